Context: an optimization exercise on an open-source flow, tuned for small area, a short achievable clock period and few clock cycles per item. The choices shown serve that exercise and are no tape-out recipe. Where RTL was checked, it was by simulation tests only, not by an equivalence proof against the original. Runs are listed by start time; runs that overlapped did not see each other's results, and the first one shown may already differ from the original design. Some runs may be left out. An edit can pass the tests and still lose a function that they never use. Only the layout flow was run in runs 1 and 5; the RTL was not checked for function there.

**flow/design.v**
```verilog
module gcr62_codec (
    input  wire       clk,
    input  wire       rst,
    input  wire       in_valid,
    output wire       in_ready,
    input  wire [7:0] in_data,
    input  wire       in_mode,
    output wire       out_valid,
    input  wire       out_ready,
    output wire [7:0] out_data,
    output wire       out_last,
    output wire       out_err,
    output wire       out_ckerr
);
    localparam S_LOAD = 1'b0;
    localparam S_OUT  = 1'b1;
    function [7:0] nib_rom;
        input [5:0] v;
        begin
            case (v)
                6'd0:  nib_rom = 8'h96;  6'd1:  nib_rom = 8'h97;
                6'd2:  nib_rom = 8'h9A;  6'd3:  nib_rom = 8'h9B;
                6'd4:  nib_rom = 8'h9D;  6'd5:  nib_rom = 8'h9E;
                6'd6:  nib_rom = 8'h9F;  6'd7:  nib_rom = 8'hA6;
                6'd8:  nib_rom = 8'hA7;  6'd9:  nib_rom = 8'hAB;
                6'd10: nib_rom = 8'hAC;  6'd11: nib_rom = 8'hAD;
                6'd12: nib_rom = 8'hAE;  6'd13: nib_rom = 8'hAF;
                6'd14: nib_rom = 8'hB2;  6'd15: nib_rom = 8'hB3;
                6'd16: nib_rom = 8'hB4;  6'd17: nib_rom = 8'hB5;
                6'd18: nib_rom = 8'hB6;  6'd19: nib_rom = 8'hB7;
                6'd20: nib_rom = 8'hB9;  6'd21: nib_rom = 8'hBA;
                6'd22: nib_rom = 8'hBB;  6'd23: nib_rom = 8'hBC;
                6'd24: nib_rom = 8'hBD;  6'd25: nib_rom = 8'hBE;
                6'd26: nib_rom = 8'hBF;  6'd27: nib_rom = 8'hCB;
                6'd28: nib_rom = 8'hCD;  6'd29: nib_rom = 8'hCE;
                6'd30: nib_rom = 8'hCF;  6'd31: nib_rom = 8'hD3;
                6'd32: nib_rom = 8'hD6;  6'd33: nib_rom = 8'hD7;
                6'd34: nib_rom = 8'hD9;  6'd35: nib_rom = 8'hDA;
                6'd36: nib_rom = 8'hDB;  6'd37: nib_rom = 8'hDC;
                6'd38: nib_rom = 8'hDD;  6'd39: nib_rom = 8'hDE;
                6'd40: nib_rom = 8'hDF;  6'd41: nib_rom = 8'hE5;
                6'd42: nib_rom = 8'hE6;  6'd43: nib_rom = 8'hE7;
                6'd44: nib_rom = 8'hE9;  6'd45: nib_rom = 8'hEA;
                6'd46: nib_rom = 8'hEB;  6'd47: nib_rom = 8'hEC;
                6'd48: nib_rom = 8'hED;  6'd49: nib_rom = 8'hEE;
                6'd50: nib_rom = 8'hEF;  6'd51: nib_rom = 8'hF2;
                6'd52: nib_rom = 8'hF3;  6'd53: nib_rom = 8'hF4;
                6'd54: nib_rom = 8'hF5;  6'd55: nib_rom = 8'hF6;
                6'd56: nib_rom = 8'hF7;  6'd57: nib_rom = 8'hF9;
                6'd58: nib_rom = 8'hFA;  6'd59: nib_rom = 8'hFB;
                6'd60: nib_rom = 8'hFC;  6'd61: nib_rom = 8'hFD;
                6'd62: nib_rom = 8'hFE;  default: nib_rom = 8'hFF;
            endcase
        end
    endfunction
    function [6:0] denib;
        input [7:0] b;
        begin
            case (b)
                8'h96: denib = {1'b1, 6'd0};   8'h97: denib = {1'b1, 6'd1};
                8'h9A: denib = {1'b1, 6'd2};   8'h9B: denib = {1'b1, 6'd3};
                8'h9D: denib = {1'b1, 6'd4};   8'h9E: denib = {1'b1, 6'd5};
                8'h9F: denib = {1'b1, 6'd6};   8'hA6: denib = {1'b1, 6'd7};
                8'hA7: denib = {1'b1, 6'd8};   8'hAB: denib = {1'b1, 6'd9};
                8'hAC: denib = {1'b1, 6'd10};  8'hAD: denib = {1'b1, 6'd11};
                8'hAE: denib = {1'b1, 6'd12};  8'hAF: denib = {1'b1, 6'd13};
                8'hB2: denib = {1'b1, 6'd14};  8'hB3: denib = {1'b1, 6'd15};
                8'hB4: denib = {1'b1, 6'd16};  8'hB5: denib = {1'b1, 6'd17};
                8'hB6: denib = {1'b1, 6'd18};  8'hB7: denib = {1'b1, 6'd19};
                8'hB9: denib = {1'b1, 6'd20};  8'hBA: denib = {1'b1, 6'd21};
                8'hBB: denib = {1'b1, 6'd22};  8'hBC: denib = {1'b1, 6'd23};
                8'hBD: denib = {1'b1, 6'd24};  8'hBE: denib = {1'b1, 6'd25};
                8'hBF: denib = {1'b1, 6'd26};  8'hCB: denib = {1'b1, 6'd27};
                8'hCD: denib = {1'b1, 6'd28};  8'hCE: denib = {1'b1, 6'd29};
                8'hCF: denib = {1'b1, 6'd30};  8'hD3: denib = {1'b1, 6'd31};
                8'hD6: denib = {1'b1, 6'd32};  8'hD7: denib = {1'b1, 6'd33};
                8'hD9: denib = {1'b1, 6'd34};  8'hDA: denib = {1'b1, 6'd35};
                8'hDB: denib = {1'b1, 6'd36};  8'hDC: denib = {1'b1, 6'd37};
                8'hDD: denib = {1'b1, 6'd38};  8'hDE: denib = {1'b1, 6'd39};
                8'hDF: denib = {1'b1, 6'd40};  8'hE5: denib = {1'b1, 6'd41};
                8'hE6: denib = {1'b1, 6'd42};  8'hE7: denib = {1'b1, 6'd43};
                8'hE9: denib = {1'b1, 6'd44};  8'hEA: denib = {1'b1, 6'd45};
                8'hEB: denib = {1'b1, 6'd46};  8'hEC: denib = {1'b1, 6'd47};
                8'hED: denib = {1'b1, 6'd48};  8'hEE: denib = {1'b1, 6'd49};
                8'hEF: denib = {1'b1, 6'd50};  8'hF2: denib = {1'b1, 6'd51};
                8'hF3: denib = {1'b1, 6'd52};  8'hF4: denib = {1'b1, 6'd53};
                8'hF5: denib = {1'b1, 6'd54};  8'hF6: denib = {1'b1, 6'd55};
                8'hF7: denib = {1'b1, 6'd56};  8'hF9: denib = {1'b1, 6'd57};
                8'hFA: denib = {1'b1, 6'd58};  8'hFB: denib = {1'b1, 6'd59};
                8'hFC: denib = {1'b1, 6'd60};  8'hFD: denib = {1'b1, 6'd61};
                8'hFE: denib = {1'b1, 6'd62};  8'hFF: denib = {1'b1, 6'd63};
                default: denib = 7'd0;
            endcase
        end
    endfunction
    function [1:0] swap2;
        input [1:0] x;
        swap2 = {x[0], x[1]};
    endfunction
    reg        state;
    reg        mode;        
    reg  [8:0] cnt;         
    reg  [6:0] sidx;        
    reg  [1:0] sect;        
    reg  [5:0] run;         
    reg        err;         
    reg        ckerr;       
    reg  [5:0] pri [0:255];
    reg  [5:0] sec [0:85];
    wire       in_fire  = in_valid && in_ready;
    wire       out_fire = out_valid && out_ready;
    wire       cur_mode = (cnt == 9'd0) ? in_mode : mode;
    wire       pri_late = (state == S_LOAD) ? cur_mode : !mode;
    wire [8:0] pidx_w   = pri_late ? (cnt - 9'd86) : cnt;
    wire [7:0] pidx     = pidx_w[7:0];
    wire [6:0] dn       = denib(in_data);
    wire [5:0] run_next = run ^ dn[5:0];
    wire [8:0] load_len = cur_mode ? 9'd343 : 9'd256;
    wire [8:0] out_len  = mode ? 9'd256 : 9'd343;
    wire       load_end = (cnt == load_len - 9'd1);
    wire       out_end  = (cnt == out_len - 9'd1);
    wire [5:0] enc_v    = (cnt < 9'd86)  ? sec[sidx] :
                          (cnt < 9'd342) ? pri[pidx] : 6'd0;
    wire [7:0] enc_byte = nib_rom(enc_v ^ run);
    wire [5:0] dec_sec  = sec[sidx];
    wire [1:0] dec_pair = (sect == 2'd0) ? dec_sec[1:0] :
                          (sect == 2'd1) ? dec_sec[3:2] : dec_sec[5:4];
    wire [7:0] dec_byte = {pri[pidx], swap2(dec_pair)};
    assign in_ready  = (state == S_LOAD);
    assign out_valid = (state == S_OUT);
    assign out_data  = mode ? dec_byte : enc_byte;
    assign out_last  = out_valid && out_end;
    assign out_err   = out_last && err;
    assign out_ckerr = out_last && ckerr && !err;
    always @(posedge clk) begin
        if (rst) begin
            state <= S_LOAD;
            mode  <= 1'b0;
            cnt   <= 9'd0;
            sidx  <= 7'd0;
            sect  <= 2'd0;
            run   <= 6'd0;
            err   <= 1'b0;
            ckerr <= 1'b0;
        end else if (state == S_LOAD) begin
            if (in_fire) begin
                mode <= cur_mode;
                if (cur_mode) begin
                    run <= run_next;
                    if (!dn[6])
                        err <= 1'b1;
                end
                if (load_end) begin
                    if (cur_mode)
                        ckerr <= (run_next != 6'd0);
                    state <= S_OUT;
                    cnt   <= 9'd0;
                    sidx  <= 7'd0;
                    sect  <= 2'd0;
                    run   <= 6'd0;
                end else begin
                    cnt <= cnt + 9'd1;
                    if (sidx == 7'd85) begin
                        sidx <= 7'd0;
                        sect <= sect + 2'd1;
                    end else begin
                        sidx <= sidx + 7'd1;
                    end
                end
            end
        end else begin
            if (out_fire) begin
                if (!mode)
                    run <= enc_v;
                if (out_end) begin
                    state <= S_LOAD;
                    cnt   <= 9'd0;
                    sidx  <= 7'd0;
                    sect  <= 2'd0;
                    run   <= 6'd0;
                    err   <= 1'b0;
                    ckerr <= 1'b0;
                end else begin
                    cnt <= cnt + 9'd1;
                    if (sidx == 7'd85) begin
                        sidx <= 7'd0;
                        sect <= sect + 2'd1;
                    end else begin
                        sidx <= sidx + 7'd1;
                    end
                end
            end
        end
    end
    always @(posedge clk) begin
        if (state == S_LOAD && in_fire) begin
            if (cur_mode) begin
                if (cnt < 9'd86)
                    sec[sidx] <= run_next;
                else if (cnt < 9'd342)
                    pri[pidx] <= run_next;
            end else begin
                pri[pidx] <= in_data[7:2];
                if (sect == 2'd0)
                    sec[sidx] <= {4'd0, swap2(in_data[1:0])};
                else if (sect == 2'd1)
                    sec[sidx] <= sec[sidx] | {2'd0, swap2(in_data[1:0]), 2'd0};
                else
                    sec[sidx] <= sec[sidx] | {swap2(in_data[1:0]), 4'd0};
            end
        end
    end
endmodule
```
**flow/run.sh**
```bash
#!/bin/bash
# synth_recipe.tcl (not shown) runs the flow's synth.tcl, then flattens the netlist and writes it again
# the make line also repeats each setting of config.mk as NAME=value (left out here)
make -C /OpenROAD-flow-scripts/flow DESIGN_CONFIG=/design/flow/config.mk WORK_HOME=/design/flow/orfs CLKGATE_MAP_FILE= SYNTH_SCRIPT=/design/flow/synth_recipe.tcl finish
```
**flow/constraint.sdc**
```tcl
create_clock -name core_clock -period 13.0 [get_ports {clk}]
set_input_delay 2.6000 -clock core_clock [delete_from_list [all_inputs] [get_ports {clk}]]
set_output_delay 2.6000 -clock core_clock [all_outputs]
set_load 0.01 [all_outputs]
```
**flow/config.mk**
```make
export PLATFORM = sky130hd
export DESIGN_NAME = gcr62_codec
export DESIGN_NICKNAME = gcr62_codec
export VERILOG_FILES = /design/flow/design.v
export SDC_FILE = /design/flow/constraint.sdc
export NUM_CORES = 4
export LEC_CHECK = 0
export CAP_MARGIN = 20
export CORE_MARGIN = 2
export CORE_UTILIZATION = 40
export SLEW_MARGIN = 20
```
==> results.yml, run 1 <==
floorplan:
  initial_core_util_pct: 40.1
  die_h_um: 470
  rows: 171
  core_area_um2: 217000
  die_x_um: 470
  io_pins: 26
  die_area_um2: 221000
routing:
  drtAntennaViolNets: 0
  first_iter_violations: 6974
  routedWlPerCell_um: 29.1
  drc: 0
  post_drt_via_cell_ratio: 6.06
  via_count: 51600
  drt-pass1-iter-count: 12
  totalWireLength_mm: 247
synthesis:
  syn_area_um2: 86800
  synth_edf_count: 2052
  yosys.area.top_type: "edfxtp_1"
  syn_inst: 5445
  async_reset_ff_share_pct: 0
  synth_area_leaders: "edfxtp_1 (71%), mux4_2 (8.7%), nand2_1 (2.3%)"
  synth_top_area_share_pct: 71.0
  syn_area_per_cell_um2: 15.9
  yosysMostFrequentCell: "edfxtp_1"
  syn-num-nets: 5476
  synthDistinctLibCells: 100
  yosys_warnings: 1
  synth-main-ff-cell: "edfxtp_1"
  synth_seq_cells: 2087
  synth_common_cells: "edfxtp_1 (2052), nand2_1 (522), nor2_1 (467)"
  ys_seq_area_share_pct: 71.8
timing:
  tightestPinTransition_ns: 1.29
  finalHoldWorstSlack_ns: 0.543
  finClkSkew_ns: 0.0701
  finalSetupViolations: 0
  fin_setup_tns_ns: 0
  timing.fmax_mhz: 79.1
  drv_slew: 0
  fin_crit_sh_pct: 97.3
  max_slew_margin_pct: 13.9
  rsz0062_at_grt: "false"
  finalHoldViolCount: 0
  fin_crit_ns: 12.65
worst_setup_path:
  rrSetupSlack_ns: 5.81
  crit_path_start: "in_mode"
  r2r-start: "cnt[0]$_SDFFE_PP0P_"
  cp_slowest_cell: "a31o_4"
  path_common_cell: "o21ai_0"
  cpPeakStageDelay_ns: 0.88
  start_kind: "primary input"
  r2r_cells: 16
  cp.arrival_ns: 10.05
  timing.rr.end: "run[4]$_SDFFE_PP0P_"
  cp-end-kind: "primary output"
  crit_required_ns: 10.40
  critPathKind: "primary input to primary output"
  crit_chain: "clkdlybuf4s50_1, nor2b_1, o21ai_0, a31o_4, buf_12, mux4_2, o22ai_1, nor2_1, o2111ai_1, nor4_2, buf_4, a21oi_2, xnor2_4, inv_1, ha_1, nand2_1, o21ai_0, nand2_1, o21ai_0, a311oi_1, o211ai_1, o2111a_1, or4_1, clkdlybuf4s50_1"
  crit_fanout: 67
global_routing:
  overflow: 0
  grt_pass1_wl_mm: 358
  grt_use_total_pct: 22.0
  antenna_found_initial: 11
  first_global_vias: 49900
  grt_max_degree: 205
cts:
  ctsHoldBuffers: 0
  clock_tree.root_cell: "clkbuf_16"
  clk-insertion-delay-late_ns: 0.89
  htreeDepth: 4
  post_cts_resize_count: 0
  clk_path_buf_depth: 3
  tritoncts: "built"
  cts_sinks: 2087
  clk_pin_slew_ns: 0.07
  cts_setup_buffers: 0
  numCtsBuffers: 208
run:
  drv_cap: 0
layout:
  drive_above_1_share_pct: 16.4
  nets: 5498
  design_area_um2: 97500
  area_growth_pct: 12.3
hold_path:
  hold_start: "err$_SDFFE_PP0P_"
  holdCritPathClass: "register to register"
  hold_depth: 2
  hold_end: "err$_SDFFE_PP0P_"
place:
  place_congestion: 0.871
  hpwl_mm: 150
  place_area_um2: 90700
  io_buffers: 25
outcome:
  status: "no timing/DRC/antenna violations"
## area by class of cell
| cell class | count | area, um^2 |
|---|---|---|
| clock inverters | 130 | 1350 |
| fillers | 18600 | 119000 |
| clock buffers | 264 | 5480 |
| diodes | 3 | 7.51 |
| inverters | 28 | 113 |
| repair buffers | 216 | 1910 |
| well taps | 2854 | 3570 |
| multi-input cells | 2926 | 22800 |
| flip-flops and latches | 2087 | 62300 |
## state kept, by name, summed over array words and instances (netlist names), named ones only
register	flops
sect	2
sidx	7
run	6
err	1
ckerr	1
sec	516
pri	1536
cnt	9
state	1
mode	1
## cells by family after synthesis
logic type,synth area share [%]
muxes,9.86
and+or+nand+nor,8.28
xor gates and xnor gates,0.481
DFF,71.8
AOI/OAI and AO/OA,7.01
adders and majority gates,0.271
buffers and inverters,2.32
## cells in the final DEF, fill, tap and decap left out, types with 23 or more instances in the layout
master,n
edfxtp_1,2052
nand2_1,512
nor2_1,465
mux4_2,334
nand3_1,300
clkbuf_16,208
buf_4,169
a21oi_1,146
nand4_1,120
a211oi_1,101
o22ai_1,95
o21ai_0,82
mux2i_1,82
o2bb2a_1,80
clkinv_1,53
o211ai_1,51
clkbuf_1,50
a2111oi_0,46
clkinv_2,37
a41oi_1,31
nor3_1,31
dfxtp_1,30
nor2b_1,29
a22oi_1,29
inv_1,26
and3_1,25
clkdlybuf4s50_1,25
nor4_1,23
## how the worst max path moves through the flow
stage | slack [ns] | cells past startpoint | endpoint
after floorplan | 0.20 | 13 | pri[0][1]$_DFFE_PP_
after global placement | 0.39 | 23 | out_data[2]
after detailed placement | 0.48 | 23 | out_data[2]
after CTS | 0.46 | 23 | out_data[2]
after global routing | 0.21 | 23 | out_data[2]
final | 0.35 | 24 | out_data[2]
## through the flow
stage / worst slack [ns] / instances / utilization [%]
floorplan: 0.202 / 5445 / -
global placement: 0.387 / 8108 / 41.9
detailed placement: 0.478 / 8111 / 41.9
CTS: 0.464 / 8505 / 45.0
global route: 0.212 / 8506 / 45.0
finish: 0.351 / 8508 / 45.0
## worst max-delay path, delay by kind of cell
kind	cells	cell delay (ns)
AOI/OAI and AO/OA	10	2.80
and+or+nand+nor	6	2.00
buffers and inverters	5	1.70
muxes	1	0.33
adders and majority gates	1	0.33
xor gates and xnor gates	1	0.17
## per-layer routing
metal  part of all wire [%]  wire length [um]  track usage, %
met2                     46            115000            34.2
met3                    9.4             23300            3.97
met4                    3.8              9520            8.34
met1                     40             99900            30.9
met5                  0.022                54               0
Power of run 1 is not shown: the default activity estimate is doubtful for this run.
==> inputs of run 2 (changes only) <==
--- a/flow/design.v
+++ b/flow/design.v
@@ -2,18 +2,16 @@
     input  wire       clk,
     input  wire       rst,
     input  wire       in_valid,
-    output wire       in_ready,
+    output reg        in_ready,
     input  wire [7:0] in_data,
     input  wire       in_mode,
-    output wire       out_valid,
+    output reg        out_valid,
     input  wire       out_ready,
-    output wire [7:0] out_data,
-    output wire       out_last,
-    output wire       out_err,
-    output wire       out_ckerr
+    output reg  [7:0] out_data,
+    output reg        out_last,
+    output reg        out_err,
+    output reg        out_ckerr
 );
-    localparam S_LOAD = 1'b0;
-    localparam S_OUT  = 1'b1;
     function [7:0] nib_rom;
         input [5:0] v;
         begin
@@ -97,117 +95,263 @@
         input [1:0] x;
         swap2 = {x[0], x[1]};
     endfunction
-    reg        state;
-    reg        mode;        
-    reg  [8:0] cnt;         
-    reg  [6:0] sidx;        
-    reg  [1:0] sect;        
-    reg  [5:0] run;         
-    reg        err;         
-    reg        ckerr;       
-    reg  [5:0] pri [0:255];
-    reg  [5:0] sec [0:85];
-    wire       in_fire  = in_valid && in_ready;
-    wire       out_fire = out_valid && out_ready;
-    wire       cur_mode = (cnt == 9'd0) ? in_mode : mode;
-    wire       pri_late = (state == S_LOAD) ? cur_mode : !mode;
-    wire [8:0] pidx_w   = pri_late ? (cnt - 9'd86) : cnt;
-    wire [7:0] pidx     = pidx_w[7:0];
-    wire [6:0] dn       = denib(in_data);
-    wire [5:0] run_next = run ^ dn[5:0];
-    wire [8:0] load_len = cur_mode ? 9'd343 : 9'd256;
-    wire [8:0] out_len  = mode ? 9'd256 : 9'd343;
-    wire       load_end = (cnt == load_len - 9'd1);
-    wire       out_end  = (cnt == out_len - 9'd1);
-    wire [5:0] enc_v    = (cnt < 9'd86)  ? sec[sidx] :
-                          (cnt < 9'd342) ? pri[pidx] : 6'd0;
-    wire [7:0] enc_byte = nib_rom(enc_v ^ run);
-    wire [5:0] dec_sec  = sec[sidx];
-    wire [1:0] dec_pair = (sect == 2'd0) ? dec_sec[1:0] :
-                          (sect == 2'd1) ? dec_sec[3:2] : dec_sec[5:4];
-    wire [7:0] dec_byte = {pri[pidx], swap2(dec_pair)};
-    assign in_ready  = (state == S_LOAD);
-    assign out_valid = (state == S_OUT);
-    assign out_data  = mode ? dec_byte : enc_byte;
-    assign out_last  = out_valid && out_end;
-    assign out_err   = out_last && err;
-    assign out_ckerr = out_last && ckerr && !err;
-    always @(posedge clk) begin
-        if (rst) begin
-            state <= S_LOAD;
-            mode  <= 1'b0;
-            cnt   <= 9'd0;
-            sidx  <= 7'd0;
-            sect  <= 2'd0;
-            run   <= 6'd0;
-            err   <= 1'b0;
-            ckerr <= 1'b0;
-        end else if (state == S_LOAD) begin
-            if (in_fire) begin
-                mode <= cur_mode;
-                if (cur_mode) begin
-                    run <= run_next;
-                    if (!dn[6])
-                        err <= 1'b1;
-                end
-                if (load_end) begin
-                    if (cur_mode)
-                        ckerr <= (run_next != 6'd0);
-                    state <= S_OUT;
-                    cnt   <= 9'd0;
-                    sidx  <= 7'd0;
-                    sect  <= 2'd0;
-                    run   <= 6'd0;
+    reg  [5:0] pq   [0:255];
+    reg  [1:0] sec0 [0:85];
+    reg  [1:0] sec1 [0:85];
+    reg  [1:0] sec2 [0:83];
+    reg  [1:0] iocc;
+    reg  [7:0] e0_d, e1_d;
+    reg        e0_m, e1_m;
+    wire       in_fire = in_valid & in_ready;
+    wire       p1_go;                        
+    always @(posedge clk) begin
+        if (rst) begin
+            iocc     <= 2'd0;
+            in_ready <= 1'b0;
+        end else begin
+            iocc     <= iocc + {1'b0, in_fire} - {1'b0, p1_go};
+            in_ready <= ({1'b0, iocc} + {2'b0, in_ready} - {2'b0, p1_go}) < 3'd2;
+        end
+    end
+    always @(posedge clk) begin
+        if (p1_go) begin
+            if (iocc == 2'd2) begin
+                e0_d <= e1_d; e0_m <= e1_m;
+            end else begin
+                e0_d <= in_data; e0_m <= in_mode;
+            end
+        end else if (iocc == 2'd0) begin
+            e0_d <= in_data; e0_m <= in_mode;
+        end
+        if (iocc == 2'd1 && !p1_go) begin
+            e1_d <= in_data; e1_m <= in_mode;
+        end
+    end
+    reg  [1:0] t_val, t_mode, t_done, t_err, t_ck;
+    reg        ip, op;
+    reg  [8:0] k;           
+    reg  [6:0] ki;          
+    reg  [1:0] ks;          
+    reg        kmode;       
+    reg  [5:0] run;
+    reg        rerr;
+    reg  [8:0] acnt;        
+    reg  [7:0] wp;
+    reg  [8:0] rb;          
+    wire       k0    = (k == 9'd0);
+    wire       mcur  = k0 ? e0_m : kmode;
+    wire [6:0] dn    = denib(e0_d);
+    wire [5:0] val   = run ^ dn[5:0];
+    wire       enc_last = (k == 9'd255);
+    wire       dec_last = (k == 9'd342);
+    wire       tlast    = mcur ? dec_last : enc_last;
+    wire       push  = !mcur || (k >= 9'd86 && k < 9'd342);
+    wire       wsec  = !mcur || (k < 9'd86);
+    wire       prev_on = t_val[~ip];
+    wire       pm      = t_mode[~ip];
+    wire [8:0] lim_e   = pm ? k : {2'b0, ki};
+    wire [8:0] lim_d   = !pm ? {2'b0, ki} :
+                         (ki < 7'd84) ? ({2'b0, ki} + 9'd172) : ({2'b0, ki} + 9'd86);
+    wire [8:0] lim     = mcur ? lim_d : lim_e;
+    wire       hz_ok   = !prev_on || !wsec || (rb > lim);
+    wire       slot_ok = !k0 || !t_val[ip];
+    wire       sp_ok   = !push || (acnt != 9'd256);
+    assign p1_go = (iocc != 2'd0) && hz_ok && slot_ok && sp_ok;
+    reg        p2_v, p2_push, p2_last, p2_err, p2_ck;
+    reg  [2:0] p2_pl;
+    reg  [6:0] p2_sa;
+    reg  [5:0] p2_sd, p2_pd;
+    reg  [7:0] p2_wp;
+    reg        p2_slot;
+    reg  [8:0] kc;          
+    wire       pop_iss;     
+    always @(posedge clk) begin
+        if (rst) begin
+            k <= 9'd0; ki <= 7'd0; ks <= 2'd0; kmode <= 1'b0;
+            run <= 6'd0; rerr <= 1'b0;
+            wp <= 8'd0;
+            p2_v <= 1'b0;
+            p2_push <= 1'b0;
+            p2_pl <= 3'd0;
+        end else begin
+            p2_v    <= p1_go;
+            p2_push <= p1_go && push;
+            p2_pl   <= 3'd0;
+            if (p1_go) begin
+                kmode   <= mcur;
+                p2_last <= tlast;
+                p2_sa   <= ki;
+                p2_wp   <= wp;
+                p2_slot <= ip;
+                if (push) wp <= wp + 8'd1;
+                if (!mcur) begin
+                    p2_pd <= e0_d[7:2];
+                    p2_sd <= {3{swap2(e0_d[1:0])}};
+                    p2_pl <= (ks == 2'd0) ? 3'b001 : (ks == 2'd1) ? 3'b010 : 3'b100;
+                    p2_err <= 1'b0;
+                    p2_ck  <= 1'b0;
                 end else begin
-                    cnt <= cnt + 9'd1;
-                    if (sidx == 7'd85) begin
-                        sidx <= 7'd0;
-                        sect <= sect + 2'd1;
+                    p2_pd <= val;
+                    p2_sd <= val;
+                    p2_pl <= (k < 9'd86) ? ((ki < 7'd84) ? 3'b111 : 3'b011) : 3'b000;
+                    p2_err <= rerr | !dn[6];
+                    p2_ck  <= (val != 6'd0);
+                end
+                if (mcur) begin
+                    run  <= val;
+                    rerr <= rerr | !dn[6];
+                end
+                if (tlast) begin
+                    k <= 9'd0; ki <= 7'd0; ks <= 2'd0;
+                    run <= 6'd0; rerr <= 1'b0;
+                end else begin
+                    k <= k + 9'd1;
+                    if (ki == 7'd85) begin
+                        ki <= 7'd0; ks <= ks + 2'd1;
                     end else begin
-                        sidx <= sidx + 7'd1;
+                        ki <= ki + 7'd1;
                     end
                 end
             end
-        end else begin
-            if (out_fire) begin
-                if (!mode)
-                    run <= enc_v;
-                if (out_end) begin
-                    state <= S_LOAD;
-                    cnt   <= 9'd0;
-                    sidx  <= 7'd0;
-                    sect  <= 2'd0;
-                    run   <= 6'd0;
-                    err   <= 1'b0;
-                    ckerr <= 1'b0;
+        end
+    end
+    always @(posedge clk) begin
+        if (rst)
+            acnt <= 9'd0;
+        else
+            acnt <= acnt + {8'd0, p1_go && push} - {8'd0, pop_iss};
+    end
+    always @(posedge clk) begin
+        if (p2_push)
+            pq[p2_wp] <= p2_pd;
+        if (p2_pl[0])
+            sec0[p2_sa] <= p2_sd[1:0];
+        if (p2_pl[1])
+            sec1[p2_sa] <= p2_sd[3:2];
+        if (p2_pl[2] && p2_sa < 7'd84)
+            sec2[p2_sa] <= p2_sd[5:4];
+    end
+    wire       iss_end;         
+    always @(posedge clk) begin
+        if (rst) begin
+            kc <= 9'd0;
+            t_val <= 2'b00; t_done <= 2'b00;
+            ip <= 1'b0;
+        end else begin
+            if (p1_go && k0) begin
+                t_val[ip]  <= 1'b1;
+                t_mode[ip] <= mcur;
+                t_done[ip] <= 1'b0;
+            end
+            if (p1_go && tlast)
+                ip <= ~ip;
+            if (p2_v) begin
+                if (p2_last) begin
+                    kc <= 9'd0;
+                    t_done[p2_slot] <= 1'b1;
+                    t_err[p2_slot]  <= p2_err;
+                    t_ck[p2_slot]   <= p2_ck && !p2_err;
                 end else begin
-                    cnt <= cnt + 9'd1;
-                    if (sidx == 7'd85) begin
-                        sidx <= 7'd0;
-                        sect <= sect + 2'd1;
+                    kc <= kc + 9'd1;
+                end
+            end
+            if (iss_end)
+                t_val[op] <= 1'b0;
+        end
+    end
+    reg  [6:0] ri;          
+    reg  [1:0] rs;          
+    reg  [7:0] rp;          
+    reg        r_v, r_mode, r_first, r_last, r_err, r_ck;
+    reg  [1:0] r_ksel;      
+    reg  [1:0] r_rs;
+    reg  [5:0] r_sec, r_pq;
+    reg  [1:0] qcnt;        
+    wire       om     = t_mode[op];
+    wire       odone  = t_done[op];
+    wire       ccnt_nz = (acnt > {8'd0, p2_push});
+    wire       kc_ok  = odone || (kc >= rb + 9'd173);
+    wire       o_avail = om ? (ccnt_nz && (rb != 9'd255 || odone)) :
+                         (rb < 9'd86)  ? kc_ok :
+                         (rb < 9'd342) ? ccnt_nz : 1'b1;
+    wire       cred_ok = ({1'b0, qcnt} + {2'b0, out_valid} + {2'b0, r_v}) < 3'd3;
+    wire       iss    = t_val[op] && o_avail && cred_ok;
+    wire       o_end  = om ? (rb == 9'd255) : (rb == 9'd342);
+    assign     iss_end = iss && o_end;
+    assign     pop_iss = iss && (om || (rb >= 9'd86 && rb < 9'd342));
+    always @(posedge clk) begin
+        if (rst) begin
+            rb <= 9'd0; ri <= 7'd0; rs <= 2'd0; rp <= 8'd0;
+            op <= 1'b0;
+            r_v <= 1'b0;
+        end else begin
+            r_v <= iss;
+            if (pop_iss)
+                rp <= rp + 8'd1;
+            if (iss) begin
+                if (o_end) begin
+                    rb <= 9'd0; ri <= 7'd0; rs <= 2'd0;
+                    op <= ~op;
+                end else begin
+                    rb <= rb + 9'd1;
+                    if (ri == 7'd85) begin
+                        ri <= 7'd0; rs <= rs + 2'd1;
                     end else begin
-                        sidx <= sidx + 7'd1;
+                        ri <= ri + 7'd1;
                     end
                 end
             end
         end
     end
     always @(posedge clk) begin
-        if (state == S_LOAD && in_fire) begin
-            if (cur_mode) begin
-                if (cnt < 9'd86)
-                    sec[sidx] <= run_next;
-                else if (cnt < 9'd342)
-                    pri[pidx] <= run_next;
-            end else begin
-                pri[pidx] <= in_data[7:2];
-                if (sect == 2'd0)
-                    sec[sidx] <= {4'd0, swap2(in_data[1:0])};
-                else if (sect == 2'd1)
-                    sec[sidx] <= sec[sidx] | {2'd0, swap2(in_data[1:0]), 2'd0};
-                else
-                    sec[sidx] <= sec[sidx] | {swap2(in_data[1:0]), 4'd0};
-            end
-        end
+        if (iss) begin
+            r_mode  <= om;
+            r_first <= (rb == 9'd0);
+            r_last  <= o_end;
+            r_err   <= t_err[op] && om;
+            r_ck    <= t_ck[op] && om;
+            r_ksel  <= (rb < 9'd86) ? 2'd0 : (rb < 9'd342) ? 2'd1 : 2'd2;
+            r_rs    <= rs;
+            r_sec   <= {(ri < 7'd84) ? sec2[ri] : 2'b00, sec1[ri], sec0[ri]};
+            r_pq    <= pq[rp];
+        end
+    end
+    reg  [5:0] cprev;
+    wire [5:0] ev     = (r_ksel == 2'd0) ? r_sec : (r_ksel == 2'd1) ? r_pq : 6'd0;
+    wire [5:0] ex     = ev ^ (r_first ? 6'd0 : cprev);
+    wire [1:0] dpair  = (r_rs == 2'd0) ? r_sec[1:0] : (r_rs == 2'd1) ? r_sec[3:2] : r_sec[5:4];
+    wire [7:0] c_data = r_mode ? {r_pq, swap2(dpair)} : nib_rom(ex);
+    always @(posedge clk) begin
+        if (r_v && !r_mode)
+            cprev <= ev;
+    end
+    reg  [10:0] m0, m1;
+    wire [10:0] c_ent = {c_data, r_last, r_last && r_err, r_last && r_ck && !r_err};
+    wire        h_free = !out_valid || out_ready;
+    wire        to_h   = h_free && (qcnt == 2'd0);           
+    wire        q_pop  = h_free && (qcnt != 2'd0);
+    always @(posedge clk) begin
+        if (rst) begin
+            out_valid <= 1'b0;
+            qcnt      <= 2'd0;
+        end else begin
+            if (h_free)
+                out_valid <= (qcnt != 2'd0) || r_v;
+            qcnt <= qcnt - {1'b0, q_pop} + {1'b0, r_v && !to_h};
+        end
+    end
+    always @(posedge clk) begin
+        if (q_pop) begin
+            {out_data, out_last, out_err, out_ckerr} <= m0;
+        end else if (to_h && r_v) begin
+            {out_data, out_last, out_err, out_ckerr} <= c_ent;
+        end
+        if (q_pop) begin
+            m0 <= (qcnt == 2'd2) ? m1 : c_ent;
+        end else if (qcnt == 2'd0) begin
+            m0 <= c_ent;
+        end
+        if (qcnt == 2'd1 && !q_pop || qcnt == 2'd2 && q_pop)
+            m1 <= c_ent;
     end
 endmodule
==> results.yml, run 2 <==
outcome:
  status: "no timing/DRC/antenna violations"
layout:
  nets: 5135
  regMostFlops: "pq"
  largest_reg_flops: 1536
  drive_above_1_share_pct: 21.0
  nFillCells: 19600
  area_growth_pct: 11.2
  layout_commonest_cell: "edfxtp_1"
  final_cells: 8257
  top_regs: "pq (1536), sec0 (172), sec1 (172)"
  final_cell_mix: "edfxtp_1 (2163), nor2_1 (721), mux4_2 (653)"
floorplan:
  die_h_um: 486
  initial_core_util_pct: 40.3
  die_x_um: 486
  core_area_um2: 230000
  io_pins: 26
  die_area_um2: 236000
  rows: 176
synthesis:
  yosys.area.top_type: "edfxtp_1"
  synth_edf_count: 2163
  syn_area_per_cell_um2: 18.5
  synthAdderAreaFrac_pct: 1.09
  syn_area_um2: 92800
  synth_top_area_share_pct: 70.0
  syn_inst: 5015
  synth_area_leaders: "edfxtp_1 (70%), mux4_2 (16%), nor2_1 (2.9%)"
  synth_common_cells: "edfxtp_1 (2163), nor2_1 (722), mux4_2 (653)"
  yosys_warnings: 1
  synthMuxAreaShare_pct: 16.8
  yosysMostFrequentCell: "edfxtp_1"
  syn-num-nets: 5107
  ys_seq_area_share_pct: 72.2
  synthDistinctLibCells: 83
  synth-main-ff-cell: "edfxtp_1"
  async_reset_ff_share_pct: 0
  synth-xor-area-share_pct: 0.538
  synth_simple_gate_area_share_pct: 5.34
  synth_compound_area_share_pct: 2.43
  synth_comb_area_leader: "multiplexers"
  synth_seq_cells: 2266
place:
  io_buffers: 25
  place_congestion: 0.807
  hpwl_mm: 126
  place_inst: 7846
  preCtsSetupSlack_ns: 6.33
cts:
  cts_setup_buffers: 0
  ctsHoldBuffers: 0
  clk-insertion-delay-late_ns: 0.85
  numCtsBuffers: 216
  post_cts_resize_count: 0
  clk_pin_slew_ns: 0.07
  cts_sinks: 2266
  clk_path_buf_depth: 3
  clock_tree.root_cell: "clkbuf_16"
  htreeDepth: 4
  tritoncts: "built"
hold_path:
  holdCritPathClass: "register to register"
routing:
  post_drt_via_cell_ratio: 5.64
  totalWireLength_mm: 213
  first_iter_violations: 4817
  via_count: 46600
  routedWlPerCell_um: 25.8
  drc: 0
  drt-pass1-iter-count: 5
  drtAntennaViolNets: 0
timing:
  finalHoldWorstSlack_ns: 0.443
  fin_setup_tns_ns: 0
  timing.fmax_mhz: 148
  tightestPinTransition_ns: 1.17
  drv_slew: 0
  fin_crit_ns: 6.77
  finalHoldViolCount: 0
  rsz0062_at_grt: "false"
  max_slew_margin_pct: 21.8
  fin_crit_sh_pct: 52.1
  fin_ws_ns: 6.23
  finClkSkew_ns: 0.0620
  finalSetupViolations: 0
worst_setup_path:
  critPathKind: "register to register"
  start_kind: "register"
  path_common_cell: "nor2_1"
  cpPeakStageDelay_ns: 0.76
  crit_required_ns: 13.78
  cp.arrival_ns: 7.55
  crit_fanout: 45
  cp-end-kind: "register"
  cp_slowest_cell: "and2_1"
global_routing:
  first_global_vias: 47000
  grt_use_total_pct: 18.0
  antenna_found_initial: 4
  grt_pass1_wl_mm: 318
  grt_max_degree: 173
  overflow: 0
run:
  drv_cap: 0
-- run 2: changes by cell type in the layout (fill, tap and decap cells not counted), sizes merged, moves of 88 or more --
| cell | delta |
|---|---|
| mux4 | +319 |
| nand2 | -318 |
| nand3 | -263 |
| nor2 | +255 |
| buf | -114 |
| edfxtp | +111 |
| nand4 | -101 |
| a211oi | -88 |
-- run 2: stage by stage --
stage	instance area [um^2]	utilization [%]
6_report	103000	44.8
5_1_grt	103000	44.8
3_5_place_dp	96300	41.8
4_1_cts	103000	44.7
3_3_place_gp	96300	41.8
2_1_floorplan	92800	-
-- run 2: per-layer routing --
layer | vias up | track usage [%] | share of wire (%)
met5 | - | 0 | 0
met4 | 0 | 4.16 | 2.1
met3 | 286 | 2.65 | 5.6
met2 | 1414 | 29.3 | 49
met1 | 24800 | 25.5 | 43
li1 | 20100 | - | -
-- run 2: cell type report --
| cell class | instances | area, um^2 | share of cell area (%) |
|---|---|---|---|
| Inverter | 77 | 292 | 0.283 |
| Tap cell | 3026 | 3790 | 3.67 |
| Multi-Input combinational cell | 2381 | 24300 | 23.6 |
| Sequential cell | 2266 | 67000 | 65.0 |
| Timing Repair Buffer | 101 | 938 | 0.910 |
| Clock inverter | 144 | 1170 | 1.13 |
| Clock buffer | 259 | 5580 | 5.41 |
| Antenna cell | 3 | 7.51 | 0.00728 |
-- run 2: worst paths after layout --
kind	slack, ns	cells past startpoint	endpoint	from
worst min register to register	0.44	0	r_rs[1]$_DFFE_PP_	rs[1]$_SDFFE_PP0P_
worst min-delay path	0.44	0	r_rs[1]$_DFFE_PP_	rs[1]$_SDFFE_PP0P_
worst max register to register	6.23	30	acnt[8]$_SDFF_PP0_	k[1]$_SDFFE_PP0N_
worst max-delay path	6.23	30	acnt[8]$_SDFF_PP0_	k[1]$_SDFFE_PP0N_
-- run 2: kinds of logic (layout without fill, tap and decap cells) --
| logic type | after synthesis | count (layout) |
|---|---|---|
| XOR/XNOR | 57 | 57 |
| other | 0 | 3 |
| adder cells (fa/ha/maj) | 79 | 79 |
| multiplexers | 737 | 737 |
| flip-flops | 2266 | 2266 |
| buffers and inverters | 368 | 581 |
| AO/OA/AOI/OAI | 348 | 348 |
| AND/OR/NAND/NOR | 1160 | 1160 |
-- run 2: critical path, delay by kind of cell, from the launching register on --
family,cells,cell delay (ns)
adders and majority gates,5,1.34
muxes,1,0.35
and+or+nand+nor,12,2.62
DFF,1,0.39
AOI/OAI and AO/OA,7,1.27
buffers and inverters,5,0.69
Testbench counts for the RTL of run 2, summed over its fixed seeds: cycles 65,725, items 192.
Power of run 2 is not shown: the default activity estimate is doubtful for this run.
==> inputs of run 3 (changes only) <==
--- a/flow/design.v
+++ b/flow/design.v
@@ -91,6 +91,19 @@
             endcase
         end
     endfunction
+    function [6:0] denib_m;
+        input [7:0] b;
+        integer i;
+        reg [7:0] t;
+        begin
+            denib_m = 7'd0;
+            for (i = 0; i < 64; i = i + 1) begin
+                t = nib_rom(i[5:0]);
+                if (b == t)
+                    denib_m = denib_m | {1'b1, i[5:0]};
+            end
+        end
+    endfunction
     function [1:0] swap2;
         input [1:0] x;
         swap2 = {x[0], x[1]};
@@ -99,13 +112,17 @@
     reg  [1:0] sec0 [0:85];
     reg  [1:0] sec1 [0:85];
     reg  [1:0] sec2 [0:83];
+    reg        rst_q;
+    wire       rst_a = rst || rst_q;
+    always @(posedge clk)
+        rst_q <= rst;
     reg  [1:0] iocc;
     reg  [7:0] e0_d, e1_d;
     reg        e0_m, e1_m;
     wire       in_fire = in_valid & in_ready;
     wire       p1_go;                        
     always @(posedge clk) begin
-        if (rst) begin
+        if (rst_a) begin
             iocc     <= 2'd0;
             in_ready <= 1'b0;
         end else begin
@@ -133,79 +150,88 @@
     reg  [6:0] ki;          
     reg  [1:0] ks;          
     reg        kmode;       
+    reg        k0;          
+    reg        klo;         
+    reg        kmid;        
+    reg        kl_e, kl_d;  
     reg  [5:0] run;
     reg        rerr;
-    reg  [8:0] acnt;        
-    reg  [7:0] wp;
+    reg  [8:0] wp;          
+    reg  [8:0] wpc;         
+    reg        okE, okD;    
     reg  [8:0] rb;          
-    wire       k0    = (k == 9'd0);
+    reg  [8:0] rbm1;        
+    reg        r0;          
     wire       mcur  = k0 ? e0_m : kmode;
-    wire [6:0] dn    = denib(e0_d);
+    wire [6:0] dn    = denib_m(e0_d);
     wire [5:0] val   = run ^ dn[5:0];
-    wire       enc_last = (k == 9'd255);
-    wire       dec_last = (k == 9'd342);
-    wire       tlast    = mcur ? dec_last : enc_last;
-    wire       push  = !mcur || (k >= 9'd86 && k < 9'd342);
-    wire       wsec  = !mcur || (k < 9'd86);
+    wire       tlast = mcur ? kl_d : kl_e;
+    wire       push  = !mcur || kmid;
+    wire       slot_ok = !k0 || !t_val[ip];
+    reg  [8:0] rp;          
+    wire       pfull   = (wp[7:0] == rp[7:0]) && (wp[8] != rp[8]);
+    assign p1_go = (iocc != 2'd0) && (mcur ? okD : okE) && slot_ok && (!push || !pfull);
+    wire       pushgo = p1_go && push;
+    wire       pop_iss;     
     wire       prev_on = t_val[~ip];
     wire       pm      = t_mode[~ip];
     wire [8:0] lim_e   = pm ? k : {2'b0, ki};
     wire [8:0] lim_d   = !pm ? {2'b0, ki} :
                          (ki < 7'd84) ? ({2'b0, ki} + 9'd172) : ({2'b0, ki} + 9'd86);
-    wire [8:0] lim     = mcur ? lim_d : lim_e;
-    wire       hz_ok   = !prev_on || !wsec || (rb > lim);
-    wire       slot_ok = !k0 || !t_val[ip];
-    wire       sp_ok   = !push || (acnt != 9'd256);
-    assign p1_go = (iocc != 2'd0) && hz_ok && slot_ok && sp_ok;
-    reg        p2_v, p2_push, p2_last, p2_err, p2_ck;
+    wire       sbusy   = k0 && t_val[ip];
+    wire       okE_a   = !sbusy && (!prev_on || (rb > lim_e));
+    wire       okD_a   = !sbusy && (!prev_on || !klo || (rb > lim_d));
+    wire       okE_b   = !prev_on || (!r0 && (rbm1 > lim_e));
+    wire       okD_b   = !prev_on || (!r0 && (rbm1 > lim_d));
+    reg        p2_v, p2_push, p2_last, p2_err, p2_ck, p2_slot;
     reg  [2:0] p2_pl;
     reg  [6:0] p2_sa;
     reg  [5:0] p2_sd, p2_pd;
     reg  [7:0] p2_wp;
-    reg        p2_slot;
     reg  [8:0] kc;          
-    wire       pop_iss;     
     always @(posedge clk) begin
-        if (rst) begin
+        if (rst_q) begin
             k <= 9'd0; ki <= 7'd0; ks <= 2'd0; kmode <= 1'b0;
+            k0 <= 1'b1; klo <= 1'b1; kmid <= 1'b0; kl_e <= 1'b0; kl_d <= 1'b0;
             run <= 6'd0; rerr <= 1'b0;
-            wp <= 8'd0;
-            p2_v <= 1'b0;
-            p2_push <= 1'b0;
-            p2_pl <= 3'd0;
+            wp <= 9'd0; wpc <= 9'd0;
+            okE <= 1'b0; okD <= 1'b0;
+            p2_v <= 1'b0; p2_push <= 1'b0; p2_pl <= 3'd0;
         end else begin
+            if (p2_push)
+                wpc <= wpc + 9'd1;
+            if (p1_go && tlast) begin
+                okE <= 1'b0; okD <= 1'b0;
+            end else if (p1_go) begin
+                okE <= okE_b; okD <= okD_b;
+            end else begin
+                okE <= okE_a; okD <= okD_a;
+            end
             p2_v    <= p1_go;
-            p2_push <= p1_go && push;
+            p2_push <= pushgo;
             p2_pl   <= 3'd0;
             if (p1_go) begin
-                kmode   <= mcur;
-                p2_last <= tlast;
-                p2_sa   <= ki;
-                p2_wp   <= wp;
-                p2_slot <= ip;
-                if (push) wp <= wp + 8'd1;
-                if (!mcur) begin
-                    p2_pd <= e0_d[7:2];
-                    p2_sd <= {3{swap2(e0_d[1:0])}};
+                kmode <= mcur;
+                if (!mcur)
                     p2_pl <= (ks == 2'd0) ? 3'b001 : (ks == 2'd1) ? 3'b010 : 3'b100;
-                    p2_err <= 1'b0;
-                    p2_ck  <= 1'b0;
-                end else begin
-                    p2_pd <= val;
-                    p2_sd <= val;
-                    p2_pl <= (k < 9'd86) ? ((ki < 7'd84) ? 3'b111 : 3'b011) : 3'b000;
-                    p2_err <= rerr | !dn[6];
-                    p2_ck  <= (val != 6'd0);
-                end
+                else
+                    p2_pl <= klo ? ((ki < 7'd84) ? 3'b111 : 3'b011) : 3'b000;
+                if (push) wp <= wp + 9'd1;
                 if (mcur) begin
                     run  <= val;
                     rerr <= rerr | !dn[6];
                 end
                 if (tlast) begin
                     k <= 9'd0; ki <= 7'd0; ks <= 2'd0;
+                    k0 <= 1'b1; klo <= 1'b1; kmid <= 1'b0; kl_e <= 1'b0; kl_d <= 1'b0;
                     run <= 6'd0; rerr <= 1'b0;
                 end else begin
-                    k <= k + 9'd1;
+                    k    <= k + 9'd1;
+                    k0   <= 1'b0;
+                    klo  <= (k < 9'd85);
+                    kmid <= (k >= 9'd85) && (k < 9'd341);
+                    kl_e <= (k == 9'd254);
+                    kl_d <= (k == 9'd341);
                     if (ki == 7'd85) begin
                         ki <= 7'd0; ks <= ks + 2'd1;
                     end else begin
@@ -216,10 +242,14 @@
         end
     end
     always @(posedge clk) begin
-        if (rst)
-            acnt <= 9'd0;
-        else
-            acnt <= acnt + {8'd0, p1_go && push} - {8'd0, pop_iss};
+        p2_last <= tlast;
+        p2_sa   <= ki;
+        p2_wp   <= wp[7:0];
+        p2_slot <= ip;
+        p2_pd   <= mcur ? val : e0_d[7:2];
+        p2_sd   <= mcur ? val : {3{swap2(e0_d[1:0])}};
+        p2_err  <= mcur && (rerr | !dn[6]);
+        p2_ck   <= mcur && (val != 6'd0);
     end
     always @(posedge clk) begin
         if (p2_push)
@@ -228,12 +258,12 @@
             sec0[p2_sa] <= p2_sd[1:0];
         if (p2_pl[1])
             sec1[p2_sa] <= p2_sd[3:2];
-        if (p2_pl[2] && p2_sa < 7'd84)
+        if (p2_pl[2])
             sec2[p2_sa] <= p2_sd[5:4];
     end
     wire       iss_end;         
     always @(posedge clk) begin
-        if (rst) begin
+        if (rst_q) begin
             kc <= 9'd0;
             t_val <= 2'b00; t_done <= 2'b00;
             ip <= 1'b0;
@@ -261,61 +291,93 @@
     end
     reg  [6:0] ri;          
     reg  [1:0] rs;          
-    reg  [7:0] rp;          
+    reg  [1:0] rpc1, rpc2, rpc3;    
+    reg        rlt86, rlt342, r255, r342;
+    reg        kcok;        
     reg        r_v, r_mode, r_first, r_last, r_err, r_ck;
     reg  [1:0] r_ksel;      
     reg  [1:0] r_rs;
     reg  [5:0] r_sec, r_pq;
     reg  [1:0] qcnt;        
-    wire       om     = t_mode[op];
-    wire       odone  = t_done[op];
-    wire       ccnt_nz = (acnt > {8'd0, p2_push});
-    wire       kc_ok  = odone || (kc >= rb + 9'd173);
-    wire       o_avail = om ? (ccnt_nz && (rb != 9'd255 || odone)) :
-                         (rb < 9'd86)  ? kc_ok :
-                         (rb < 9'd342) ? ccnt_nz : 1'b1;
-    wire       cred_ok = ({1'b0, qcnt} + {2'b0, out_valid} + {2'b0, r_v}) < 3'd3;
-    wire       iss    = t_val[op] && o_avail && cred_ok;
-    wire       o_end  = om ? (rb == 9'd255) : (rb == 9'd342);
+    wire       cnz     = (wpc != rp);    
+    wire       om      = t_mode[op];
+    wire       odone   = t_done[op];
+    wire       o_avail = om ? (cnz && (!r255 || odone)) :
+                         rlt86  ? (kcok || odone) :
+                         rlt342 ? cnz : 1'b1;
+    wire       cred_ok = !(qcnt[1] && (out_valid || r_v)) &&
+                         !(qcnt[0] && out_valid && r_v);
+    wire       iss     = t_val[op] && o_avail && cred_ok;
+    wire       o_end   = om ? r255 : r342;
     assign     iss_end = iss && o_end;
-    assign     pop_iss = iss && (om || (rb >= 9'd86 && rb < 9'd342));
+    assign     pop_iss = iss && (om || (!rlt86 && rlt342));
+    wire [9:0] kd      = {1'b0, kc} - {1'b0, rb};
     always @(posedge clk) begin
-        if (rst) begin
-            rb <= 9'd0; ri <= 7'd0; rs <= 2'd0; rp <= 8'd0;
+        if (rst_q) begin
+            rb <= 9'd0; rbm1 <= 9'd0; ri <= 7'd0; rs <= 2'd0; rp <= 9'd0;
+            rpc1 <= 2'd1; rpc2 <= 2'd2; rpc3 <= 2'd3;
+            rlt86 <= 1'b1; rlt342 <= 1'b1; r255 <= 1'b0; r342 <= 1'b0; r0 <= 1'b1;
+            kcok <= 1'b0;
             op <= 1'b0;
             r_v <= 1'b0;
         end else begin
             r_v <= iss;
-            if (pop_iss)
-                rp <= rp + 8'd1;
-            if (iss) begin
-                if (o_end) begin
-                    rb <= 9'd0; ri <= 7'd0; rs <= 2'd0;
-                    op <= ~op;
+            if (pop_iss) begin
+                rp   <= rp + 9'd1;
+                rpc1 <= (rp[1:0] + 2'd1) ^ 2'd1;
+                rpc2 <= (rp[1:0] + 2'd1) ^ 2'd2;
+                rpc3 <= (rp[1:0] + 2'd1) ^ 2'd3;
+            end
+            if (iss && o_end) begin
+                rb <= 9'd0; rbm1 <= 9'd0; ri <= 7'd0; rs <= 2'd0;
+                rlt86 <= 1'b1; rlt342 <= 1'b1; r255 <= 1'b0; r342 <= 1'b0; r0 <= 1'b1;
+                kcok <= 1'b0;
+                op <= ~op;
+            end else if (iss) begin
+                rb   <= rb + 9'd1;
+                rbm1 <= rb;
+                rlt86  <= (rb < 9'd85);
+                rlt342 <= (rb < 9'd341);
+                r255   <= (rb == 9'd254);
+                r342   <= (rb == 9'd341);
+                r0     <= 1'b0;
+                kcok   <= !kd[9] && (kd[8:0] >= 9'd174);
+                if (ri == 7'd85) begin
+                    ri <= 7'd0; rs <= rs + 2'd1;
                 end else begin
-                    rb <= rb + 9'd1;
-                    if (ri == 7'd85) begin
-                        ri <= 7'd0; rs <= rs + 2'd1;
-                    end else begin
-                        ri <= ri + 7'd1;
-                    end
+                    ri <= ri + 7'd1;
                 end
+            end else begin
+                kcok   <= !kd[9] && (kd[8:0] >= 9'd173);
             end
         end
     end
     always @(posedge clk) begin
-        if (iss) begin
-            r_mode  <= om;
-            r_first <= (rb == 9'd0);
-            r_last  <= o_end;
-            r_err   <= t_err[op] && om;
-            r_ck    <= t_ck[op] && om;
-            r_ksel  <= (rb < 9'd86) ? 2'd0 : (rb < 9'd342) ? 2'd1 : 2'd2;
-            r_rs    <= rs;
-            r_sec   <= {(ri < 7'd84) ? sec2[ri] : 2'b00, sec1[ri], sec0[ri]};
-            r_pq    <= pq[rp];
+        r_mode  <= om;
+        r_first <= r0;
+        r_last  <= o_end;
+        r_err   <= t_err[op] && om;
+        r_ck    <= t_ck[op] && om;
+        r_ksel  <= rlt86 ? 2'd0 : rlt342 ? 2'd1 : 2'd2;
+        r_rs    <= rs;
+        r_sec   <= {(ri < 7'd84) ? sec2[ri] : 2'b00, sec1[ri], sec0[ri]};
+        r_pq    <= pq_rd;
+    end
+    reg  [5:0] pq_l1 [0:63];
+    reg  [1:0] qsel;
+    integer g;
+    always @(*) begin
+        for (g = 0; g < 64; g = g + 1) begin
+            case (g / 16)
+                0: qsel = rp[1:0];
+                1: qsel = rpc1 ^ 2'd1;
+                2: qsel = rpc2 ^ 2'd2;
+                default: qsel = rpc3 ^ 2'd3;
+            endcase
+            pq_l1[g] = pq[4 * g + qsel];
         end
     end
+    wire [5:0] pq_rd = pq_l1[rp[7:2]];
     reg  [5:0] cprev;
     wire [5:0] ev     = (r_ksel == 2'd0) ? r_sec : (r_ksel == 2'd1) ? r_pq : 6'd0;
     wire [5:0] ex     = ev ^ (r_first ? 6'd0 : cprev);
@@ -326,18 +388,21 @@
             cprev <= ev;
     end
     reg  [10:0] m0, m1;
-    wire [10:0] c_ent = {c_data, r_last, r_last && r_err, r_last && r_ck && !r_err};
+    wire [10:0] c_ent = {c_data, r_last, r_last && r_err, r_last && r_ck};
     wire        h_free = !out_valid || out_ready;
-    wire        to_h   = h_free && (qcnt == 2'd0);           
+    wire        to_h   = h_free && (qcnt == 2'd0);
     wire        q_pop  = h_free && (qcnt != 2'd0);
     always @(posedge clk) begin
-        if (rst) begin
+        if (rst_a) begin
             out_valid <= 1'b0;
             qcnt      <= 2'd0;
         end else begin
             if (h_free)
                 out_valid <= (qcnt != 2'd0) || r_v;
-            qcnt <= qcnt - {1'b0, q_pop} + {1'b0, r_v && !to_h};
+            if (h_free)
+                qcnt <= (qcnt == 2'd0) ? 2'd0 : (r_v ? qcnt : qcnt - 2'd1);
+            else if (r_v)
+                qcnt <= qcnt + 2'd1;
         end
     end
     always @(posedge clk) begin
--- a/flow/config.mk
+++ b/flow/config.mk
@@ -7,5 +7,7 @@
 export LEC_CHECK = 0
 export CAP_MARGIN = 20
 export CORE_MARGIN = 2
-export CORE_UTILIZATION = 40
+export CORE_UTILIZATION = 60
+export CTS_CLUSTER_DIAMETER = 100
+export CTS_CLUSTER_SIZE = 24
 export SLEW_MARGIN = 20
==> results.yml, run 3 <==
layout:
  layout_commonest_cell: "edfxtp_1"
  largest_reg_flops: 1536
  top_regs: "pq (1536), sec0 (172), sec1 (172)"
  area_growth_pct: 5.85
  final_cell_mix: "edfxtp_1 (2111), nor2_1 (711), mux4_2 (529)"
  regMostFlops: "pq"
  drive_above_1_share_pct: 16.1
  nets: 5430
timing:
  fin_setup_tns_ns: 0
  fin_crit_ns: 5.03
  finalHoldViolCount: 0
  tightestPinTransition_ns: 1.21
  finClkSkew_ns: 0.0545
  fin_crit_sh_pct: 38.7
  finalSetupViolations: 0
  rsz0062_at_grt: "false"
  drv_slew: 0
  timing.fmax_mhz: 199
  max_slew_margin_pct: 19.1
cts:
  htreeDepth: 3
  cts_setup_buffers: 0
  cts_sinks: 2288
  clk-insertion-delay-late_ns: 0.80
  clock_tree.root_cell: "clkbuf_16"
  clk_pin_slew_ns: 0.10
  ctsHoldBuffers: 0
  tritoncts: "built"
  numCtsBuffers: 105
  post_cts_resize_count: 0
  clk_path_buf_depth: 3
worst_setup_path:
  critPathKind: "register to register"
  cp-end-kind: "register"
  r2r_cells: 8
  rrSetupSlack_ns: 7.97
  r2r-start: "rpc3[1]$_SDFFE_PP1P_"
  timing.rr.end: "r_pq[0]$_DFF_P_"
  cp.arrival_ns: 5.66
  start_kind: "register"
  crit_required_ns: 13.63
  crit_fanout: 60
synthesis:
  async_reset_ff_share_pct: 0
  synth_top_area_share_pct: 67.8
  yosysMostFrequentCell: "edfxtp_1"
  synthDistinctLibCells: 88
  syn_area_per_cell_um2: 17.2
  synth_common_cells: "edfxtp_1 (2111), nor2_1 (719), mux4_2 (529)"
  yosys.area.top_type: "edfxtp_1"
  syn_inst: 5418
  ys_seq_area_share_pct: 71.6
  yosys_warnings: 2
  syn_area_um2: 93400
  syn-num-nets: 5514
  synth_edf_count: 2111
  synth_area_leaders: "edfxtp_1 (68%), mux4_2 (13%), dfxtp_1 (3.8%)"
  synth_seq_cells: 2288
  synth-main-ff-cell: "edfxtp_1"
global_routing:
  grt_pass1_wl_mm: 361
  first_global_vias: 48900
  overflow: 0
  grt_max_degree: 197
  grt_use_total_pct: 32.3
  antenna_found_initial: 16
floorplan:
  initial_core_util_pct: 60.5
  die_x_um: 399
  core_area_um2: 154000
  die_h_um: 399
  io_pins: 26
  rows: 144
  die_area_um2: 159000
run:
  drv_cap: 0
routing:
  drtAntennaViolNets: 0
  totalWireLength_mm: 254
  routedWlPerCell_um: 34.2
  post_drt_via_cell_ratio: 6.82
  via_count: 50700
  drc: 0
  first_iter_violations: 6414
  drt-pass1-iter-count: 6
place:
  place_congestion: 0.925
  io_buffers: 25
  hpwl_mm: 167
hold_path:
  hold_start: "rs[1]$_SDFFE_PP0P_"
  hold_depth: 0
  holdCritPathClass: "register to register"
  hold_end: "r_rs[1]$_DFF_P_"
outcome:
  status: "no timing/DRC/antenna violations"
run 3: cell types whose count changed in the layout (fill, tap and decap cells not counted), sizes merged, moves of 30 or more:
cell / change
mux4: -124
clkinv: -112
clkbuf: -103
nand3: +81
dfxtp: +74
a22oi: +62
edfxtp: -52
nand2: +36
a32oi: +32
buf: +30
nand4: +30
run 3: final cells by class:
| cell class | count | area, um^2 |
|---|---|---|
| Clock buffer | 156 | 2860 |
| Fill cell | 10800 | 55500 |
| Inverter | 58 | 218 |
| Multi-Input combinational cell | 2749 | 25000 |
| Tap cell | 2044 | 2560 |
| Timing Repair Buffer | 132 | 1160 |
| Clock inverter | 6 | 103 |
| Sequential cell | 2288 | 67000 |
| Antenna cell | 9 | 22.5 |
run 3: per-stage QoR:
step	util [%]	worst slack (ns)	hold slack [ns]	cells	cell area (um^2)
global placement	62.0	7.99	0.362	7265	95800
CTS	64.0	8.07	0.376	7429	98800
global route	64.0	7.78	0.383	7434	98900
detailed placement	62.1	7.96	0.360	7267	95800
finish	64.1	7.97	0.372	7442	98900
floorplan	-	8.77	0.329	5418	93400
run 3: worst max path at each step:
stage | to | startpoint | cells past startpoint | slack, ns
floorplan | pq[0][0]$_DFFE_PP_ | p2_pd[0]$_DFF_P_ | 0 | 8.77
global placement | m1[7]$_DFFE_PP_ | out_ready | 5 | 7.99
global route | r_pq[0]$_DFF_P_ | rpc1[0]$_SDFFE_PP1P_ | 8 | 7.78
detailed placement | m1[7]$_DFFE_PP_ | out_ready | 5 | 7.96
CTS | r_pq[0]$_DFF_P_ | rpc1[0]$_SDFFE_PP1P_ | 8 | 8.07
finish | r_pq[0]$_DFF_P_ | rpc3[1]$_SDFFE_PP1P_ | 8 | 7.97
run 3: layer usage:
metal	share of wire [%]	wire [um]	track usage, %	vias up
met5	0.018	46	0	-
met4	5.7	14400	16.6	6
met3	8.9	22700	6.16	507
met2	48	121000	50.7	2657
met1	38	95600	43.6	26300
li1	-	-	-	21200
run 3: worst max-delay path: stages (launching register included):
cell,delay (ns)
dfxtp_4,0.79
buf_4,0.74
buf_4,0.85
mux4_2,0.42
a32oi_1,0.20
nand4_1,0.14
or4_1,0.51
a2111oi_0,0.88
a31oi_1,0.17
run 3: logic make-up after synthesis:
family / Yosys count / share of synthesized area, %
XOR/XNOR: 99 / 0.928
buffers and inverters: 381 / 1.74
adder cells (fa/ha/maj): 83 / 1.13
multiplexers: 640 / 14.0
AND/OR/NAND/NOR: 1374 / 6.58
AO/OA/AOI/OAI: 553 / 3.99
flip-flops: 2288 / 71.6
Testbench counts for the RTL of run 3, summed over its fixed seeds: cycles 65,913, items 192.
Power of run 3 is not shown: the default activity estimate is doubtful for this run.
==> inputs of run 4 (changes only) <==
--- a/flow/config.mk
+++ b/flow/config.mk
@@ -5,9 +5,9 @@
 export SDC_FILE = /design/flow/constraint.sdc
 export NUM_CORES = 4
 export LEC_CHECK = 0
-export CAP_MARGIN = 20
+export CAP_MARGIN = 40
 export CORE_MARGIN = 2
 export CORE_UTILIZATION = 60
 export CTS_CLUSTER_DIAMETER = 100
 export CTS_CLUSTER_SIZE = 24
-export SLEW_MARGIN = 20
+export SLEW_MARGIN = 60
==> results.yml, run 4 <==
cts:
  clk_path_buf_depth: 3
  clock_tree.root_cell: "clkbuf_16"
  htreeDepth: 3
  tritoncts: "built"
  clk-insertion-delay-late_ns: 0.78
  post_cts_resize_count: 0
  clk_pin_slew_ns: 0.10
  cts_setup_buffers: 0
  cts_sinks: 2288
  ctsHoldBuffers: 0
  numCtsBuffers: 105
routing:
  routedWlPerCell_um: 34.1
  post_drt_via_cell_ratio: 6.82
  totalWireLength_mm: 256
  wl_met3_mm: 22.2
  drc: 0
  met1_length_mm: 96.2
  drtAntennaViolNets: 0
  via_count: 51100
  drt-pass1-iter-count: 5
  dr_wl_met2_mm: 122
  first_iter_violations: 6367
  highest_layer: "met5"
synthesis:
  async_reset_ff_share_pct: 0
  synth_seq_cells: 2288
  synthDistinctLibCells: 88
  synth_edf_count: 2111
  synth-main-ff-cell: "edfxtp_1"
  syn_area_per_cell_um2: 17.2
  syn_area_um2: 93400
  synth_top_area_share_pct: 67.8
  yosys.area.top_type: "edfxtp_1"
  yosysMostFrequentCell: "edfxtp_1"
  synth_common_cells: "edfxtp_1 (2111), nor2_1 (719), mux4_2 (529)"
  ys_seq_area_share_pct: 71.6
  syn-num-nets: 5514
  synth_area_leaders: "edfxtp_1 (68%), mux4_2 (13%), dfxtp_1 (3.8%)"
  syn_inst: 5418
  yosys_warnings: 2
layout:
  regArea_um2: 67000
  drive_above_1_share_pct: 23.5
  layout_commonest_cell: "edfxtp_1"
  nFillCells: 10500
  regMostFlops: "pq"
  top_regs: "pq (1536), sec0 (172), sec1 (172)"
  largest_reg_flops: 1536
  multi_input_area_um2: 26200
  nets: 5495
  final_cell_mix: "edfxtp_1 (2111), mux4_2 (529), nor2_1 (455)"
  area_growth_pct: 8.50
worst_setup_path:
  path_buf_inv: 1
  crit_required_ns: 10.40
  cp.arrival_ns: 1.73
  start_kind: "register"
  cp_slowest_cell: "clkdlybuf4s50_1"
  cp-end-kind: "primary output"
  cpPeakStageDelay_ns: 0.58
  cp_top_family: "buffers and inverters"
  crit_chain: "clkdlybuf4s50_1"
  crit_fanout: 4
  critPathKind: "register to primary output"
global_routing:
  first_global_vias: 49500
  antenna_found_initial: 6
  grt_max_degree: 96
  grt_use_total_pct: 32.5
  grt_pass1_wl_mm: 364
  overflow: 0
timing:
  finalHoldViolCount: 0
  finClkSkew_ns: 0.0452
  tightestPinTransition_ns: 0.728
  finalSetupViolations: 0
  fin_crit_sh_pct: 33.3
  finalHoldWorstSlack_ns: 0.374
  max_slew_margin_pct: 51.5
  drv_slew: 0
  fin_setup_tns_ns: 0
  fin_crit_ns: 4.33
  timing.fmax_mhz: 231
  rsz0062_at_grt: "false"
floorplan:
  die_area_um2: 159000
  rows: 144
  io_pins: 26
  initial_core_util_pct: 60.5
  core_area_um2: 154000
  die_x_um: 399
  die_h_um: 399
outcome:
  status: "no timing/DRC/antenna violations"
hold_path:
  holdCritPathClass: "register to register"
place:
  io_buffers: 25
  place_congestion: 0.925
  hpwl_mm: 174
run:
  drv_cap: 0
## run 4: cell counts after synthesis
Identical to the previous run, type by type.
## run 4: stage by stage
stage / instances / area (um^2) / utilization, % / setup WS (ns)
detailed placement: 7327 / 98000 / 63.5 / 8.41
global route: 7497 / 101000 / 65.6 / 8.60
CTS: 7488 / 101000 / 65.4 / 8.59
global placement: 7265 / 95800 / 62.0 / 7.99
finish: 7500 / 101000 / 65.6 / 8.67
floorplan: 5418 / 93400 / - / 8.77
## run 4: logic make-up (layout without fill, tap and decap cells)
logic type               count (synthesis)  after routing  synth area share [%]
flip-flops                            2288           2288                  71.6
AND/OR/NAND/NOR                       1374           1374                  6.58
multiplexers                           640            640                  14.0
AO/OA/AOI/OAI                          553            553                  3.99
buffers and inverters                  381            416                  1.74
XOR/XNOR                                99             99                 0.928
adder cells (fa/ha/maj)                 83             83                  1.13
other                                    0              3                     0
## run 4: worst paths after layout
path                     startpoint               to  slack (ns)  cells after the start
max          out_valid$_SDFFE_PP0N_        out_valid        8.67                      1
min              rs[1]$_SDFFE_PP0P_  r_rs[1]$_DFF_P_        0.37                      0
max reg2reg      rp[1]$_SDFFE_PP0P_  r_pq[4]$_DFF_P_        8.82                     10
min reg2reg      rs[1]$_SDFFE_PP0P_  r_rs[1]$_DFF_P_        0.37                      0
## run 4: metal layers
metal	vias up	global-route usage (%)
li1	21400	-
met3	518	6.08
met1	26600	43.8
met4	6	17.0
met2	2590	51.2
met5	-	0
## run 4: layout make-up
type | count | area share [%]
clock buffers | 153 | 2.79
multi-input cells | 2749 | 25.8
well taps | 2044 | 2.52
clock inverters | 8 | 0.139
repair buffers | 197 | 2.39
inverters | 58 | 0.215
diodes | 3 | 0.00741
flip-flops and latches | 2288 | 66.1
Power of run 4 is not shown: the default activity estimate is doubtful for this run.
==> inputs of run 5 (changes only) <==
--- a/flow/design.v
+++ b/flow/design.v
@@ -156,8 +156,8 @@
     reg        kl_e, kl_d;  
     reg  [5:0] run;
     reg        rerr;
-    reg  [8:0] wp;          
-    reg  [8:0] wpc;         
+    reg  [8:0] pcnt;        
+    reg  [7:0] pidx;        
     reg        okE, okD;    
     reg  [8:0] rb;          
     reg  [8:0] rbm1;        
@@ -168,8 +168,7 @@
     wire       tlast = mcur ? kl_d : kl_e;
     wire       push  = !mcur || kmid;
     wire       slot_ok = !k0 || !t_val[ip];
-    reg  [8:0] rp;          
-    wire       pfull   = (wp[7:0] == rp[7:0]) && (wp[8] != rp[8]);
+    wire       pfull   = pcnt[8] || (pcnt[7:0] == 8'd255 && p2_push);
     assign p1_go = (iocc != 2'd0) && (mcur ? okD : okE) && slot_ok && (!push || !pfull);
     wire       pushgo = p1_go && push;
     wire       pop_iss;     
@@ -187,19 +186,23 @@
     reg  [2:0] p2_pl;
     reg  [6:0] p2_sa;
     reg  [5:0] p2_sd, p2_pd;
-    reg  [7:0] p2_wp;
     reg  [8:0] kc;          
     always @(posedge clk) begin
         if (rst_q) begin
             k <= 9'd0; ki <= 7'd0; ks <= 2'd0; kmode <= 1'b0;
             k0 <= 1'b1; klo <= 1'b1; kmid <= 1'b0; kl_e <= 1'b0; kl_d <= 1'b0;
             run <= 6'd0; rerr <= 1'b0;
-            wp <= 9'd0; wpc <= 9'd0;
+            pcnt <= 9'd0; pidx <= 8'd255;
             okE <= 1'b0; okD <= 1'b0;
             p2_v <= 1'b0; p2_push <= 1'b0; p2_pl <= 3'd0;
         end else begin
-            if (p2_push)
-                wpc <= wpc + 9'd1;
+            if (p2_push && !pop_iss) begin
+                pcnt <= pcnt + 9'd1;
+                pidx <= pidx + 8'd1;
+            end else if (pop_iss && !p2_push) begin
+                pcnt <= pcnt - 9'd1;
+                pidx <= pidx - 8'd1;
+            end
             if (p1_go && tlast) begin
                 okE <= 1'b0; okD <= 1'b0;
             end else if (p1_go) begin
@@ -216,7 +219,6 @@
                     p2_pl <= (ks == 2'd0) ? 3'b001 : (ks == 2'd1) ? 3'b010 : 3'b100;
                 else
                     p2_pl <= klo ? ((ki < 7'd84) ? 3'b111 : 3'b011) : 3'b000;
-                if (push) wp <= wp + 9'd1;
                 if (mcur) begin
                     run  <= val;
                     rerr <= rerr | !dn[6];
@@ -244,16 +246,19 @@
     always @(posedge clk) begin
         p2_last <= tlast;
         p2_sa   <= ki;
-        p2_wp   <= wp[7:0];
         p2_slot <= ip;
         p2_pd   <= mcur ? val : e0_d[7:2];
         p2_sd   <= mcur ? val : {3{swap2(e0_d[1:0])}};
         p2_err  <= mcur && (rerr | !dn[6]);
         p2_ck   <= mcur && (val != 6'd0);
     end
+    integer n;
     always @(posedge clk) begin
-        if (p2_push)
-            pq[p2_wp] <= p2_pd;
+        if (p2_push) begin
+            pq[0] <= p2_pd;
+            for (n = 1; n < 256; n = n + 1)
+                pq[n] <= pq[n - 1];
+        end
         if (p2_pl[0])
             sec0[p2_sa] <= p2_sd[1:0];
         if (p2_pl[1])
@@ -291,7 +296,6 @@
     end
     reg  [6:0] ri;          
     reg  [1:0] rs;          
-    reg  [1:0] rpc1, rpc2, rpc3;    
     reg        rlt86, rlt342, r255, r342;
     reg        kcok;        
     reg        r_v, r_mode, r_first, r_last, r_err, r_ck;
@@ -299,7 +303,7 @@
     reg  [1:0] r_rs;
     reg  [5:0] r_sec, r_pq;
     reg  [1:0] qcnt;        
-    wire       cnz     = (wpc != rp);    
+    wire       cnz     = (pcnt != 9'd0);    
     wire       om      = t_mode[op];
     wire       odone   = t_done[op];
     wire       o_avail = om ? (cnz && (!r255 || odone)) :
@@ -314,20 +318,13 @@
     wire [9:0] kd      = {1'b0, kc} - {1'b0, rb};
     always @(posedge clk) begin
         if (rst_q) begin
-            rb <= 9'd0; rbm1 <= 9'd0; ri <= 7'd0; rs <= 2'd0; rp <= 9'd0;
-            rpc1 <= 2'd1; rpc2 <= 2'd2; rpc3 <= 2'd3;
+            rb <= 9'd0; rbm1 <= 9'd0; ri <= 7'd0; rs <= 2'd0;
             rlt86 <= 1'b1; rlt342 <= 1'b1; r255 <= 1'b0; r342 <= 1'b0; r0 <= 1'b1;
             kcok <= 1'b0;
             op <= 1'b0;
             r_v <= 1'b0;
         end else begin
             r_v <= iss;
-            if (pop_iss) begin
-                rp   <= rp + 9'd1;
-                rpc1 <= (rp[1:0] + 2'd1) ^ 2'd1;
-                rpc2 <= (rp[1:0] + 2'd1) ^ 2'd2;
-                rpc3 <= (rp[1:0] + 2'd1) ^ 2'd3;
-            end
             if (iss && o_end) begin
                 rb <= 9'd0; rbm1 <= 9'd0; ri <= 7'd0; rs <= 2'd0;
                 rlt86 <= 1'b1; rlt342 <= 1'b1; r255 <= 1'b0; r342 <= 1'b0; r0 <= 1'b1;
@@ -363,21 +360,7 @@
         r_sec   <= {(ri < 7'd84) ? sec2[ri] : 2'b00, sec1[ri], sec0[ri]};
         r_pq    <= pq_rd;
     end
-    reg  [5:0] pq_l1 [0:63];
-    reg  [1:0] qsel;
-    integer g;
-    always @(*) begin
-        for (g = 0; g < 64; g = g + 1) begin
-            case (g / 16)
-                0: qsel = rp[1:0];
-                1: qsel = rpc1 ^ 2'd1;
-                2: qsel = rpc2 ^ 2'd2;
-                default: qsel = rpc3 ^ 2'd3;
-            endcase
-            pq_l1[g] = pq[4 * g + qsel];
-        end
-    end
-    wire [5:0] pq_rd = pq_l1[rp[7:2]];
+    wire [5:0] pq_rd = pq[pidx];
     reg  [5:0] cprev;
     wire [5:0] ev     = (r_ksel == 2'd0) ? r_sec : (r_ksel == 2'd1) ? r_pq : 6'd0;
     wire [5:0] ex     = ev ^ (r_first ? 6'd0 : cprev);
==> flow/flow/run.sh (new file) <==
#!/bin/bash
# Own flow: the standard layout (standard.sh, standard synthesis unchanged), with
#  - ports buffered with sky130_fd_sc_hd__buf_4 instead of the default port buffer;
#  - repair_timing aiming below the design's period (setup margin), so the resizer
#    works on the paths that set the achieved period.
# The SDC (clock period, I/O delays, loads) is the standard flow's, unchanged.
set -euo pipefail
cat >> config.mk <<'EOC'
export BUFFER_PORTS_ARGS = -buffer_cell sky130_fd_sc_hd__buf_4
export SETUP_SLACK_MARGIN = 9.1
EOC
bash standard.sh > standard_flow.log 2>&1
==> flow/standard.sh (new file) <==
#!/bin/bash
# synth_recipe.tcl (not shown) runs the flow's synth.tcl, then flattens the netlist and writes it again
# the make line also repeats each setting of config.mk as NAME=value (left out here)
make -C /OpenROAD-flow-scripts/flow DESIGN_CONFIG=/design/flow/config.mk WORK_HOME=/design/flow/orfs CLKGATE_MAP_FILE= SYNTH_SCRIPT=/design/flow/synth_recipe.tcl "${@:-finish}"
--- a/flow/config.mk
+++ b/flow/config.mk
@@ -5,9 +5,11 @@
 export SDC_FILE = /design/flow/constraint.sdc
 export NUM_CORES = 4
 export LEC_CHECK = 0
-export CAP_MARGIN = 40
+export CAP_MARGIN = 20
 export CORE_MARGIN = 2
 export CORE_UTILIZATION = 60
 export CTS_CLUSTER_DIAMETER = 100
 export CTS_CLUSTER_SIZE = 24
-export SLEW_MARGIN = 60
+export SLEW_MARGIN = 20
+export BUFFER_PORTS_ARGS = -buffer_cell sky130_fd_sc_hd__buf_4
+export SETUP_SLACK_MARGIN = 9.1
removed: flow/run.sh
==> results.yml, run 5 <==
layout:
  final_cell_mix: "edfxtp_1 (2111), nor2_1 (521), a22oi_1 (344)"
  layout_commonest_cell: "edfxtp_1"
  top_regs: "pq (1536), sec0 (172), sec1 (172)"
  area_growth_pct: 7.75
  largest_reg_flops: 1536
  nFillCells: 11000
  nets: 5983
  drive_above_1_share_pct: 12.4
  final_cells: 7998
  regMostFlops: "pq"
  utilization_pct: 65.0
timing:
  fin_ws_ns: 8.99
  fin_setup_tns_ns: 0
  rsz0062_at_grt: "true"
  tightestPinTransition_ns: 1.36
  fin_crit_ns: 4.01
  fin_crit_sh_pct: 30.8
  finClkSkew_ns: 0.0519
  timing.fmax_mhz: 249
  drv_slew: 0
  max_slew_margin_pct: 9.04
  finalHoldViolCount: 0
  finalSetupViolations: 0
floorplan:
  initial_core_util_pct: 60.3
  io_pins: 26
  die_h_um: 395
  core_area_um2: 152000
  die_x_um: 395
  rows: 143
  die_area_um2: 156000
cts:
  tritoncts: "built"
  htreeDepth: 3
  ctsHoldBuffers: 0
  numCtsBuffers: 105
  cts_sinks: 2266
  clk_pin_slew_ns: 0.10
  clk_path_buf_depth: 3
  clock_tree.root_cell: "clkbuf_16"
  clk-insertion-delay-late_ns: 0.82
global_routing:
  grt_use_total_pct: 42.3
  antenna_found_initial: 27
  grt_pass1_wl_mm: 455
  grt_max_degree: 87
  first_global_vias: 57400
  overflow: 0
synthesis:
  yosysMostFrequentCell: "edfxtp_1"
  synth_seq_cells: 2266
  ys_seq_area_share_pct: 72.7
  synth_top_area_share_pct: 69.3
  syn-num-nets: 6052
  synth_area_leaders: "edfxtp_1 (69%), mux4_2 (3.7%), dfxtp_1 (3.4%)"
  syn_area_um2: 91500
  synthDistinctLibCells: 89
  yosys_warnings: 2
  synth_edf_count: 2111
  synth-main-ff-cell: "edfxtp_1"
  synth_common_cells: "edfxtp_1 (2111), nor2_1 (556), a22oi_1 (344)"
  syn_inst: 5945
  yosys.area.top_type: "edfxtp_1"
  async_reset_ff_share_pct: 0
  syn_area_per_cell_um2: 15.4
worst_setup_path:
  r2r-start: "pidx[6]$_SDFFE_PP1P_"
  crit_required_ns: 13.75
  path_buf_inv: 1
  critPathKind: "register to register"
  crit_path_start: "pidx[6]$_SDFFE_PP1P_"
  cp_num_cells: 9
  timing.rr.end: "r_pq[2]$_DFF_P_"
  cp_slowest_cell: "and4b_2"
  crit_chain: "and4b_2, buf_4, a22oi_1, o22ai_1, a221oi_2, nand3_1, nor4_1, nand4_1, mux2_2"
  start_kind: "register"
  r2r_cells: 9
  crit_end: "r_pq[2]$_DFF_P_"
  cpPeakStageDelay_ns: 1.00
  cp.arrival_ns: 4.75
  crit_fanout: 25
  cp_top_family: "simple AND/OR/NAND/NOR gates"
  cp-end-kind: "register"
  rrSetupSlack_ns: 8.99
routing:
  drtAntennaViolNets: 0
  routedWlPerCell_um: 41.7
  drc: 0
  post_drt_via_cell_ratio: 7.68
  first_iter_violations: 11900
  totalWireLength_mm: 333
  drt-pass1-iter-count: 13
  via_count: 61500
hold_path:
  hold_start: "p2_pd[0]$_DFF_P_"
  holdCritPathClass: "register to register"
place:
  io_buffers: 25
  preCtsSetupSlack_ns: 7.60
  place_inst: 7758
  place_congestion: 1.06
  hpwl_mm: 220
run:
  drv_cap: 0
outcome:
  status: "no timing/DRC/antenna violations"
run 5: cell types whose count changed after synthesis, sizes merged, moves of 32 or more:
| cell | before | now |
|---|---|---|
| a22oi | 64 | 344 |
| a21oi | 121 | 198 |
| clkbuf | 203 | 258 |
| a22o | 9 | 54 |
| buf | 120 | 152 |
| o22ai | 20 | 123 |
| nor4 | 17 | 71 |
| nand3 | 121 | 189 |
| a222oi | 2 | 34 |
| nor2 | 721 | 556 |
| nand4 | 50 | 111 |
| a32oi | 34 | 171 |
| mux4 | 529 | 149 |
run 5: layout make-up:
cell class / instances / area (um^2) / area share [%]
Multi-Input combinational cell: 3210 / 23900 / 24.3
Antenna cell: 28 / 70.1 / 0.0711
Clock buffer: 161 / 2860 / 2.90
Inverter: 60 / 231 / 0.235
Timing Repair Buffer: 233 / 2290 / 2.32
Clock inverter: 10 / 123 / 0.124
Sequential cell: 2266 / 66600 / 67.5
Tap cell: 2030 / 2540 / 2.58
run 5: worst min path at each step:
stage / end / cells past startpoint / slack [ns]
finish: pq[0][0]$_DFFE_PP_ / 0 / 0.41
floorplan: p2_sa[6]$_DFF_P_ / 0 / 0.33
global route: pq[0][3]$_DFFE_PP_ / 0 / 0.42
CTS: pq[0][0]$_DFFE_PP_ / 0 / 0.41
global placement: pq[0][2]$_DFFE_PP_ / 0 / 0.39
detailed placement: pq[0][5]$_DFFE_PP_ / 0 / 0.39
run 5: layer usage:
metal | part of all wire, % | vias to the layer above | GRT usage [%]
met5 | 0.12 | - | 0
met4 | 9.2 | 30 | 28.8
met3 | 14 | 1678 | 14.2
met2 | 44 | 5537 | 62.6
met1 | 33 | 30400 | 53.0
li1 | - | 23800 | -
run 5: what timing repair did:
action	4_1_cts	5_1_grt
setup buffers	17	15
gates resized for setup	117	73
pin swaps	6	10
setup endpoints to repair	454	297
cloned	2	1
run 5: through the flow:
stage / area (um^2) / hold WS [ns]
finish: 98600 / 0.408
global route: 98500 / 0.422
CTS: 98000 / 0.411
detailed placement: 94300 / 0.391
global placement: 94300 / 0.390
floorplan: 91900 / 0.329
run 5: kinds of logic (layout without fill, tap and decap cells):
logic type | after synthesis | in the layout | synth area share [%]
DFF | 2266 | 2266 | 72.7
and+or+nand+nor | 1501 | 1501 | 8.16
AOI/OAI and AO/OA | 1300 | 1301 | 10.3
buffers and inverters | 470 | 464 | 2.15
muxes | 252 | 252 | 4.85
adders and majority gates | 94 | 94 | 1.31
xor gates and xnor gates | 62 | 62 | 0.593
other | 0 | 28 | 0
Power of run 5 is not shown: the default activity estimate is doubtful for this run.
==> inputs of run 6 (changes only) <==
==> flow/design.v: back to that of run 3 <==
--- a/flow/flow/run.sh
+++ b/flow/flow/run.sh
@@ -7,6 +7,6 @@
 set -euo pipefail
 cat >> config.mk <<'EOC'
 export BUFFER_PORTS_ARGS = -buffer_cell sky130_fd_sc_hd__buf_4
-export SETUP_SLACK_MARGIN = 9.1
+export SETUP_SLACK_MARGIN = 8.8
 EOC
 bash standard.sh > standard_flow.log 2>&1
--- a/flow/config.mk
+++ b/flow/config.mk
@@ -12,4 +12,4 @@
 export CTS_CLUSTER_SIZE = 24
 export SLEW_MARGIN = 20
 export BUFFER_PORTS_ARGS = -buffer_cell sky130_fd_sc_hd__buf_4
-export SETUP_SLACK_MARGIN = 9.1
+export SETUP_SLACK_MARGIN = 8.8
==> results.yml, run 6 <==
layout:
  largest_reg_flops: 1536
  regMostFlops: "pq"
  nFillCells: 10800
  drive_above_1_share_pct: 16.6
  area_growth_pct: 5.88
  design_area_um2: 98900
  nets: 5424
  final_cell_mix: "edfxtp_1 (2111), nor2_1 (710), mux4_2 (529)"
  top_regs: "pq (1536), sec0 (172), sec1 (172)"
  layout_commonest_cell: "edfxtp_1"
worst_setup_path:
  crit_path_start: "rpc3[1]$_SDFFE_PP1P_"
  cp-end-kind: "register"
  cp.arrival_ns: 4.84
  start_kind: "register"
  r2r-start: "rpc3[1]$_SDFFE_PP1P_"
  crit_required_ns: 13.67
  crit_fanout: 47
  critPathKind: "register to register"
timing:
  timing.fmax_mhz: 240
  finalSetupViolations: 0
  rsz0062_at_grt: "true"
  drv_slew: 0
  fin_crit_ns: 4.17
  tightestPinTransition_ns: 1.23
  max_slew_margin_pct: 17.6
  fin_setup_tns_ns: 0
  fin_ws_ns: 8.83
  finClkSkew_ns: 0.0381
  fin_crit_sh_pct: 32.1
  finalHoldViolCount: 0
routing:
  via_count: 50900
  routedWlPerCell_um: 34.6
  post_drt_via_cell_ratio: 6.85
  drtAntennaViolNets: 0
  drt-pass1-iter-count: 8
  totalWireLength_mm: 257
  first_iter_violations: 6479
  drc: 0
synthesis:
  ys_seq_area_share_pct: 71.6
  yosys_warnings: 2
  yosysMostFrequentCell: "edfxtp_1"
  synth-main-ff-cell: "edfxtp_1"
  syn_area_um2: 93400
  syn_inst: 5418
  synth_top_area_share_pct: 67.8
  yosys.area.top_type: "edfxtp_1"
  syn_area_per_cell_um2: 17.2
  synth_edf_count: 2111
  synth_seq_cells: 2288
  synthDistinctLibCells: 88
  syn-num-nets: 5514
  synth_common_cells: "edfxtp_1 (2111), nor2_1 (719), mux4_2 (529)"
  synth_area_leaders: "edfxtp_1 (68%), mux4_2 (13%), dfxtp_1 (3.8%)"
  async_reset_ff_share_pct: 0
place:
  io_buffers: 25
  place_area_um2: 95800
  hpwl_mm: 166
  preCtsSetupSlack_ns: 8.33
  place_congestion: 0.988
global_routing:
  antenna_found_initial: 10
  first_global_vias: 49600
  overflow: 0
  grt_pass1_wl_mm: 364
  grt_max_degree: 193
  grt_use_total_pct: 32.5
cts:
  numCtsBuffers: 105
  htreeDepth: 3
  tritoncts: "built"
  clk-insertion-delay-late_ns: 0.78
  cts_sinks: 2288
  clk_path_buf_depth: 3
  clk_pin_slew_ns: 0.10
  ctsHoldBuffers: 0
  clock_tree.root_cell: "clkbuf_16"
floorplan:
  initial_core_util_pct: 60.5
  die_area_um2: 159000
  die_x_um: 399
  rows: 144
  core_area_um2: 154000
  io_pins: 26
  die_h_um: 399
outcome:
  status: "no timing/DRC/antenna violations"
run:
  drv_cap: 0
hold_path:
  holdCritPathClass: "register to register"
  hold_start: "rs[1]$_SDFFE_PP0P_"
run 6: path summary, 6_finish.rpt:
kind         cells after the start  slack [ns]         endpoint
max                              7        8.83  r_pq[1]$_DFF_P_
min                              0        0.37  r_rs[1]$_DFF_P_
max reg2reg                      7        8.83  r_pq[1]$_DFF_P_
min reg2reg                      0        0.37  r_rs[1]$_DFF_P_
run 6: repair_timing:
item                                    CTS  global route
gates cloned                              0             1
endpoints found under the setup margin    6             9
resized for setup                         9             6
setup buffers                             0             1
run 6: area by class of cell:
cell class                      instances  area (um^2)  area share, %
Sequential cell                      2288        67000           67.7
Multi-Input combinational cell       2749        25000           25.3
Clock buffer                          157         2890           2.92
Tap cell                             2044         2560           2.59
Timing Repair Buffer                  126         1140           1.15
Inverter                               58          218          0.220
Clock inverter                          5         88.8         0.0898
Antenna cell                            4         10.0         0.0101
run 6: routing by layer:
metal	up-vias	part of all wire [%]	global-route usage (%)
met2	2702	48	51.6
li1	21200	-	-
met3	612	8.5	5.86
met5	-	0.024	0
met1	26300	37	43.5
met4	10	6.6	17.4
run 6: stage by stage:
step | hold slack [ns] | utilization, % | std cells
floorplan | 0.329 | - | 5418
global placement | 0.357 | 62.0 | 7260
detailed placement | 0.358 | 62.0 | 7262
CTS | 0.374 | 64.0 | 7424
global route | 0.385 | 64.1 | 7427
finish | 0.373 | 64.1 | 7431
run 6: critical path, cell delays in order, from the launching register on:
cell and delay (ns):
dfxtp_4 0.81, buf_6 0.54, buf_4 0.57, mux4_2 0.43
mux2_2 0.30, a221oi_1 0.77, o211ai_1 0.20, o32a_1 0.33
run 6: cell families (layout without fill, tap and decap cells):
logic type	after synthesis	in the layout	synth area share (%)
buffers and inverters	381	346	1.74
xor gates and xnor gates	99	99	0.928
adders and majority gates	83	83	1.13
AOI/OAI and AO/OA	553	553	3.99
muxes	640	640	14.0
DFF	2288	2288	71.6
other	0	4	0
and+or+nand+nor	1374	1374	6.58
Testbench counts for the RTL of run 6, summed over its fixed seeds: cycles 65,913, items 192.
Power of run 6 is not shown: the default activity estimate is doubtful for this run.
==> inputs of run 7 (changes only) <==
--- a/flow/design.v
+++ b/flow/design.v
@@ -156,8 +156,8 @@
     reg        kl_e, kl_d;  
     reg  [5:0] run;
     reg        rerr;
-    reg  [8:0] wp;          
-    reg  [8:0] wpc;         
+    reg  [8:0] pcnt;        
+    reg  [7:0] pidx;        
     reg        okE, okD;    
     reg  [8:0] rb;          
     reg  [8:0] rbm1;        
@@ -168,8 +168,7 @@
     wire       tlast = mcur ? kl_d : kl_e;
     wire       push  = !mcur || kmid;
     wire       slot_ok = !k0 || !t_val[ip];
-    reg  [8:0] rp;          
-    wire       pfull   = (wp[7:0] == rp[7:0]) && (wp[8] != rp[8]);
+    wire       pfull   = pcnt[8] || (pcnt[7:0] == 8'd255 && p2_push);
     assign p1_go = (iocc != 2'd0) && (mcur ? okD : okE) && slot_ok && (!push || !pfull);
     wire       pushgo = p1_go && push;
     wire       pop_iss;     
@@ -187,21 +186,26 @@
     reg  [2:0] p2_pl;
     reg  [6:0] p2_sa;
     reg  [5:0] p2_sd, p2_pd;
-    reg  [7:0] p2_wp;
     reg  [8:0] kc;          
     always @(posedge clk) begin
         if (rst_q) begin
             k <= 9'd0; ki <= 7'd0; ks <= 2'd0; kmode <= 1'b0;
             k0 <= 1'b1; klo <= 1'b1; kmid <= 1'b0; kl_e <= 1'b0; kl_d <= 1'b0;
             run <= 6'd0; rerr <= 1'b0;
-            wp <= 9'd0; wpc <= 9'd0;
+            pcnt <= 9'd0; pidx <= 8'd255;
             okE <= 1'b0; okD <= 1'b0;
             p2_v <= 1'b0; p2_push <= 1'b0; p2_pl <= 3'd0;
         end else begin
-            if (p2_push)
-                wpc <= wpc + 9'd1;
+            if (p2_push && !pop_iss) begin
+                pcnt <= pcnt + 9'd1;
+                pidx <= pidx + 8'd1;
+            end else if (pop_iss && !p2_push) begin
+                pcnt <= pcnt - 9'd1;
+                pidx <= pidx - 8'd1;
+            end
             if (p1_go && tlast) begin
-                okE <= 1'b0; okD <= 1'b0;
+                okE <= (op == ip) && !r0;
+                okD <= (op == ip) && (mcur ? (rb > 9'd172) : !r0);
             end else if (p1_go) begin
                 okE <= okE_b; okD <= okD_b;
             end else begin
@@ -216,7 +220,6 @@
                     p2_pl <= (ks == 2'd0) ? 3'b001 : (ks == 2'd1) ? 3'b010 : 3'b100;
                 else
                     p2_pl <= klo ? ((ki < 7'd84) ? 3'b111 : 3'b011) : 3'b000;
-                if (push) wp <= wp + 9'd1;
                 if (mcur) begin
                     run  <= val;
                     rerr <= rerr | !dn[6];
@@ -244,16 +247,19 @@
     always @(posedge clk) begin
         p2_last <= tlast;
         p2_sa   <= ki;
-        p2_wp   <= wp[7:0];
         p2_slot <= ip;
         p2_pd   <= mcur ? val : e0_d[7:2];
         p2_sd   <= mcur ? val : {3{swap2(e0_d[1:0])}};
         p2_err  <= mcur && (rerr | !dn[6]);
         p2_ck   <= mcur && (val != 6'd0);
     end
+    integer n;
     always @(posedge clk) begin
-        if (p2_push)
-            pq[p2_wp] <= p2_pd;
+        if (p2_push) begin
+            pq[0] <= p2_pd;
+            for (n = 1; n < 256; n = n + 1)
+                pq[n] <= pq[n - 1];
+        end
         if (p2_pl[0])
             sec0[p2_sa] <= p2_sd[1:0];
         if (p2_pl[1])
@@ -291,7 +297,6 @@
     end
     reg  [6:0] ri;          
     reg  [1:0] rs;          
-    reg  [1:0] rpc1, rpc2, rpc3;    
     reg        rlt86, rlt342, r255, r342;
     reg        kcok;        
     reg        r_v, r_mode, r_first, r_last, r_err, r_ck;
@@ -299,7 +304,7 @@
     reg  [1:0] r_rs;
     reg  [5:0] r_sec, r_pq;
     reg  [1:0] qcnt;        
-    wire       cnz     = (wpc != rp);    
+    wire       cnz     = (pcnt != 9'd0);    
     wire       om      = t_mode[op];
     wire       odone   = t_done[op];
     wire       o_avail = om ? (cnz && (!r255 || odone)) :
@@ -314,20 +319,13 @@
     wire [9:0] kd      = {1'b0, kc} - {1'b0, rb};
     always @(posedge clk) begin
         if (rst_q) begin
-            rb <= 9'd0; rbm1 <= 9'd0; ri <= 7'd0; rs <= 2'd0; rp <= 9'd0;
-            rpc1 <= 2'd1; rpc2 <= 2'd2; rpc3 <= 2'd3;
+            rb <= 9'd0; rbm1 <= 9'd0; ri <= 7'd0; rs <= 2'd0;
             rlt86 <= 1'b1; rlt342 <= 1'b1; r255 <= 1'b0; r342 <= 1'b0; r0 <= 1'b1;
             kcok <= 1'b0;
             op <= 1'b0;
             r_v <= 1'b0;
         end else begin
             r_v <= iss;
-            if (pop_iss) begin
-                rp   <= rp + 9'd1;
-                rpc1 <= (rp[1:0] + 2'd1) ^ 2'd1;
-                rpc2 <= (rp[1:0] + 2'd1) ^ 2'd2;
-                rpc3 <= (rp[1:0] + 2'd1) ^ 2'd3;
-            end
             if (iss && o_end) begin
                 rb <= 9'd0; rbm1 <= 9'd0; ri <= 7'd0; rs <= 2'd0;
                 rlt86 <= 1'b1; rlt342 <= 1'b1; r255 <= 1'b0; r342 <= 1'b0; r0 <= 1'b1;
@@ -363,21 +361,7 @@
         r_sec   <= {(ri < 7'd84) ? sec2[ri] : 2'b00, sec1[ri], sec0[ri]};
         r_pq    <= pq_rd;
     end
-    reg  [5:0] pq_l1 [0:63];
-    reg  [1:0] qsel;
-    integer g;
-    always @(*) begin
-        for (g = 0; g < 64; g = g + 1) begin
-            case (g / 16)
-                0: qsel = rp[1:0];
-                1: qsel = rpc1 ^ 2'd1;
-                2: qsel = rpc2 ^ 2'd2;
-                default: qsel = rpc3 ^ 2'd3;
-            endcase
-            pq_l1[g] = pq[4 * g + qsel];
-        end
-    end
-    wire [5:0] pq_rd = pq_l1[rp[7:2]];
+    wire [5:0] pq_rd = pq[pidx];
     reg  [5:0] cprev;
     wire [5:0] ev     = (r_ksel == 2'd0) ? r_sec : (r_ksel == 2'd1) ? r_pq : 6'd0;
     wire [5:0] ex     = ev ^ (r_first ? 6'd0 : cprev);
--- a/flow/flow/run.sh
+++ b/flow/flow/run.sh
@@ -7,6 +7,6 @@
 set -euo pipefail
 cat >> config.mk <<'EOC'
 export BUFFER_PORTS_ARGS = -buffer_cell sky130_fd_sc_hd__buf_4
-export SETUP_SLACK_MARGIN = 8.8
+export SETUP_SLACK_MARGIN = 9.1
 EOC
 bash standard.sh > standard_flow.log 2>&1
--- a/flow/config.mk
+++ b/flow/config.mk
@@ -12,4 +12,4 @@
 export CTS_CLUSTER_SIZE = 24
 export SLEW_MARGIN = 20
 export BUFFER_PORTS_ARGS = -buffer_cell sky130_fd_sc_hd__buf_4
-export SETUP_SLACK_MARGIN = 8.8
+export SETUP_SLACK_MARGIN = 9.1
==> results.yml, run 7 <==
synthesis:
  synth-main-ff-cell: "edfxtp_1"
  synth_common_cells: "edfxtp_1 (2111), nor2_1 (558), a22oi_1 (315)"
  syn-num-nets: 6070
  synth_top_area_share_pct: 69.4
  synth_edf_count: 2111
  syn_area_per_cell_um2: 15.3
  syn_area_um2: 91400
  synthDistinctLibCells: 91
  yosysMostFrequentCell: "edfxtp_1"
  synth_seq_cells: 2266
  async_reset_ff_share_pct: 0
  syn_inst: 5962
  synth_area_leaders: "edfxtp_1 (69%), mux4_2 (3.7%), dfxtp_1 (3.4%)"
  ys_seq_area_share_pct: 72.7
  yosys_warnings: 2
  yosys.area.top_type: "edfxtp_1"
routing:
  post_drt_via_cell_ratio: 7.70
  totalWireLength_mm: 334
  routedWlPerCell_um: 41.4
  via_count: 62000
  drc: 0
  drtAntennaViolNets: 0
  drt-pass1-iter-count: 13
  first_iter_violations: 12600
cts:
  ctsHoldBuffers: 0
  clk-insertion-delay-late_ns: 0.81
  numCtsBuffers: 105
  clk_pin_slew_ns: 0.11
  clock_tree.root_cell: "clkbuf_16"
  tritoncts: "built"
  cts_sinks: 2266
  clk_path_buf_depth: 3
  htreeDepth: 3
timing:
  finClkSkew_ns: 0.0502
  max_slew_margin_pct: 6.95
  drv_slew: 0
  timing.fmax_mhz: 242
  fin_crit_ns: 4.14
  finalSetupViolations: 0
  tightestPinTransition_ns: 1.39
  rsz0062_at_grt: "true"
  fin_ws_ns: 8.86
  finalHoldViolCount: 0
  fin_crit_sh_pct: 31.8
floorplan:
  core_area_um2: 152000
  rows: 143
  initial_core_util_pct: 60.3
  die_x_um: 394
  io_pins: 26
  die_area_um2: 155000
  die_h_um: 394
hold_path:
  holdCritPathClass: "register to register"
place:
  preCtsSetupSlack_ns: 7.83
  place_congestion: 1.08
  io_buffers: 25
  hpwl_mm: 217
worst_setup_path:
  cp_top_family: "simple AND/OR/NAND/NOR gates"
  start_kind: "register"
  crit_chain: "clkinvlp_4, ha_4, clkbuf_4, or3b_2, buf_6, o22ai_1, or4_1, or4_1, nor4_1, nand4_1, mux2_4"
  path_common_cell: "or4_1"
  cp-end-kind: "register"
  path_buf_inv: 3
  critPathKind: "register to register"
  cp_slowest_cell: "or4_1"
  cpPeakStageDelay_ns: 0.55
  cp.arrival_ns: 4.81
  crit_fanout: 19
  crit_required_ns: 13.67
layout:
  regMostFlops: "pq"
  drive_above_1_share_pct: 12.7
  nets: 6052
  top_regs: "pq (1536), sec0 (172), sec1 (172)"
  final_cell_mix: "edfxtp_1 (2111), nor2_1 (537), a22oi_1 (308)"
  largest_reg_flops: 1536
  utilization_pct: 65.4
  area_growth_pct: 8.43
  layout_commonest_cell: "edfxtp_1"
global_routing:
  overflow: 0
  first_global_vias: 57300
  grt_use_total_pct: 42.1
  grt_max_degree: 185
  antenna_found_initial: 28
  grt_pass1_wl_mm: 454
outcome:
  status: "no timing/DRC/antenna violations"
run:
  drv_cap: 0
run 7: cell count changes after synthesis, moves of 44 or more:
cell	before	now
nand4_1	50	122
buf_2	78	33
nand3_1	121	226
a32oi_1	34	140
a22o_1	9	62
nor2_1	719	558
mux4_2	529	150
buf_1	22	82
nor4_1	16	63
a222oi_1	2	52
a21oi_1	121	165
a22oi_1	64	315
clkbuf_1	203	284
o22ai_1	20	141
run 7: final cells by class:
cell class	count	area, um^2
Tap cell	2030	2540
Multi-Input combinational cell	3222	23800
Inverter	73	293
Timing Repair Buffer	276	2880
Antenna cell	23	57.6
Clock inverter	9	124
Fill cell	10800	52400
Clock buffer	155	2860
Sequential cell	2266	66500
run 7: metal layers:
layer | track usage (%) | part of all wire (%) | wire [um] | vias up
met5 | 0.493 | 0.10 | 336 | -
met4 | 26.9 | 9.0 | 30000 | 32
li1 | - | - | - | 23900
met1 | 54.0 | 33 | 112000 | 30600
met3 | 16.4 | 15 | 51300 | 1640
met2 | 60.1 | 42 | 140000 | 5823
run 7: worst paths after layout:
kind / endpoint / cells past startpoint / startpoint / slack (ns)
worst min-delay path: r_rs[1]$_DFF_P_ / 0 / rs[1]$_SDFFE_PP0P_ / 0.38
worst max-delay path: r_pq[0]$_DFF_P_ / 11 / pidx[1]$_SDFFE_PP1P_ / 8.86
worst max register to register: r_pq[0]$_DFF_P_ / 11 / pidx[1]$_SDFFE_PP1P_ / 8.86
worst min register to register: r_rs[1]$_DFF_P_ / 0 / rs[1]$_SDFFE_PP0P_ / 0.38
run 7: logic make-up (layout without fill, tap and decap cells):
logic type	after synthesis	after routing	synth area share [%]
AO/OA/AOI/OAI	1268	1270	10.1
buffers and inverters	477	513	2.04
adder cells (fa/ha/maj)	95	95	1.33
flip-flops	2266	2266	72.7
multiplexers	248	248	4.82
XOR/XNOR	76	76	0.749
AND/OR/NAND/NOR	1532	1533	8.22
other	0	23	0
run 7: worst reg2reg max path: stages, from the launching register on:
cell and delay, ns:
dfxtp_4 0.41, clkinvlp_4 0.15, ha_4 0.25, clkbuf_4 0.23, or3b_2 0.24, buf_6 0.37, o22ai_1 0.23, or4_1 0.55
or4_1 0.52, nor4_1 0.24, nand4_1 0.41, mux2_4 0.43
run 7: stage by stage:
| stage | setup TNS (ns) | area (um^2) | std cells | hold WS, ns |
|---|---|---|---|---|
| after CTS | 0 | 98000 | 7982 | 0.379 |
| after floorplan | -18.17 | 91600 | 5962 | 0.329 |
| after global placement | 0 | 94300 | 7789 | 0.359 |
| final | 0 | 99100 | 8054 | 0.376 |
| after detailed placement | 0 | 94300 | 7791 | 0.364 |
| after global routing | 0 | 99100 | 8033 | 0.388 |
run 7: timing repair:
item                                    in CTS  in global routing
setup buffers                               22                 34
gates resized for setup                    116                 81
endpoints found under the setup margin     637                181
pin swaps                                    8                  7
gates cloned                                 5                  9
Testbench counts for the RTL of run 7, summed over its fixed seeds: cycles 65,849, items 192.
Power of run 7 is not shown: the default activity estimate is doubtful for this run.
==> inputs of run 8 (changes only) <==
--- a/flow/design.v
+++ b/flow/design.v
@@ -168,7 +168,7 @@
     wire       tlast = mcur ? kl_d : kl_e;
     wire       push  = !mcur || kmid;
     wire       slot_ok = !k0 || !t_val[ip];
-    wire       pfull   = pcnt[8] || (pcnt[7:0] == 8'd255 && p2_push);
+    wire       pfull   = pcnt[8];
     assign p1_go = (iocc != 2'd0) && (mcur ? okD : okE) && slot_ok && (!push || !pfull);
     wire       pushgo = p1_go && push;
     wire       pop_iss;     
@@ -182,10 +182,13 @@
     wire       okD_a   = !sbusy && (!prev_on || !klo || (rb > lim_d));
     wire       okE_b   = !prev_on || (!r0 && (rbm1 > lim_e));
     wire       okD_b   = !prev_on || (!r0 && (rbm1 > lim_d));
-    reg        p2_v, p2_push, p2_last, p2_err, p2_ck, p2_slot;
-    reg  [2:0] p2_pl;
-    reg  [6:0] p2_sa;
-    reg  [5:0] p2_sd, p2_pd;
+    wire [2:0] w_pl  = !p1_go ? 3'b000 :
+                       !mcur  ? ((ks == 2'd0) ? 3'b001 : (ks == 2'd1) ? 3'b010 : 3'b100) :
+                       klo    ? ((ki < 7'd84) ? 3'b111 : 3'b011) : 3'b000;
+    wire [5:0] w_pd  = mcur ? val : e0_d[7:2];
+    wire [5:0] w_sd  = mcur ? val : {3{swap2(e0_d[1:0])}};
+    wire       w_err = mcur && (rerr | !dn[6]);
+    wire       w_ck  = mcur && (val != 6'd0);
     reg  [8:0] kc;          
     always @(posedge clk) begin
         if (rst_q) begin
@@ -194,12 +197,11 @@
             run <= 6'd0; rerr <= 1'b0;
             pcnt <= 9'd0; pidx <= 8'd255;
             okE <= 1'b0; okD <= 1'b0;
-            p2_v <= 1'b0; p2_push <= 1'b0; p2_pl <= 3'd0;
         end else begin
-            if (p2_push && !pop_iss) begin
+            if (pushgo && !pop_iss) begin
                 pcnt <= pcnt + 9'd1;
                 pidx <= pidx + 8'd1;
-            end else if (pop_iss && !p2_push) begin
+            end else if (pop_iss && !pushgo) begin
                 pcnt <= pcnt - 9'd1;
                 pidx <= pidx - 8'd1;
             end
@@ -211,15 +213,8 @@
             end else begin
                 okE <= okE_a; okD <= okD_a;
             end
-            p2_v    <= p1_go;
-            p2_push <= pushgo;
-            p2_pl   <= 3'd0;
             if (p1_go) begin
                 kmode <= mcur;
-                if (!mcur)
-                    p2_pl <= (ks == 2'd0) ? 3'b001 : (ks == 2'd1) ? 3'b010 : 3'b100;
-                else
-                    p2_pl <= klo ? ((ki < 7'd84) ? 3'b111 : 3'b011) : 3'b000;
                 if (mcur) begin
                     run  <= val;
                     rerr <= rerr | !dn[6];
@@ -244,28 +239,19 @@
             end
         end
     end
-    always @(posedge clk) begin
-        p2_last <= tlast;
-        p2_sa   <= ki;
-        p2_slot <= ip;
-        p2_pd   <= mcur ? val : e0_d[7:2];
-        p2_sd   <= mcur ? val : {3{swap2(e0_d[1:0])}};
-        p2_err  <= mcur && (rerr | !dn[6]);
-        p2_ck   <= mcur && (val != 6'd0);
-    end
     integer n;
     always @(posedge clk) begin
-        if (p2_push) begin
-            pq[0] <= p2_pd;
+        if (pushgo) begin
+            pq[0] <= w_pd;
             for (n = 1; n < 256; n = n + 1)
                 pq[n] <= pq[n - 1];
         end
-        if (p2_pl[0])
-            sec0[p2_sa] <= p2_sd[1:0];
-        if (p2_pl[1])
-            sec1[p2_sa] <= p2_sd[3:2];
-        if (p2_pl[2])
-            sec2[p2_sa] <= p2_sd[5:4];
+        if (w_pl[0])
+            sec0[ki] <= w_sd[1:0];
+        if (w_pl[1])
+            sec1[ki] <= w_sd[3:2];
+        if (w_pl[2])
+            sec2[ki] <= w_sd[5:4];
     end
     wire       iss_end;         
     always @(posedge clk) begin
@@ -281,12 +267,12 @@
             end
             if (p1_go && tlast)
                 ip <= ~ip;
-            if (p2_v) begin
-                if (p2_last) begin
+            if (p1_go) begin
+                if (tlast) begin
                     kc <= 9'd0;
-                    t_done[p2_slot] <= 1'b1;
-                    t_err[p2_slot]  <= p2_err;
-                    t_ck[p2_slot]   <= p2_ck && !p2_err;
+                    t_done[ip] <= 1'b1;
+                    t_err[ip]  <= w_err;
+                    t_ck[ip]   <= w_ck && !w_err;
                 end else begin
                     kc <= kc + 9'd1;
                 end
==> results.yml, run 8 <==
worst_setup_path:
  critPathKind: "register to register"
  rrSetupSlack_ns: 8.95
  crit_path_start: "pidx[4]$_SDFFE_PP1P_"
  r2r-start: "pidx[4]$_SDFFE_PP1P_"
  cp_slowest_cell: "or4_1"
  cp-end-kind: "register"
  crit_required_ns: 13.66
  crit_fanout: 56
  cp.arrival_ns: 4.71
  start_kind: "register"
  cpPeakStageDelay_ns: 0.57
  crit_end: "r_pq[1]$_DFF_P_"
  timing.rr.end: "r_pq[1]$_DFF_P_"
  crit_chain: "buf_12, or4b_2, buf_12, nor2_1, buf_4, a32oi_1, nand4_1, or4_1, nor4_4, nand4_1, mux2_4"
  r2r_cells: 11
layout:
  drive_above_1_share_pct: 12.4
  multi_input_area_um2: 23800
  largest_reg_flops: 1536
  final_cell_mix: "edfxtp_1 (2111), nor2_1 (504), a22oi_1 (313)"
  layout_commonest_cell: "edfxtp_1"
  nets: 6095
  design_area_um2: 98300
  regMostFlops: "pq"
  top_regs: "pq (1536), sec0 (172), sec1 (172)"
  nFillCells: 10800
  regArea_um2: 66000
  area_growth_pct: 8.12
global_routing:
  overflow: 0
  antenna_found_initial: 28
  first_global_vias: 56500
  grt_max_degree: 210
  grt_pass1_wl_mm: 442
  grt_use_total_pct: 41.4
timing:
  fin_setup_tns_ns: 0
  finClkSkew_ns: 0.0449
  timing.fmax_mhz: 247
  fin_crit_ns: 4.05
  rsz0062_at_grt: "true"
  tightestPinTransition_ns: 1.29
  max_slew_margin_pct: 13.8
  finalSetupViolations: 0
  drv_slew: 0
  finalHoldViolCount: 0
  fin_crit_sh_pct: 31.2
place:
  place_congestion: 1.03
  io_buffers: 25
  hpwl_mm: 207
  place_area_um2: 93700
cts:
  clk-insertion-delay-late_ns: 0.79
  clk_path_buf_depth: 3
  htreeDepth: 3
  tritoncts: "built"
  numCtsBuffers: 103
  clock_tree.root_cell: "clkbuf_16"
  clk_pin_slew_ns: 0.10
  cts_sinks: 2238
synthesis:
  yosys_warnings: 2
  synth_edf_count: 2111
  synth_seq_cells: 2238
  synth_top_area_share_pct: 69.7
  synth-main-ff-cell: "edfxtp_1"
  syn_area_per_cell_um2: 15.1
  ys_seq_area_share_pct: 72.5
  async_reset_ff_share_pct: 0
  syn-num-nets: 6123
  synth_common_cells: "edfxtp_1 (2111), nor2_1 (538), a22oi_1 (318)"
  synth_area_leaders: "edfxtp_1 (70%), mux4_2 (3.7%), dfxtp_1 (2.8%)"
  yosys.area.top_type: "edfxtp_1"
  yosysMostFrequentCell: "edfxtp_1"
  syn_area_um2: 90900
  syn_inst: 6013
  synthDistinctLibCells: 88
routing:
  first_iter_violations: 12000
  drtAntennaViolNets: 0
  drt-pass1-iter-count: 11
  totalWireLength_mm: 325
  drc: 0
  post_drt_via_cell_ratio: 7.65
  routedWlPerCell_um: 40.3
  via_count: 61800
floorplan:
  initial_core_util_pct: 60.5
  die_area_um2: 155000
  core_area_um2: 150000
  rows: 142
  die_h_um: 393
  die_x_um: 393
  io_pins: 26
outcome:
  status: "no timing/DRC/antenna violations"
run:
  drv_cap: 0
hold_path:
  holdCritPathClass: "register to register"
-- run 8: changes by cell type after synthesis, moves of 16 or more --
| cell | delta |
|---|---|
| nand3_1 | +86 |
| nand2_1 | +76 |
| dfxtp_1 | -28 |
| a211oi_1 | +20 |
| nor2_1 | -20 |
| buf_2 | +19 |
| a222oi_1 | -16 |
-- run 8: how the worst min path moves through the flow --
stage / from / end / cells after the start
floorplan: rs[1]$_SDFFE_PP0P_ / r_rs[1]$_DFF_P_ / 0
global placement: rs[0]$_SDFFE_PP0P_ / r_rs[0]$_DFF_P_ / 0
detailed placement: rs[0]$_SDFFE_PP0P_ / r_rs[0]$_DFF_P_ / 0
CTS: rs[0]$_SDFFE_PP0P_ / r_rs[0]$_DFF_P_ / 0
global route: rs[0]$_SDFFE_PP0P_ / r_rs[0]$_DFF_P_ / 0
finish: rs[0]$_SDFFE_PP0P_ / r_rs[0]$_DFF_P_ / 0
-- run 8: cell type report --
cell class                      instances  share of cell area, %
Clock buffer                          155                   2.84
Clock inverter                          6                 0.0688
Antenna cell                           23                 0.0586
Inverter                               60                  0.241
Tap cell                             2016                   2.57
Sequential cell                      2238                   67.1
Multi-Input combinational cell       3294                   24.2
Timing Repair Buffer                  288                   2.85
-- run 8: kinds of logic (layout without fill, tap and decap cells) --
family	after synthesis	after routing	synth area share [%]
AO/OA/AOI/OAI	1239	1239	9.78
XOR/XNOR	67	67	0.646
adder cells (fa/ha/maj)	98	98	1.37
buffers and inverters	487	509	2.13
flip-flops	2238	2238	72.5
multiplexers	243	244	4.79
other	0	23	0
AND/OR/NAND/NOR	1641	1646	8.74
-- run 8: critical path, delay by kind of cell (launching register included) --
kind                   cells  cell delay, ns
AO/OA/AOI/OAI              1            0.18
buffers and inverters      3            0.82
flip-flops                 1            0.35
multiplexers               1            0.45
AND/OR/NAND/NOR            6            2.03
-- run 8: timing repair --
item / 4_1_cts / 5_1_grt
gates resized for setup: 110 / 64
pin swaps: 15 / 9
setup buffers: 32 / 44
hold buffers: 0 / 0
gates cloned: 6 / 3
setup endpoints to repair: 1980 / 1179
-- run 8: metrics by stage --
stage	hold WS (ns)	setup slack [ns]	std cells	utilization [%]
floorplan	0.349	-14.49	6013	-
global placement	0.376	6.63	7806	62.4
detailed placement	0.380	6.55	7807	62.4
CTS	0.390	9.06	8006	64.9
global route	0.404	9.00	8060	65.4
finish	0.400	8.95	8080	65.5
-- run 8: per-layer routing --
layer | vias to the layer above | track usage [%] | routed length (um)
li1 | 24000 | - | -
met1 | 30900 | 53.7 | 110000
met2 | 5456 | 61.2 | 141000
met3 | 1400 | 13.6 | 47600
met4 | 14 | 24.9 | 26000
met5 | - | 0 | 87
Testbench counts for the RTL of run 8, summed over its fixed seeds: cycles 65,772, items 192.
Power of run 8 is not shown: the default activity estimate is doubtful for this run.

## what the ideal ports hide
In the flow no input, the clock included, has a driving cell. The finished layouts below were timed again as built, in two steps. Step 1, drivers: a clkbuf_16 drives clk and a buf_2 each remaining input, both assumed. Step 2 moves the port delays by t, midway between the first and last clock arrival at a register: inputs arrive t later, outputs are due t later. That takes back most of the time a late clock gives input paths. a / b / c = no drivers / after step 1 / after step 2; a / b = the first two.
run | t, ns | setup WS [ns] | hold slack, ns | worst slew at a driven data input, ns
run 1 | 0.927 | 0.351 / 0.266 / 0.266 | 0.543 / 0.543 / 0.543 | 0.12
run 2 | 0.915 | 6.225 / 6.225 / 6.225 | 0.443 / 0.443 / 0.443 | 0.04
run 3 | 0.855 | 7.974 / 7.974 / 7.936 | 0.372 / 0.372 / 0.372 | 0.06
run 4 | 0.847 | 8.669 / 8.579 / 8.391 | 0.374 / 0.374 / 0.374 | 0.06
run 5 | 0.879 | 8.991 / 8.991 / 8.883 | 0.408 / 0.408 / 0.408 | 0.03
run 6 | 0.844 | 8.826 / 8.826 / 8.735 | 0.373 / 0.373 / 0.373 | 0.04
run 7 | 0.866 | 8.863 / 8.863 / 8.863 | 0.376 / 0.376 / 0.376 | 0.04
run 8 | 0.848 | 8.946 / 8.946 / 8.571 | 0.400 / 0.400 / 0.400 | 0.05
After both steps every run listed still meets setup and hold. For run 8, which loses most, drivers alone change the setup slack by 0.000 ns; drivers and shift together by -0.375 ns.
